This design comes from an exercise in tuning for small area, a short achievable clock period and few clock cycles per item on the open sky130 flow, not from production work. In this exercise RTL edits were held to simulation tests only and were not proved equivalent to the original. Order is by start time. A run may have started before the one above it ended, and the first run may already hold edits. Not every run is shown, and edits may drop behaviour that the tests do not exercise.

`design/flow/pfe_gamma_l2s.hex`:
```
00
0d
16
1c
22
26
2a
2e
32
35
38
3b
3d
40
42
45
47
49
4b
4d
4f
51
53
55
56
58
5a
5c
5d
5f
60
62
63
65
66
68
69
6a
6c
6d
6e
70
71
72
73
75
76
77
78
79
7a
7c
7d
7e
7f
80
81
82
83
84
85
86
87
88
89
8a
8b
8c
8d
8e
8f
90
91
92
93
94
94
95
96
97
98
99
9a
9b
9b
9c
9d
9e
9f
9f
a0
a1
a2
a3
a3
a4
a5
a6
a7
a7
a8
a9
aa
aa
ab
ac
ad
ad
ae
af
af
b0
b1
b2
b2
b3
b4
b4
b5
b6
b6
b7
b8
b9
b9
ba
bb
bb
bc
bd
bd
be
be
bf
c0
c0
c1
c2
c2
c3
c4
c4
c5
c5
c6
c7
c7
c8
c8
c9
ca
ca
cb
cb
cc
cd
cd
ce
ce
cf
d0
d0
d1
d1
d2
d2
d3
d4
d4
d5
d5
d6
d6
d7
d7
d8
d8
d9
da
da
db
db
dc
dc
dd
dd
de
de
df
df
e0
e0
e1
e2
e2
e3
e3
e4
e4
e5
e5
e6
e6
e7
e7
e8
e8
e9
e9
ea
ea
eb
eb
ec
ec
ed
ed
ee
ee
ee
ef
ef
f0
f0
f1
f1
f2
f2
f3
f3
f4
f4
f5
f5
f6
f6
f6
f7
f7
f8
f8
f9
f9
fa
fa
fb
fb
fb
fc
fc
fd
fd
fe
fe
ff
ff
```
`design/flow/pfe_gamma_s2l.hex`:
```
00
00
00
00
00
00
00
01
01
01
01
01
01
01
01
01
01
01
02
02
02
02
02
02
02
02
03
03
03
03
03
03
04
04
04
04
04
05
05
05
05
06
06
06
06
07
07
07
08
08
08
08
09
09
09
0a
0a
0a
0b
0b
0c
0c
0c
0d
0d
0d
0e
0e
0f
0f
10
10
11
11
11
12
12
13
13
14
14
15
16
16
17
17
18
18
19
19
1a
1b
1b
1c
1d
1d
1e
1e
1f
20
20
21
22
23
23
24
25
25
26
27
28
29
29
2a
2b
2c
2d
2d
2e
2f
30
31
32
33
33
34
35
36
37
38
39
3a
3b
3c
3d
3e
3f
40
41
42
43
44
45
46
47
48
49
4a
4c
4d
4e
4f
50
51
52
54
55
56
57
58
5a
5b
5c
5d
5f
60
61
63
64
65
67
68
69
6b
6c
6d
6f
70
72
73
74
76
77
79
7a
7c
7d
7f
80
82
83
85
86
88
8a
8b
8d
8e
90
92
93
95
97
98
9a
9c
9d
9f
a1
a3
a4
a6
a8
aa
ab
ad
af
b1
b3
b5
b7
b8
ba
bc
be
c0
c2
c4
c6
c8
ca
cc
ce
d0
d2
d4
d6
d8
da
dc
de
e0
e2
e5
e7
e9
eb
ed
ef
f2
f4
f6
f8
fa
fd
ff
```
`design/flow/run.sh`:
```
#!/bin/bash
# synth_recipe.tcl (not shown) runs the flow's synth.tcl, then flattens the netlist and writes it again
# the make line also repeats each setting of config.mk as NAME=value (left out here)
make -C /OpenROAD-flow-scripts/flow DESIGN_CONFIG=/design/flow/config.mk WORK_HOME=/design/flow/orfs CLKGATE_MAP_FILE= SYNTH_SCRIPT=/design/flow/synth_recipe.tcl finish
```
`design/flow/config.mk`:
```
export PLATFORM = sky130hd
export DESIGN_NAME = pfe_gamma
export DESIGN_NICKNAME = pfe_gamma
export VERILOG_FILES = /design/flow/design.v
export SDC_FILE = /design/flow/constraint.sdc
export NUM_CORES = 4
export LEC_CHECK = 0
export CAP_MARGIN = 20
export CORE_MARGIN = 2
export CORE_UTILIZATION = 40
export SLEW_MARGIN = 20
```
`design/flow/constraint.sdc`:
```
create_clock -name core_clock -period 45.0 [get_ports {clk}]
set_input_delay 9.0000 -clock core_clock [delete_from_list [all_inputs] [get_ports {clk}]]
set_output_delay 9.0000 -clock core_clock [all_outputs]
set_load 0.01 [all_outputs]
```
`design/flow/design.v`:
```
module pfe_gamma (
    input  wire        clk,
    input  wire        rst,
    input  wire        in_valid,
    output wire        in_ready,
    input  wire        in_sel,
    input  wire [31:0] in_pix,
    output reg         out_valid,
    input  wire        out_ready,
    output reg  [31:0] out_pix
);
    reg [7:0] lut_s2l [0:255];
    reg [7:0] lut_l2s [0:255];
    initial begin
        $readmemh("pfe_gamma_s2l.hex", lut_s2l);
        $readmemh("pfe_gamma_l2s.hex", lut_l2s);
    end
    reg        s1_valid;
    reg        s1_sel;
    reg [31:0] s1_pix;
    wire out_load = s1_valid && (!out_valid || out_ready);
    wire in_fire  = in_valid && in_ready;
    assign in_ready = !s1_valid || out_load;
    always @(posedge clk) begin
        if (rst) begin
            s1_valid <= 1'b0;
        end else if (in_fire) begin
            s1_valid <= 1'b1;
        end else if (out_load) begin
            s1_valid <= 1'b0;
        end
    end
    always @(posedge clk) begin
        if (in_fire) begin
            s1_sel <= in_sel;
            s1_pix <= in_pix;
        end
    end
    wire [7:0] a = s1_pix[31:24];
    wire [7:0] ch_res [0:2];
    genvar i;
    generate
        for (i = 0; i < 3; i = i + 1) begin : g_ch
            wire [7:0]  c     = s1_pix[8*i +: 8];
            wire [15:0] unpre = (a == 8'd0) ? 16'd0 : (16'd255 * c) / a;
            wire [7:0]  idx   = (unpre > 16'd255) ? 8'd255 : unpre[7:0];
            wire [7:0]  t     = s1_sel ? lut_l2s[idx] : lut_s2l[idx];
            wire [16:0] pre   = t * ({1'b0, a} + 9'd1);
            assign ch_res[i] = pre[15:8];
        end
    endgenerate
    always @(posedge clk) begin
        if (rst) begin
            out_valid <= 1'b0;
        end else if (out_load) begin
            out_valid <= 1'b1;
        end else if (out_ready) begin
            out_valid <= 1'b0;
        end
    end
    always @(posedge clk)
        if (out_load)
            out_pix <= {a, ch_res[2], ch_res[1], ch_res[0]};
endmodule
```
==> results of run 1 <==
==> layout by cell type, fill, tap and decap left out, drive strengths merged, types with 38 or more instances in the layout <==
master / n
and2: 50
a211oi: 100
o21ai: 351
o22ai: 45
fa: 186
a31oi: 92
clkdlybuf4s50: 70
mux2i: 38
nand2b: 61
o21a: 164
o211ai: 107
a21o: 93
xor2: 49
or2: 69
nor2: 590
and3: 39
xnor2: 122
nor4: 38
o31ai: 88
mux2: 54
buf: 151
a21oi: 399
nor3: 224
nand2: 474
ha: 571
nand4: 45
inv: 387
nand3: 127
or3: 58
edfxtp: 65
==> path summary, 6_finish.rpt <==
path,to,cells after the start
max,out_pix[22],176
min,out_valid,2
max reg2reg,out_pix[22],176
min reg2reg,out_valid,2
==> logic make-up (layout without fill, tap and decap cells) <==
| family | after synthesis | in the layout |
|---|---|---|
| and+or+nand+nor | 1891 | 1891 |
| AOI/OAI and AO/OA | 1827 | 1828 |
| adders and majority gates | 759 | 759 |
| buffers and inverters | 630 | 624 |
| xor gates and xnor gates | 171 | 171 |
| muxes | 93 | 93 |
| DFF | 67 | 67 |
| other | 0 | 2 |
==> through the flow <==
stage               cell area (µm²)  instances  hold slack (ns)  TNS, ns
floorplan                     39450       5438           0.4206        0
global route                  42870       6720           0.5472  -0.1561
finish                        42870       6722           0.5243        0
CTS                           42210       6703           0.5247        0
detailed placement            41870       6683           0.5151   -2.669
global placement              41870       6683           0.5115   -2.396
==> worst min-delay path, cell delays in order, from the launching register on <==
cell	delay, ns
dfxtp_1	0.34
nor2_1	0.11
nor2_1	0.04
==> per-layer routing <==
| metal | GRT usage [%] | part of all wire, % | wire, µm | vias up |
|---|---|---|---|---|
| li1 | - | - | - | 20168 |
| met5 | 0 | 0 | 0 | - |
| met3 | 4.108 | 8.4 | 11790 | 463 |
| met1 | 36.32 | 43 | 60650 | 20282 |
| met2 | 43.37 | 44 | 62150 | 2075 |
| met4 | 10.34 | 4.2 | 5923 | 0 |
==> area by class of cell <==
| class | instances | area (µm²) |
|---|---|---|
| diodes | 2 | 5.005 |
| fillers | 10084 | 55260 |
| well taps | 1287 | 1610 |
| flip-flops and latches | 67 | 1992 |
| clock buffers | 9 | 225.2 |
| repair buffers | 221 | 1859 |
| inverters | 387 | 1453 |
| clock inverters | 7 | 82.58 |
| multi-input cells | 4742 | 35650 |
==> state kept, by name, summed over array words and instances (netlist names) <==
name       count
out_pix       32
out_valid      1
s1_valid       1
s1_sel         1
s1_pix        32
==> repair_timing <==
action | CTS | global route
gates cloned | 0 | 1
pin swaps | 1 | 8
resized for setup | 2 | 118
endpoints found under the setup margin | 7 | 24
setup buffers | 4 | 15
==> flow_metrics.env, run 1 <==
export IMPL_clk_pin_slew_worst_paths_ns=0.08
export IMPL_synth_comb_area_leader="compound AO/OA/AOI/OAI gates"
export IMPL_grt_pass1_vias=40859
export IMPL_gp_congestion=0.9816
export IMPL_synth_adder_area_share_pct=27.60
export IMPL_crit_family="compound AO/OA/AOI/OAI gates"
export IMPL_drcViolationCount=0
export IMPL_grt_pass1_wl_mm=224.2
export IMPL_cts_root_buf="clkbuf_16"
export IMPL_fin_skew_ns=0.02047
export IMPL_synth_common_cells="588 x nor2_1, 571 x ha_1, 472 x nand2_1"
export IMPL_status="complete, no violations"
export IMPL_fin_crit_sh_pct=93.93
export IMPL_port_buffers=70
export IMPL_r2r_start="s1_pix[18]"
export IMPL_grt_max_degree=53
export IMPL_crit_start="s1_pix[18]"
export IMPL_wl_per_cell_um=20.90
export IMPL_grt_antenna_before_repair=0
export IMPL_dr_total_vias=42988
export IMPL_hp_start="s1_valid"
export IMPL_cts_inserted_buffers=9
export IMPL_synth_simple_area_share_pct=22.92
export IMPL_drv_slew=0
export IMPL_cp_end_kind="flop"
export IMPL_die_height_um=318.0
export IMPL_seq_area_frac_synth_pct=5.050
export IMPL_core_um2=98130
export IMPL_ys_warn_count=1
export IMPL_netlist_instances=5438
export IMPL_critPathMostFrequentCell="o21a_1"
export IMPL_clkLatencyLatePin_ns=0.41
export IMPL_synth_main_ff_cell="edfxtp_1"
export IMPL_area_growth_pct=8.688
export IMPL_cts_sinks=67
export IMPL_synthDistinctLibCells=128
export IMPL_yosys_area_top_type="ha_1"
export IMPL_drive_gt1_share_pct=9.350
export IMPL_synth_edf_count=65
export IMPL_hold_viol=0
export IMPL_cp_arrival_ns=42.41
export IMPL_grtUsageTotal_pct=26.98
export IMPL_routed_wl_mm=140.5
export IMPL_via_per_inst=6.395
export IMPL_initial_utilization_pct=40.20
export IMPL_crit_buf_inv=12
export IMPL_slowest_delay_ns=0.63
export IMPL_finalSetupViolCount=0
export IMPL_crit_path_start_kind="flop"
export IMPL_synth_xor_area_share_pct=3.797
export IMPL_rows=115
export IMPL_async_flop_share_pct=0
export IMPL_synth_compound_area_share_pct=31.87
export IMPL_worstMarginPinSlew_ns=1.183
export IMPL_layout_setup_ws_ns=2.732
export IMPL_min_path_type="reg -> reg"
export IMPL_synth_net_count=6232
export IMPL_cts_htree_levels=3
export IMPL_period_needed_ns=42.27
export IMPL_synth_most_common_cell="nor2_1"
export IMPL_drt_iter0_markers=4796
export IMPL_max_cap_viol_count=0
export IMPL_nNetsFinal=6222
export IMPL_crit_type="reg -> reg"
export IMPL_die_area_um2=101100
export IMPL_dp_slack_ns=-0.6095
export IMPL_top_level_ports=71
export IMPL_yosysTopAreaCellShare_pct=18.11
export IMPL_synth_area_um2=39450
export IMPL_cts_tree="built"
export IMPL_synthMuxAreaShare_pct=2.601
export IMPL_cp_slowest_cell="fa_1"
export IMPL_ctsHoldBuffers=0
export IMPL_dr_pass1_iters=10
export IMPL_antenna_left=0
export IMPL_utilization_pct=43.69
export IMPL_ys_seq_elements=67
export IMPL_cts_max_path_buffers=2
export IMPL_grt_ovfl_total=0
export IMPL_rrSetupSlack_ns=2.73
export IMPL_required_ns=45.14
export IMPL_ys_top_cells_by_area="ha_1 18%, fa_1 9.4%, nor2_1 5.6%"
export IMPL_avgSynthCellArea_um2=7.254
export IMPL_post_dp_hpwl_mm=105.4
export IMPL_path_max_fanout=19
export IMPL_slew_headroom_pct=20.83
export IMPL_max_freq_mhz=23.66
export IMPL_die_x_um=318.0
Testbench counts, summed over its fixed seeds: cycles 16,400, items 16,384.
Power of run 1 is left out: the tool's default activity adds up to more than one toggle a clock period on the data nets, which glitch-free logic cannot reach.
==> inputs of run 2 (changes only) <==
==> design/flow/design.v (replaced) <==
module pfe_gamma (
    input  wire        clk,
    input  wire        rst,
    input  wire        in_valid,
    output wire        in_ready,
    input  wire        in_sel,
    input  wire [31:0] in_pix,
    output reg         out_valid,
    input  wire        out_ready,
    output reg  [31:0] out_pix
);
    localparam [9:0] PIPE = 10'b1000100100;
    reg [7:0] lut_s2l [0:255];
    reg [7:0] lut_l2s [0:255];
    initial begin
        $readmemh("pfe_gamma_s2l.hex", lut_s2l);
        $readmemh("pfe_gamma_l2s.hex", lut_l2s);
    end
    reg        sk_valid;
    reg [31:0] sk_pix;
    reg        rdy;                  
    wire       adv = !sk_valid;
    assign in_ready = rdy;
    reg        s0_valid;
    reg        s0_sel;
    reg [31:0] s0_pix;
    always @(posedge clk) begin
        if (rst)
            s0_valid <= 1'b0;
        else if (adv)
            s0_valid <= in_valid;
    end
    always @(posedge clk)
        if (adv) begin
            s0_sel <= in_sel;
            s0_pix <= in_pix;
        end
    wire [9:0]  ctl [0:10];
    wire [24:0] chs [0:10][0:2];
    assign ctl[0] = {s0_valid, s0_sel, s0_pix[31:24]};
    genvar i, k, j;
    generate
        for (i = 0; i < 3; i = i + 1) begin : g_pre
            wire [7:0] a   = s0_pix[31:24];
            wire [7:0] c   = s0_pix[8*i +: 8];
            wire [7:0] lo  = 8'd0 - c;                  
            wire [7:0] hi  = (c == 8'd0) ? 8'd0 : ~lo;  
            wire       sat = (hi >= a);                 
            assign chs[0][i] = {sat, lo, 8'd0, hi};
        end
        for (k = 0; k <= 9; k = k + 1) begin : g_b
            wire [9:0]  c_in = ctl[k];
            wire [9:0]  c_q;
            wire [24:0] d_q [0:2];
            if (PIPE[k]) begin : g_reg
                reg        v;
                reg [8:0]  cr;
                reg [24:0] dr [0:2];
                always @(posedge clk) begin
                    if (rst)
                        v <= 1'b0;
                    else if (adv)
                        v <= c_in[9];
                end
                always @(posedge clk)
                    if (adv) begin
                        cr    <= c_in[8:0];
                        dr[0] <= chs[k][0];
                        dr[1] <= chs[k][1];
                        dr[2] <= chs[k][2];
                    end
                assign c_q = {v, cr};
                assign d_q[0] = dr[0];
                assign d_q[1] = dr[1];
                assign d_q[2] = dr[2];
            end else begin : g_wire
                assign c_q = c_in;
                assign d_q[0] = chs[k][0];
                assign d_q[1] = chs[k][1];
                assign d_q[2] = chs[k][2];
            end
            assign ctl[k+1] = c_q;
            wire [7:0] a  = c_q[7:0];
            wire [7:0] na = ~a;
            for (i = 0; i < 3; i = i + 1) begin : g_ch
                wire       sat = d_q[i][24];
                wire [7:0] lo  = d_q[i][23:16];
                wire [7:0] q   = d_q[i][15:8];
                wire [7:0] r   = d_q[i][7:0];
                if (k < 8) begin : g_row
                    wire [8:0] x = {r, lo[7-k]};
                    wire [8:0] cy;
                    wire [7:0] d;
                    assign cy[0] = 1'b1;
                    for (j = 0; j < 8; j = j + 1) begin : g_bit
                        assign d[j]    = x[j] ^ na[j] ^ cy[j];
                        assign cy[j+1] = (x[j] & na[j]) | (x[j] & cy[j]) | (na[j] & cy[j]);
                    end
                    wire qb = x[8] | cy[8];
                    wire [7:0] qn = q | (qb << (7 - k));
                    assign chs[k+1][i] = {sat, lo, qn, qb ? d : x[7:0]};
                end else if (k == 8) begin : g_lut
                    wire [7:0] u = q | {8{sat}};
                    wire [7:0] t = c_q[8] ? lut_l2s[u] : lut_s2l[u];
                    assign chs[k+1][i] = {17'd0, t};
                end else begin : g_mul
                    assign chs[k+1][i] = d_q[i];
                end
            end
        end
    endgenerate
    wire [7:0] pa = ctl[10][7:0];
    wire [7:0] res [0:2];
    generate
        for (i = 0; i < 3; i = i + 1) begin : g_pm
            wire [7:0] t = chs[10][i][7:0];
            wire [7:0] s  [0:7];
            wire [7:0] cv [0:7];
            for (j = 0; j < 8; j = j + 1) begin : g_r0
                assign s[0][j]  = t[j] & ~pa[0];
                assign cv[0][j] = t[j] & pa[0];
            end
            for (k = 1; k < 8; k = k + 1) begin : g_rows
                for (j = 0; j < 8; j = j + 1) begin : g_cols
                    wire pp = t[j] & pa[k];
                    wire x  = (j == 7) ? 1'b0 : s[k-1][j+1];
                    wire y  = cv[k-1][j];
                    assign s[k][j]  = pp ^ x ^ y;
                    assign cv[k][j] = (pp & x) | (pp & y) | (x & y);
                end
            end
            wire [8:0] fc;
            assign fc[0] = 1'b0;
            for (j = 0; j < 8; j = j + 1) begin : g_fin
                wire x = (j == 7) ? 1'b0 : s[7][j+1];
                wire y = cv[7][j];
                assign res[i][j] = x ^ y ^ fc[j];
                assign fc[j+1] = (x & y) | (x & fc[j]) | (y & fc[j]);
            end
        end
    endgenerate
    wire        p_valid = ctl[10][9];
    wire [31:0] p_pix   = {pa, res[2], res[1], res[0]};
    wire deliver = adv && p_valid;
    always @(posedge clk)
        if (adv)
            sk_pix <= p_pix;
    always @(posedge clk) begin
        if (rst) begin
            out_valid <= 1'b0;
            sk_valid  <= 1'b0;
            rdy       <= 1'b1;
        end else begin
            if (!out_valid || out_ready)
                out_valid <= sk_valid || deliver;
            sk_valid <= out_valid && !out_ready && (sk_valid || deliver);
            rdy      <= !(out_valid && !out_ready && (sk_valid || deliver));
        end
    end
    always @(posedge clk)
        if (!out_valid || out_ready)
            out_pix <= sk_valid ? sk_pix : p_pix;
endmodule
==> flow_metrics.env, run 2 <==
export IMPL_cts_htree_levels=1
export IMPL_post_dp_hpwl_mm=66.37
export IMPL_slowest_delay_ns=0.68
export IMPL_critPathMostFrequentCell="fa_1"
export IMPL_ctsHoldBuffers=0
export IMPL_final_setup_tns_ns=0
export IMPL_die_area_um2=74770
export IMPL_drive_gt1_share_pct=7.615
export IMPL_via_per_inst=6.212
export IMPL_top_layer="met5"
export IMPL_cp_arrival_ns=12.54
export IMPL_netlist_instances=3135
export IMPL_die_height_um=273.4
export IMPL_ys_seq_elements=256
export IMPL_rows=98
export IMPL_port_buffers=70
export IMPL_wl_met2_mm=42.23
export IMPL_dr_wl_met3_mm=8.708
export IMPL_yosysTopAreaCellShare_pct=22.44
export IMPL_worstRegToRegCells=38
export IMPL_placed_area_um2=30430
export IMPL_dr_pass1_iters=7
export IMPL_gp_congestion=0.9681
export IMPL_hp_start="g_b[2].g_reg.dr[1][17]"
export IMPL_synth_most_common_cell="fa_1"
export IMPL_required_ns=45.31
export IMPL_wl_per_cell_um=23.13
export IMPL_grt_max_degree=87
export IMPL_drv_slew=0
export IMPL_grt_antenna_before_repair=3
export IMPL_antenna_left=0
export IMPL_period_needed_ns=12.24
export IMPL_top_level_ports=71
export IMPL_crit_path_start_kind="flop"
export IMPL_max_cap_viol_count=0
export IMPL_cts_root_buf="clkbuf_16"
export IMPL_cts_resized=0
export IMPL_drt_iter0_markers=2865
export IMPL_finalSetupViolCount=0
export IMPL_grt_pass1_wl_mm=146.4
export IMPL_cts_sinks=256
export IMPL_dr_total_vias=24999
export IMPL_stdcell_count=4024
export IMPL_drt_met1_wl_mm=38.80
export IMPL_area_growth_pct=8.199
export IMPL_cts_tree="built"
export IMPL_grt_pass1_vias=25131
export IMPL_final_cell_mix="288 x fa_1, 281 x nand2_1, 242 x nor2_1, 231 x o21ai_0, 217 x edfxtp_1"
export IMPL_ys_warn_count=4
export IMPL_grt_ovfl_total=0
export IMPL_final_area_um2=31420
export IMPL_grtUsageTotal_pct=24.60
export IMPL_placed_cells=3970
export IMPL_post_cts_buffers=0
export IMPL_synth_area_um2=29040
export IMPL_nNetsFinal=3523
export IMPL_rsz0062_at_grt="false"
export IMPL_layout_setup_ws_ns=32.76
export IMPL_r2r_start="g_b[5].g_reg.cr[1]"
export IMPL_fin_crit_sh_pct=27.19
export IMPL_synth_main_ff_cell="edfxtp_1"
export IMPL_clkLatencyLatePin_ns=0.59
export IMPL_hold_depth=0
export IMPL_clk_pin_slew_worst_paths_ns=0.06
export IMPL_dp_slack_ns=32.95
export IMPL_final_common_cell="fa_1"
export IMPL_max_freq_mhz=81.73
export IMPL_ys_top_cells_by_area="edfxtp_1 22%, fa_1 20%, ha_1 6.3%"
export IMPL_cp_slowest_cell="a2111oi_0"
export IMPL_die_x_um=273.4
export IMPL_rrSetupSlack_ns=32.76
export IMPL_core_um2=71730
export IMPL_whs_endpoint="g_b[5].g_reg.dr[1][17]"
export IMPL_yosys_area_top_type="edfxtp_1"
export IMPL_cp_end_kind="flop"
export IMPL_top_register="g_b.g_reg.dr"
export IMPL_worstMarginPinSlew_ns=1.068
export IMPL_synth_common_cells="288 x fa_1, 281 x nand2_1, 247 x nor2_1"
export IMPL_cts_max_path_buffers=3
export IMPL_fin_skew_ns=0.01837
export IMPL_async_flop_share_pct=0
export IMPL_avgSynthCellArea_um2=9.263
export IMPL_worstReg2RegEnd="g_b[9].g_reg.dr[1][0]"
export IMPL_seq_area_frac_synth_pct=25.13
export IMPL_largest_register_ffs=126
export IMPL_crit_start="g_b[5].g_reg.cr[1]"
export IMPL_min_path_type="reg -> reg"
export IMPL_routed_wl_mm=93.07
export IMPL_initial_utilization_pct=40.48
export IMPL_synth_edf_count=217
export IMPL_hold_viol=0
export IMPL_synth_net_count=3607
export IMPL_status="complete, no violations"
export IMPL_path_max_fanout=33
export IMPL_slew_headroom_pct=28.28
export IMPL_synthDistinctLibCells=98
export IMPL_cts_inserted_buffers=29
export IMPL_crit_type="reg -> reg"
export IMPL_drcViolationCount=0
## run 2: worst max path at each step
stage,cells past startpoint,endpoint
2_1_floorplan,44,g_b[9].g_reg.dr[1][0]
3_3_place_gp,40,g_b[9].g_reg.dr[1][0]
3_5_place_dp,38,g_b[9].g_reg.dr[1][0]
4_1_cts,38,g_b[9].g_reg.dr[1][0]
5_1_grt,40,g_b[9].g_reg.dr[1][0]
6_report,38,g_b[9].g_reg.dr[1][0]
## run 2: area by class of cell
cell class	count	area [µm²]
repair buffers	126	1125
well taps	950	1189
clock buffers	36	793.3
clock inverters	17	195.2
multi-input cells	2485	20240
flip-flops and latches	256	7298
diodes	1	2.502
fillers	6938	40310
inverters	153	581.8
## run 2: logic make-up (layout without fill, tap and decap cells)
family                     Yosys count  after routing  synth area share, %
buffers and inverters              394            332                5.248
other                                0              1                    0
muxes                              174            174                6.454
xor gates and xnor gates            26             26               0.7841
and+or+nand+nor                    950            950                15.68
adders and majority gates          449            449                26.67
DFF                                256            256                25.13
AOI/OAI and AO/OA                  886            886                20.04
## run 2: metal layers
layer  vias to the layer above  global-route usage, %
met3                       246                  5.070
met1                     12235                  33.03
met2                      1402                  39.45
li1                      11114                      -
met5                         -                      0
met4                         2                  8.441
## run 2: critical path: cells and delay by family, from the launching register on
family / cells / cell delay [ns]
adders and majority gates: 16 / 5.92
buffers and inverters: 6 / 1.11
and+or+nand+nor: 6 / 1.60
DFF: 1 / 0.48
muxes: 2 / 0.57
AOI/OAI and AO/OA: 8 / 2.27
## run 2: metrics by stage
stage / utilization, % / hold WS, ns
floorplan: - / 0.4003
global placement: 42.42 / 0.4048
detailed placement: 42.42 / 0.4045
CTS: 43.79 / 0.4189
global route: 43.80 / 0.4293
finish: 43.80 / 0.4197
Testbench counts for the RTL of run 2, summed over its fixed seeds: cycles 16,424, items 16,384.
Power of run 2 is left out for the same reason.
==> inputs of run 3 (changes only) <==
--- a/design/flow/design.v
+++ b/design/flow/design.v
@@ -9,7 +9,7 @@
     input  wire        out_ready,
     output reg  [31:0] out_pix
 );
-    localparam [9:0] PIPE = 10'b1000100100;
+    localparam [9:0] PIPE = 10'b1001010100;
     reg [7:0] lut_s2l [0:255];
     reg [7:0] lut_l2s [0:255];
     initial begin
==> flow_metrics.env, run 3 <==
export IMPL_synth_most_common_cell="fa_1"
export IMPL_cp_arrival_ns=1.46
export IMPL_period_needed_ns=10.46
export IMPL_path_max_fanout=2
export IMPL_max_cap_viol_count=0
export IMPL_routed_wl_mm=88.43
export IMPL_synth_edf_count=277
export IMPL_yosys_area_top_type="edfxtp_1"
export IMPL_die_area_um2=79350
export IMPL_rsz0062_at_grt="false"
export IMPL_cts_resized=0
export IMPL_die_x_um=281.7
export IMPL_netlist_instances=3184
export IMPL_crit_type="reg -> out"
export IMPL_area_growth_pct=9.216
export IMPL_nNetsFinal=3595
export IMPL_cts_tree="built"
export IMPL_core_um2=76200
export IMPL_worstMarginPinSlew_ns=1.035
export IMPL_ctsHoldBuffers=0
export IMPL_fin_skew_ns=0.03618
export IMPL_gp_congestion=0.9781
export IMPL_antenna_left=0
export IMPL_largest_register_ffs=177
export IMPL_final_common_cell="fa_1"
export IMPL_fin_crit_sh_pct=23.25
export IMPL_top_regs="g_b.g_reg.dr (177), g_b.g_reg.cr (35)"
export IMPL_clkLatencyLatePin_ns=0.59
export IMPL_drt_iter0_markers=2755
export IMPL_finalSetupViolCount=0
export IMPL_synth_main_ff_cell="edfxtp_1"
export IMPL_hold_viol=0
export IMPL_grt_max_degree=121
export IMPL_via_per_inst=5.963
export IMPL_top_level_ports=71
export IMPL_dr_total_vias=24966
export IMPL_cp_end_kind="output pin"
export IMPL_dr_pass1_iters=6
export IMPL_final_setup_tns_ns=0
export IMPL_drive_gt1_share_pct=9.004
export IMPL_cts_root_buf="clkbuf_16"
export IMPL_drv_slew=0
export IMPL_crit_buf_inv=1
export IMPL_die_height_um=281.7
export IMPL_clk_pin_slew_worst_paths_ns=0.06
export IMPL_post_cts_buffers=0
export IMPL_post_dp_hpwl_mm=61.20
export IMPL_grt_ovfl_total=0
export IMPL_drcViolationCount=0
export IMPL_rows=101
export IMPL_initial_utilization_pct=40.48
export IMPL_slowest_delay_ns=0.54
export IMPL_grt_pass1_wl_mm=142.2
export IMPL_min_path_type="reg -> reg"
export IMPL_seq_area_frac_synth_pct=29.56
export IMPL_avgSynthCellArea_um2=9.687
export IMPL_grt_antenna_before_repair=1
export IMPL_cts_max_path_buffers=3
export IMPL_async_flop_share_pct=0
export IMPL_ys_warn_count=5
export IMPL_yosysTopAreaCellShare_pct=26.97
export IMPL_synth_common_cells="291 x fa_1, 277 x edfxtp_1, 256 x nand2_1"
export IMPL_crit_path_start_kind="flop"
export IMPL_cts_htree_levels=2
export IMPL_critical_path_cell_chain="clkdlybuf4s50_1"
export IMPL_grt_pass1_vias=24563
export IMPL_max_freq_mhz=95.59
export IMPL_synth_area_um2=30840
export IMPL_required_ns=36.00
export IMPL_slew_headroom_pct=30.48
export IMPL_synthDistinctLibCells=100
export IMPL_final_cell_mix="291 x fa_1, 277 x edfxtp_1, 256 x nand2_1, 239 x nor2_1"
export IMPL_cp_slowest_cell="clkdlybuf4s50_1"
export IMPL_status="complete, no violations"
export IMPL_wl_per_cell_um=21.12
export IMPL_port_buffers=70
export IMPL_ys_top_cells_by_area="edfxtp_1 27%, fa_1 19%, ha_1 5.8%"
export IMPL_synth_net_count=3656
export IMPL_cts_inserted_buffers=40
export IMPL_top_register="g_b.g_reg.dr"
export IMPL_ys_seq_elements=317
export IMPL_grtUsageTotal_pct=22.53
export IMPL_cts_sinks=317
export IMPL_crit_family="buffers and inverters"
==> run 3: cell count changes in the layout (fill, tap and decap cells not counted), moves of 11 or more <==
cell / before / now
mux2_2: 72 / 102
nor3_1: 62 / 49
mux2i_1: 98 / 61
edfxtp_1: 217 / 277
a21oi_1: 207 / 228
a211oi_1: 44 / 57
nand2_1: 281 / 256
a21o_1: 23 / 36
nand3_1: 50 / 39
o22ai_1: 23 / 40
maj3_1: 13 / 2
==> run 3: kinds of logic (layout without fill, tap and decap cells) <==
group	Yosys count	count (layout)	share of synthesized area, %
other cells	0	3	0
fa+ha+maj	437	437	24.79
simple gates	923	923	14.64
mux	166	166	5.886
flops	317	317	29.56
compound gates	924	924	19.51
xor+xnor	23	23	0.6531
buf+inv	394	364	4.957
==> run 3: metal layers <==
metal | vias up | GRT usage, % | wire, µm
li1 | 11366 | - | -
met1 | 12107 | 30.74 | 37520
met2 | 1246 | 35.93 | 40290
met3 | 247 | 3.911 | 7353
met4 | 0 | 8.333 | 3264
met5 | - | 0 | 0
==> run 3: worst paths after layout <==
check,end,from,depth (start not counted),slack (ns)
worst max-delay path,out_valid,out_valid,1,34.54
worst min-delay path,g_b[4].g_reg.dr[0][16],g_b[2].g_reg.dr[0][16],0,0.41
worst max register to register,g_b[9].g_reg.dr[0][1],g_b[6].g_reg.cr[0],26,36.22
worst min register to register,g_b[4].g_reg.dr[0][16],g_b[2].g_reg.dr[0][16],0,0.41
==> run 3: through the flow <==
stage	worst slack (ns)	util, %	area [µm²]	instances	hold WS [ns]
6_report	34.54	44.21	33690	4187	0.4114
3_3_place_gp	34.39	42.52	32400	4111	0.4023
5_1_grt	34.47	44.20	33680	4184	0.4220
3_5_place_dp	34.33	42.52	32400	4111	0.4045
2_1_floorplan	34.76	-	30840	3184	0.4003
4_1_cts	34.49	44.20	33680	4184	0.4143
==> run 3: layout make-up <==
type,instances,area [µm²]
Fill cell,7316,42510
Multi-Input combinational cell,2473,20210
Sequential cell,317,9120
Tap cell,1030,1289
Timing Repair Buffer,134,1181
Clock buffer,50,1059
Inverter,157,596.8
Clock inverter,23,221.5
Antenna cell,3,7.507
Testbench counts for the RTL of run 3, summed over its fixed seeds: cycles 16,432, items 16,384.
Power of run 3 is not shown: the default activity estimate is doubtful for this run.
==> inputs of run 4 (changes only) <==
--- a/design/flow/config.mk
+++ b/design/flow/config.mk
@@ -5,6 +5,7 @@
 export SDC_FILE = /design/flow/constraint.sdc
 export NUM_CORES = 4
 export LEC_CHECK = 0
+export ABC_CLOCK_PERIOD_IN_PS = 8000
 export CAP_MARGIN = 20
 export CORE_MARGIN = 2
 export CORE_UTILIZATION = 40
==> flow_metrics.env, run 4 <==
export IMPL_status="complete, no violations"
export IMPL_grtUsageTotal_pct=22.53
export IMPL_post_dp_hpwl_mm=61.20
export IMPL_synthDistinctLibCells=100
export IMPL_top_level_ports=71
export IMPL_worstMarginPinSlew_ns=1.035
export IMPL_slew_headroom_pct=30.48
export IMPL_die_x_um=281.7
export IMPL_min_path_type="reg -> reg"
export IMPL_rrSetupSlack_ns=36.22
export IMPL_cts_inserted_buffers=40
export IMPL_crit_path_start_kind="flop"
export IMPL_finalSetupViolCount=0
export IMPL_synth_net_count=3656
export IMPL_antenna_left=0
export IMPL_synth_most_common_cell="fa_1"
export IMPL_max_freq_mhz=95.59
export IMPL_final_setup_tns_ns=0
export IMPL_synth_edf_count=277
export IMPL_dr_total_vias=24966
export IMPL_cts_tree="built"
export IMPL_largest_register_ffs=177
export IMPL_regArea_um2=9120
export IMPL_worstReg2RegEnd="g_b[9].g_reg.dr[0][1]"
export IMPL_routed_wl_mm=88.43
export IMPL_clk_pin_slew_worst_paths_ns=0.06
export IMPL_hold_viol=0
export IMPL_post_cts_buffers=0
export IMPL_synth_area_um2=30840
export IMPL_top_regs="g_b.g_reg.dr (177), g_b.g_reg.cr (35)"
export IMPL_cp_arrival_ns=1.46
export IMPL_final_common_cell="fa_1"
export IMPL_die_height_um=281.7
export IMPL_drive_gt1_share_pct=9.004
export IMPL_yosys_area_top_type="edfxtp_1"
export IMPL_drt_iter0_markers=2755
export IMPL_ys_top_cells_by_area="edfxtp_1 27%, fa_1 19%, ha_1 5.8%"
export IMPL_multi_input_area_um2=20210
export IMPL_crit_family="buffers and inverters"
export IMPL_grt_antenna_before_repair=1
export IMPL_initial_utilization_pct=40.48
export IMPL_ctsHoldBuffers=0
export IMPL_top_register="g_b.g_reg.dr"
export IMPL_period_needed_ns=10.46
export IMPL_avgSynthCellArea_um2=9.687
export IMPL_slowest_delay_ns=0.54
export IMPL_rsz0062_at_grt="false"
export IMPL_drcViolationCount=0
export IMPL_wl_per_cell_um=21.12
export IMPL_gp_congestion=0.9781
export IMPL_cts_max_path_buffers=3
export IMPL_r2r_start="g_b[6].g_reg.cr[0]"
export IMPL_fillers=7316
export IMPL_die_area_um2=79350
export IMPL_grt_ovfl_total=0
export IMPL_cts_resized=0
export IMPL_async_flop_share_pct=0
export IMPL_critical_path_cell_chain="clkdlybuf4s50_1"
export IMPL_cts_root_buf="clkbuf_16"
export IMPL_via_per_inst=5.963
export IMPL_grt_pass1_vias=24563
export IMPL_fin_crit_sh_pct=23.25
export IMPL_cp_slowest_cell="clkdlybuf4s50_1"
export IMPL_cp_end_kind="output pin"
export IMPL_crit_buf_inv=1
export IMPL_yosysTopAreaCellShare_pct=26.97
export IMPL_worstRegToRegCells=26
export IMPL_rows=101
export IMPL_cts_htree_levels=2
export IMPL_synth_common_cells="291 x fa_1, 277 x edfxtp_1, 256 x nand2_1"
export IMPL_max_cap_viol_count=0
export IMPL_crit_type="reg -> out"
export IMPL_synth_main_ff_cell="edfxtp_1"
export IMPL_core_um2=76200
export IMPL_ys_seq_elements=317
export IMPL_whs_endpoint="g_b[4].g_reg.dr[0][16]"
export IMPL_fin_skew_ns=0.03618
export IMPL_netlist_instances=3184
export IMPL_nNetsFinal=3595
export IMPL_dr_pass1_iters=6
export IMPL_seq_area_frac_synth_pct=29.56
export IMPL_area_growth_pct=9.216
export IMPL_path_max_fanout=2
export IMPL_hp_start="g_b[2].g_reg.dr[0][16]"
export IMPL_hold_depth=0
export IMPL_grt_max_degree=121
export IMPL_cts_sinks=317
export IMPL_port_buffers=70
export IMPL_final_cell_mix="291 x fa_1, 277 x edfxtp_1, 256 x nand2_1, 239 x nor2_1"
export IMPL_clkLatencyLatePin_ns=0.59
export IMPL_drv_slew=0
export IMPL_ys_warn_count=5
export IMPL_grt_pass1_wl_mm=142.2
export IMPL_required_ns=36.00
run 4: cell counts after synthesis:
Identical to the previous run, type by type.
run 4: how the worst max path moves through the flow:
| stage | from | to | slack (ns) | cells after the start |
|---|---|---|---|---|
| final | out_valid | out_valid | 34.54 | 1 |
| after CTS | out_valid | out_valid | 34.49 | 1 |
| after floorplan | out_ready | out_pix[0] | 34.76 | 1 |
| after global placement | out_ready | rdy | 34.39 | 4 |
| after global routing | out_valid | out_valid | 34.47 | 1 |
| after detailed placement | out_ready | rdy | 34.33 | 4 |
run 4: cell type report:
class                           instances  area share (%)
Antenna cell                            3         0.02228
Clock buffer                           50           3.142
Clock inverter                         23          0.6574
Inverter                              157           1.772
Multi-Input combinational cell       2473           60.00
Sequential cell                       317           27.07
Tap cell                             1030           3.826
Timing Repair Buffer                  134           3.506
run 4: cells by family (layout without fill, tap and decap cells):
family                     count (synthesis)  in the layout  synth area share (%)
buffers and inverters                    394            364                 4.957
xor gates and xnor gates                  23             23                0.6531
DFF                                      317            317                 29.56
muxes                                    166            166                 5.886
other                                      0              3                     0
adders and majority gates                437            437                 24.79
and+or+nand+nor                          923            923                 14.64
AOI/OAI and AO/OA                        924            924                 19.51
run 4: metal layers:
metal  global-route usage [%]  share of wire (%)
met5                        0                  0
met4                    8.333                3.7
met3                    3.911                8.3
met2                    35.93                 46
met1                    30.74                 42
run 4: stage by stage:
stage / util, % / worst slack, ns / hold WS, ns / cell area, µm² / cells
floorplan: - / 34.76 / 0.4003 / 30840 / 3184
global placement: 42.52 / 34.39 / 0.4023 / 32400 / 4111
detailed placement: 42.52 / 34.33 / 0.4045 / 32400 / 4111
CTS: 44.20 / 34.49 / 0.4143 / 33680 / 4184
global route: 44.20 / 34.47 / 0.4220 / 33680 / 4184
finish: 44.21 / 34.54 / 0.4114 / 33690 / 4187
Power of run 4 is not shown: the default activity estimate is doubtful for this run.
==> inputs of run 5 (changes only) <==
--- a/design/flow/design.v
+++ b/design/flow/design.v
@@ -10,12 +10,6 @@
     output reg  [31:0] out_pix
 );
     localparam [9:0] PIPE = 10'b1001010100;
-    reg [7:0] lut_s2l [0:255];
-    reg [7:0] lut_l2s [0:255];
-    initial begin
-        $readmemh("pfe_gamma_s2l.hex", lut_s2l);
-        $readmemh("pfe_gamma_l2s.hex", lut_l2s);
-    end
     reg        sk_valid;
     reg [31:0] sk_pix;
     reg        rdy;                  
@@ -100,8 +94,12 @@
                     wire [7:0] qn = q | (qb << (7 - k));
                     assign chs[k+1][i] = {sat, lo, qn, qb ? d : x[7:0]};
                 end else if (k == 8) begin : g_lut
-                    wire [7:0] u = q | {8{sat}};
-                    wire [7:0] t = c_q[8] ? lut_l2s[u] : lut_s2l[u];
+                    wire [6:0] m  = q[7:1] | {7{sat}};
+                    wire       u0 = q[0] | sat;
+                    wire [7:0] tb;
+                    wire [3:0] td;
+                    pfe_gamma_tab u_tab (.sel(c_q[8]), .m(m), .b(tb), .d(td));
+                    wire [7:0] t = u0 ? tb + {4'd0, td} : tb;
                     assign chs[k+1][i] = {17'd0, t};
                 end else begin : g_mul
                     assign chs[k+1][i] = d_q[i];
@@ -161,3 +159,271 @@
         if (!out_valid || out_ready)
             out_pix <= sk_valid ? sk_pix : p_pix;
 endmodule
+module pfe_gamma_tab (
+    input  wire       sel,
+    input  wire [6:0] m,
+    output reg  [7:0] b,
+    output reg  [3:0] d
+);
+    always @* begin
+        case ({sel, m})
+            8'd0: begin b = 8'd0; d = 4'd0; end
+            8'd1: begin b = 8'd0; d = 4'd0; end
+            8'd2: begin b = 8'd0; d = 4'd0; end
+            8'd3: begin b = 8'd0; d = 4'd1; end
+            8'd4: begin b = 8'd1; d = 4'd0; end
+            8'd5: begin b = 8'd1; d = 4'd0; end
+            8'd6: begin b = 8'd1; d = 4'd0; end
+            8'd7: begin b = 8'd1; d = 4'd0; end
+            8'd8: begin b = 8'd1; d = 4'd0; end
+            8'd9: begin b = 8'd2; d = 4'd0; end
+            8'd10: begin b = 8'd2; d = 4'd0; end
+            8'd11: begin b = 8'd2; d = 4'd0; end
+            8'd12: begin b = 8'd2; d = 4'd0; end
+            8'd13: begin b = 8'd3; d = 4'd0; end
+            8'd14: begin b = 8'd3; d = 4'd0; end
+            8'd15: begin b = 8'd3; d = 4'd0; end
+            8'd16: begin b = 8'd4; d = 4'd0; end
+            8'd17: begin b = 8'd4; d = 4'd0; end
+            8'd18: begin b = 8'd4; d = 4'd1; end
+            8'd19: begin b = 8'd5; d = 4'd0; end
+            8'd20: begin b = 8'd5; d = 4'd1; end
+            8'd21: begin b = 8'd6; d = 4'd0; end
+            8'd22: begin b = 8'd6; d = 4'd1; end
+            8'd23: begin b = 8'd7; d = 4'd0; end
+            8'd24: begin b = 8'd8; d = 4'd0; end
+            8'd25: begin b = 8'd8; d = 4'd0; end
+            8'd26: begin b = 8'd9; d = 4'd0; end
+            8'd27: begin b = 8'd9; d = 4'd1; end
+            8'd28: begin b = 8'd10; d = 4'd0; end
+            8'd29: begin b = 8'd11; d = 4'd0; end
+            8'd30: begin b = 8'd12; d = 4'd0; end
+            8'd31: begin b = 8'd12; d = 4'd1; end
+            8'd32: begin b = 8'd13; d = 4'd0; end
+            8'd33: begin b = 8'd14; d = 4'd0; end
+            8'd34: begin b = 8'd15; d = 4'd0; end
+            8'd35: begin b = 8'd16; d = 4'd0; end
+            8'd36: begin b = 8'd17; d = 4'd0; end
+            8'd37: begin b = 8'd17; d = 4'd1; end
+            8'd38: begin b = 8'd18; d = 4'd1; end
+            8'd39: begin b = 8'd19; d = 4'd1; end
+            8'd40: begin b = 8'd20; d = 4'd1; end
+            8'd41: begin b = 8'd22; d = 4'd0; end
+            8'd42: begin b = 8'd23; d = 4'd0; end
+            8'd43: begin b = 8'd24; d = 4'd0; end
+            8'd44: begin b = 8'd25; d = 4'd0; end
+            8'd45: begin b = 8'd26; d = 4'd1; end
+            8'd46: begin b = 8'd27; d = 4'd1; end
+            8'd47: begin b = 8'd29; d = 4'd0; end
+            8'd48: begin b = 8'd30; d = 4'd0; end
+            8'd49: begin b = 8'd31; d = 4'd1; end
+            8'd50: begin b = 8'd32; d = 4'd1; end
+            8'd51: begin b = 8'd34; d = 4'd1; end
+            8'd52: begin b = 8'd35; d = 4'd1; end
+            8'd53: begin b = 8'd37; d = 4'd0; end
+            8'd54: begin b = 8'd38; d = 4'd1; end
+            8'd55: begin b = 8'd40; d = 4'd1; end
+            8'd56: begin b = 8'd41; d = 4'd1; end
+            8'd57: begin b = 8'd43; d = 4'd1; end
+            8'd58: begin b = 8'd45; d = 4'd0; end
+            8'd59: begin b = 8'd46; d = 4'd1; end
+            8'd60: begin b = 8'd48; d = 4'd1; end
+            8'd61: begin b = 8'd50; d = 4'd1; end
+            8'd62: begin b = 8'd51; d = 4'd1; end
+            8'd63: begin b = 8'd53; d = 4'd1; end
+            8'd64: begin b = 8'd55; d = 4'd1; end
+            8'd65: begin b = 8'd57; d = 4'd1; end
+            8'd66: begin b = 8'd59; d = 4'd1; end
+            8'd67: begin b = 8'd61; d = 4'd1; end
+            8'd68: begin b = 8'd63; d = 4'd1; end
+            8'd69: begin b = 8'd65; d = 4'd1; end
+            8'd70: begin b = 8'd67; d = 4'd1; end
+            8'd71: begin b = 8'd69; d = 4'd1; end
+            8'd72: begin b = 8'd71; d = 4'd1; end
+            8'd73: begin b = 8'd73; d = 4'd1; end
+            8'd74: begin b = 8'd76; d = 4'd1; end
+            8'd75: begin b = 8'd78; d = 4'd1; end
+            8'd76: begin b = 8'd80; d = 4'd1; end
+            8'd77: begin b = 8'd82; d = 4'd2; end
+            8'd78: begin b = 8'd85; d = 4'd1; end
+            8'd79: begin b = 8'd87; d = 4'd1; end
+            8'd80: begin b = 8'd90; d = 4'd1; end
+            8'd81: begin b = 8'd92; d = 4'd1; end
+            8'd82: begin b = 8'd95; d = 4'd1; end
+            8'd83: begin b = 8'd97; d = 4'd2; end
+            8'd84: begin b = 8'd100; d = 4'd1; end
+            8'd85: begin b = 8'd103; d = 4'd1; end
+            8'd86: begin b = 8'd105; d = 4'd2; end
+            8'd87: begin b = 8'd108; d = 4'd1; end
+            8'd88: begin b = 8'd111; d = 4'd1; end
+            8'd89: begin b = 8'd114; d = 4'd1; end
+            8'd90: begin b = 8'd116; d = 4'd2; end
+            8'd91: begin b = 8'd119; d = 4'd2; end
+            8'd92: begin b = 8'd122; d = 4'd2; end
+            8'd93: begin b = 8'd125; d = 4'd2; end
+            8'd94: begin b = 8'd128; d = 4'd2; end
+            8'd95: begin b = 8'd131; d = 4'd2; end
+            8'd96: begin b = 8'd134; d = 4'd2; end
+            8'd97: begin b = 8'd138; d = 4'd1; end
+            8'd98: begin b = 8'd141; d = 4'd1; end
+            8'd99: begin b = 8'd144; d = 4'd2; end
+            8'd100: begin b = 8'd147; d = 4'd2; end
+            8'd101: begin b = 8'd151; d = 4'd1; end
+            8'd102: begin b = 8'd154; d = 4'd2; end
+            8'd103: begin b = 8'd157; d = 4'd2; end
+            8'd104: begin b = 8'd161; d = 4'd2; end
+            8'd105: begin b = 8'd164; d = 4'd2; end
+            8'd106: begin b = 8'd168; d = 4'd2; end
+            8'd107: begin b = 8'd171; d = 4'd2; end
+            8'd108: begin b = 8'd175; d = 4'd2; end
+            8'd109: begin b = 8'd179; d = 4'd2; end
+            8'd110: begin b = 8'd183; d = 4'd1; end
+            8'd111: begin b = 8'd186; d = 4'd2; end
+            8'd112: begin b = 8'd190; d = 4'd2; end
+            8'd113: begin b = 8'd194; d = 4'd2; end
+            8'd114: begin b = 8'd198; d = 4'd2; end
+            8'd115: begin b = 8'd202; d = 4'd2; end
+            8'd116: begin b = 8'd206; d = 4'd2; end
+            8'd117: begin b = 8'd210; d = 4'd2; end
+            8'd118: begin b = 8'd214; d = 4'd2; end
+            8'd119: begin b = 8'd218; d = 4'd2; end
+            8'd120: begin b = 8'd222; d = 4'd2; end
+            8'd121: begin b = 8'd226; d = 4'd3; end
+            8'd122: begin b = 8'd231; d = 4'd2; end
+            8'd123: begin b = 8'd235; d = 4'd2; end
+            8'd124: begin b = 8'd239; d = 4'd3; end
+            8'd125: begin b = 8'd244; d = 4'd2; end
+            8'd126: begin b = 8'd248; d = 4'd2; end
+            8'd127: begin b = 8'd253; d = 4'd2; end
+            8'd128: begin b = 8'd0; d = 4'd13; end
+            8'd129: begin b = 8'd22; d = 4'd6; end
+            8'd130: begin b = 8'd34; d = 4'd4; end
+            8'd131: begin b = 8'd42; d = 4'd4; end
+            8'd132: begin b = 8'd50; d = 4'd3; end
+            8'd133: begin b = 8'd56; d = 4'd3; end
+            8'd134: begin b = 8'd61; d = 4'd3; end
+            8'd135: begin b = 8'd66; d = 4'd3; end
+            8'd136: begin b = 8'd71; d = 4'd2; end
+            8'd137: begin b = 8'd75; d = 4'd2; end
+            8'd138: begin b = 8'd79; d = 4'd2; end
+            8'd139: begin b = 8'd83; d = 4'd2; end
+            8'd140: begin b = 8'd86; d = 4'd2; end
+            8'd141: begin b = 8'd90; d = 4'd2; end
+            8'd142: begin b = 8'd93; d = 4'd2; end
+            8'd143: begin b = 8'd96; d = 4'd2; end
+            8'd144: begin b = 8'd99; d = 4'd2; end
+            8'd145: begin b = 8'd102; d = 4'd2; end
+            8'd146: begin b = 8'd105; d = 4'd1; end
+            8'd147: begin b = 8'd108; d = 4'd1; end
+            8'd148: begin b = 8'd110; d = 4'd2; end
+            8'd149: begin b = 8'd113; d = 4'd1; end
+            8'd150: begin b = 8'd115; d = 4'd2; end
+            8'd151: begin b = 8'd118; d = 4'd1; end
+            8'd152: begin b = 8'd120; d = 4'd1; end
+            8'd153: begin b = 8'd122; d = 4'd2; end
+            8'd154: begin b = 8'd125; d = 4'd1; end
+            8'd155: begin b = 8'd127; d = 4'd1; end
+            8'd156: begin b = 8'd129; d = 4'd1; end
+            8'd157: begin b = 8'd131; d = 4'd1; end
+            8'd158: begin b = 8'd133; d = 4'd1; end
+            8'd159: begin b = 8'd135; d = 4'd1; end
+            8'd160: begin b = 8'd137; d = 4'd1; end
+            8'd161: begin b = 8'd139; d = 4'd1; end
+            8'd162: begin b = 8'd141; d = 4'd1; end
+            8'd163: begin b = 8'd143; d = 4'd1; end
+            8'd164: begin b = 8'd145; d = 4'd1; end
+            8'd165: begin b = 8'd147; d = 4'd1; end
+            8'd166: begin b = 8'd148; d = 4'd1; end
+            8'd167: begin b = 8'd150; d = 4'd1; end
+            8'd168: begin b = 8'd152; d = 4'd1; end
+            8'd169: begin b = 8'd154; d = 4'd1; end
+            8'd170: begin b = 8'd155; d = 4'd1; end
+            8'd171: begin b = 8'd157; d = 4'd1; end
+            8'd172: begin b = 8'd159; d = 4'd0; end
+            8'd173: begin b = 8'd160; d = 4'd1; end
+            8'd174: begin b = 8'd162; d = 4'd1; end
+            8'd175: begin b = 8'd163; d = 4'd1; end
+            8'd176: begin b = 8'd165; d = 4'd1; end
+            8'd177: begin b = 8'd167; d = 4'd0; end
+            8'd178: begin b = 8'd168; d = 4'd1; end
+            8'd179: begin b = 8'd170; d = 4'd0; end
+            8'd180: begin b = 8'd171; d = 4'd1; end
+            8'd181: begin b = 8'd173; d = 4'd0; end
+            8'd182: begin b = 8'd174; d = 4'd1; end
+            8'd183: begin b = 8'd175; d = 4'd1; end
+            8'd184: begin b = 8'd177; d = 4'd1; end
+            8'd185: begin b = 8'd178; d = 4'd1; end
+            8'd186: begin b = 8'd180; d = 4'd0; end
+            8'd187: begin b = 8'd181; d = 4'd1; end
+            8'd188: begin b = 8'd182; d = 4'd1; end
+            8'd189: begin b = 8'd184; d = 4'd1; end
+            8'd190: begin b = 8'd185; d = 4'd1; end
+            8'd191: begin b = 8'd187; d = 4'd0; end
+            8'd192: begin b = 8'd188; d = 4'd1; end
+            8'd193: begin b = 8'd189; d = 4'd1; end
+            8'd194: begin b = 8'd190; d = 4'd1; end
+            8'd195: begin b = 8'd192; d = 4'd0; end
+            8'd196: begin b = 8'd193; d = 4'd1; end
+            8'd197: begin b = 8'd194; d = 4'd1; end
+            8'd198: begin b = 8'd196; d = 4'd0; end
+            8'd199: begin b = 8'd197; d = 4'd0; end
+            8'd200: begin b = 8'd198; d = 4'd1; end
+            8'd201: begin b = 8'd199; d = 4'd1; end
+            8'd202: begin b = 8'd200; d = 4'd1; end
+            8'd203: begin b = 8'd202; d = 4'd0; end
+            8'd204: begin b = 8'd203; d = 4'd0; end
+            8'd205: begin b = 8'd204; d = 4'd1; end
+            8'd206: begin b = 8'd205; d = 4'd1; end
+            8'd207: begin b = 8'd206; d = 4'd1; end
+            8'd208: begin b = 8'd208; d = 4'd0; end
+            8'd209: begin b = 8'd209; d = 4'd0; end
+            8'd210: begin b = 8'd210; d = 4'd0; end
+            8'd211: begin b = 8'd211; d = 4'd1; end
+            8'd212: begin b = 8'd212; d = 4'd1; end
+            8'd213: begin b = 8'd213; d = 4'd1; end
+            8'd214: begin b = 8'd214; d = 4'd1; end
+            8'd215: begin b = 8'd215; d = 4'd1; end
+            8'd216: begin b = 8'd216; d = 4'd1; end
+            8'd217: begin b = 8'd218; d = 4'd0; end
+            8'd218: begin b = 8'd219; d = 4'd0; end
+            8'd219: begin b = 8'd220; d = 4'd0; end
+            8'd220: begin b = 8'd221; d = 4'd0; end
+            8'd221: begin b = 8'd222; d = 4'd0; end
+            8'd222: begin b = 8'd223; d = 4'd0; end
+            8'd223: begin b = 8'd224; d = 4'd0; end
+            8'd224: begin b = 8'd225; d = 4'd1; end
+            8'd225: begin b = 8'd226; d = 4'd1; end
+            8'd226: begin b = 8'd227; d = 4'd1; end
+            8'd227: begin b = 8'd228; d = 4'd1; end
+            8'd228: begin b = 8'd229; d = 4'd1; end
+            8'd229: begin b = 8'd230; d = 4'd1; end
+            8'd230: begin b = 8'd231; d = 4'd1; end
+            8'd231: begin b = 8'd232; d = 4'd1; end
+            8'd232: begin b = 8'd233; d = 4'd1; end
+            8'd233: begin b = 8'd234; d = 4'd1; end
+            8'd234: begin b = 8'd235; d = 4'd1; end
+            8'd235: begin b = 8'd236; d = 4'd1; end
+            8'd236: begin b = 8'd237; d = 4'd1; end
+            8'd237: begin b = 8'd238; d = 4'd0; end
+            8'd238: begin b = 8'd239; d = 4'd0; end
+            8'd239: begin b = 8'd240; d = 4'd0; end
+            8'd240: begin b = 8'd241; d = 4'd0; end
+            8'd241: begin b = 8'd242; d = 4'd0; end
+            8'd242: begin b = 8'd243; d = 4'd0; end
+            8'd243: begin b = 8'd244; d = 4'd0; end
+            8'd244: begin b = 8'd245; d = 4'd0; end
+            8'd245: begin b = 8'd246; d = 4'd0; end
+            8'd246: begin b = 8'd246; d = 4'd1; end
+            8'd247: begin b = 8'd247; d = 4'd1; end
+            8'd248: begin b = 8'd248; d = 4'd1; end
+            8'd249: begin b = 8'd249; d = 4'd1; end
+            8'd250: begin b = 8'd250; d = 4'd1; end
+            8'd251: begin b = 8'd251; d = 4'd0; end
+            8'd252: begin b = 8'd252; d = 4'd0; end
+            8'd253: begin b = 8'd253; d = 4'd0; end
+            8'd254: begin b = 8'd254; d = 4'd0; end
+            8'd255: begin b = 8'd255; d = 4'd0; end
+            default: begin b = 8'd0; d = 4'd0; end
+        endcase
+    end
+endmodule
--- a/design/flow/config.mk
+++ b/design/flow/config.mk
@@ -5,7 +5,6 @@
 export SDC_FILE = /design/flow/constraint.sdc
 export NUM_CORES = 4
 export LEC_CHECK = 0
-export ABC_CLOCK_PERIOD_IN_PS = 8000
 export CAP_MARGIN = 20
 export CORE_MARGIN = 2
 export CORE_UTILIZATION = 40
removed: design/flow/pfe_gamma_l2s.hex
removed: design/flow/pfe_gamma_s2l.hex
==> flow_metrics.env, run 5 <==
export IMPL_status="complete, no violations"
export IMPL_async_flop_share_pct=0
export IMPL_stdcell_count=3868
export IMPL_drcViolationCount=0
export IMPL_cp_end_kind="output pin"
export IMPL_synth_compound_area_share_pct=16.43
export IMPL_yosys_area_top_type="edfxtp_1"
export IMPL_slew_headroom_pct=27.40
export IMPL_antenna_left=0
export IMPL_die_x_um=275.7
export IMPL_top_regs="g_b.g_reg.dr (177), g_b.g_reg.cr (35)"
export IMPL_worstMarginPinSlew_ns=1.075
export IMPL_cts_resized=0
export IMPL_grt_ovfl_total=0
export IMPL_fin_skew_ns=0.02157
export IMPL_grt_pass1_wl_mm=133.8
export IMPL_synth_edf_count=277
export IMPL_ys_warn_count=6
export IMPL_cp_arrival_ns=1.42
export IMPL_final_cell_mix="288 x fa_1, 277 x edfxtp_1, 239 x nand2_1, 186 x inv_1, 178 x o21ai_0"
export IMPL_post_dp_hpwl_mm=61.17
export IMPL_ctsHoldBuffers=0
export IMPL_seq_area_frac_synth_pct=30.88
export IMPL_placed_cells=3798
export IMPL_die_height_um=275.7
export IMPL_drive_gt1_share_pct=9.213
export IMPL_rrSetupSlack_ns=35.75
export IMPL_wl_per_cell_um=21.79
export IMPL_core_um2=73080
export IMPL_rows=99
export IMPL_synth_net_count=3373
export IMPL_grt_pass1_vias=23400
export IMPL_fin_crit_sh_pct=23.16
export IMPL_final_common_cell="fa_1"
export IMPL_synth_common_cells="288 x fa_1, 277 x edfxtp_1, 239 x nand2_1"
export IMPL_grtUsageTotal_pct=22.39
export IMPL_crit_path_start_kind="flop"
export IMPL_synth_simple_area_share_pct=14.58
export IMPL_via_per_inst=5.862
export IMPL_worstRegToRegCells=27
export IMPL_synthDistinctLibCells=96
export IMPL_final_setup_tns_ns=0
export IMPL_slowest_delay_ns=0.53
export IMPL_yosysTopAreaCellShare_pct=28.17
export IMPL_hold_viol=0
export IMPL_max_freq_mhz=95.96
export IMPL_ys_top_cells_by_area="edfxtp_1 28%, fa_1 20%, ha_1 5.7%"
export IMPL_synth_most_common_cell="fa_1"
export IMPL_port_buffers=70
export IMPL_gp_congestion=0.9576
export IMPL_n_antenna_cell=0
export IMPL_cts_inserted_buffers=38
export IMPL_synth_main_ff_cell="edfxtp_1"
export IMPL_crit_family="buffers and inverters"
export IMPL_critical_path_cell_chain="clkdlybuf4s50_1"
export IMPL_finalSetupViolCount=0
export IMPL_clk_pin_slew_worst_paths_ns=0.06
export IMPL_min_path_type="reg -> reg"
export IMPL_dr_pass1_iters=19
export IMPL_rsz0062_at_grt="false"
export IMPL_synth_area_um2=29530
export IMPL_cts_tree="built"
export IMPL_netlist_instances=2913
export IMPL_top_level_ports=71
export IMPL_max_cap_viol_count=0
export IMPL_synth_comb_area_leader="adder cells"
export IMPL_top_register="g_b.g_reg.dr"
export IMPL_initial_utilization_pct=40.40
export IMPL_cts_max_path_buffers=3
export IMPL_period_needed_ns=10.42
export IMPL_clkLatencyLatePin_ns=0.58
export IMPL_synthMuxAreaShare_pct=6.055
export IMPL_post_cts_buffers=0
export IMPL_path_max_fanout=1
export IMPL_crit_type="reg -> out"
export IMPL_cts_htree_levels=2
export IMPL_synth_xor_area_share_pct=1.572
export IMPL_crit_buf_inv=1
export IMPL_die_area_um2=76010
export IMPL_nNetsFinal=3339
export IMPL_routed_wl_mm=84.28
export IMPL_largest_register_ffs=177
export IMPL_avgSynthCellArea_um2=10.14
export IMPL_grt_antenna_before_repair=0
export IMPL_area_growth_pct=9.259
export IMPL_synth_adder_area_share_pct=25.39
export IMPL_grt_max_degree=104
export IMPL_drt_iter0_markers=1942
export IMPL_cts_root_buf="clkbuf_16"
export IMPL_required_ns=36.00
export IMPL_cts_sinks=317
export IMPL_dr_total_vias=22676
export IMPL_drv_slew=0
export IMPL_path_depth=1
export IMPL_ys_seq_elements=317
export IMPL_hold_depth=0
export IMPL_cp_slowest_cell="clkdlybuf4s50_1"
[run 5: cell type report]
type / count / area (µm²)
fillers: 6941 / 40820
multi-input cells: 2220 / 18910
flip-flops and latches: 317 / 9120
well taps: 959 / 1200
repair buffers: 111 / 1008
clock buffers: 42 / 975.9
inverters: 191 / 724.4
clock inverters: 28 / 321.6
[run 5: cells by family after synthesis]
logic type,Yosys count
compound gates,729
simple gates,848
mux,163
flops,317
xor+xnor,53
buf+inv,376
fa+ha+maj,427
[run 5: final timing paths]
kind                          startpoint                     end
hold / removal    g_b[2].g_reg.dr[0][17]  g_b[4].g_reg.dr[0][17]
hold reg to reg   g_b[2].g_reg.dr[0][17]  g_b[4].g_reg.dr[0][17]
setup / recovery             out_pix[12]             out_pix[12]
setup reg to reg              s0_pix[19]   g_b[2].g_reg.dr[2][2]
[run 5: layer usage]
metal	wire (µm)	vias to the layer above	global-route usage, %	share of wire, %
met4	2813	0	7.951	3.3
met2	39450	931	36.88	47
met1	36100	11230	29.93	43
li1	-	10331	-	-
met5	0	-	0	0
met3	5914	184	3.541	7.0
[run 5: stage by stage]
step	hold slack [ns]	utilization, %	setup slack [ns]	instance area, µm²
after floorplan	0.4003	-	34.76	29530
after global placement	0.4028	42.37	34.71	30960
after detailed placement	0.4045	42.37	34.73	30960
after CTS	0.4106	44.14	34.54	32260
after global routing	0.4168	44.14	34.52	32260
final	0.4115	44.14	34.58	32260
Testbench counts for the RTL of run 5, summed over its fixed seeds: cycles 16,432, items 16,384.
Power of run 5 is not shown: the default activity estimate is doubtful for this run.
==> inputs of run 6 (changes only) <==
--- a/design/flow/config.mk
+++ b/design/flow/config.mk
@@ -5,6 +5,7 @@
 export SDC_FILE = /design/flow/constraint.sdc
 export NUM_CORES = 4
 export LEC_CHECK = 0
+export ABC_AREA = 1
 export CAP_MARGIN = 20
 export CORE_MARGIN = 2
 export CORE_UTILIZATION = 40
==> flow_metrics.env, run 6 <==
export IMPL_grtUsageTotal_pct=20.36
export IMPL_dp_slack_ns=34.66
export IMPL_synth_area_um2=29200
export IMPL_cts_max_path_buffers=3
export IMPL_synth_common_cells="985 x nand2_1, 525 x inv_1, 288 x fa_1"
export IMPL_initial_utilization_pct=40.23
export IMPL_post_cts_buffers=0
export IMPL_port_buffers=70
export IMPL_synth_edf_count=277
export IMPL_rrSetupSlack_ns=36.29
export IMPL_dr_pass1_iters=5
export IMPL_crit_type="reg -> out"
export IMPL_n_antenna_cell=0
export IMPL_multi_input_area_um2=17330
export IMPL_max_cap_viol_count=0
export IMPL_top_level_ports=71
export IMPL_synth_main_ff_cell="edfxtp_1"
export IMPL_async_flop_share_pct=0
export IMPL_finalSetupViolCount=0
export IMPL_wl_per_cell_um=16.64
export IMPL_seq_area_frac_synth_pct=31.23
export IMPL_fillers=7280
export IMPL_worstRegToRegCells=33
export IMPL_drv_slew=0
export IMPL_final_setup_tns_ns=0
export IMPL_yosysTopAreaCellShare_pct=28.48
export IMPL_drive_gt1_share_pct=5.596
export IMPL_fin_skew_ns=0.02236
export IMPL_grt_pass1_vias=22781
export IMPL_ys_seq_elements=317
export IMPL_cp_arrival_ns=1.43
export IMPL_yosys_area_top_type="edfxtp_1"
export IMPL_fin_crit_sh_pct=23.17
export IMPL_ctsHoldBuffers=0
export IMPL_ys_warn_count=6
export IMPL_gp_congestion=0.9615
export IMPL_drt_iter0_markers=1702
export IMPL_largest_register_ffs=177
export IMPL_top_layer="met4"
export IMPL_slew_headroom_pct=24.17
export IMPL_cts_resized=0
export IMPL_rsz0062_at_grt="false"
export IMPL_wl_met2_mm=36.01
export IMPL_period_needed_ns=10.43
export IMPL_core_um2=72590
export IMPL_final_area_um2=32050
export IMPL_avgSynthCellArea_um2=8.337
export IMPL_path_max_fanout=1
export IMPL_ys_top_cells_by_area="edfxtp_1 28%, fa_1 20%, nand2_1 13%"
export IMPL_die_area_um2=75190
export IMPL_cp_end_kind="output pin"
export IMPL_antenna_left=0
export IMPL_hp_start="g_b[2].g_reg.dr[2][19]"
export IMPL_die_height_um=274.2
export IMPL_rows=99
export IMPL_cts_root_buf="clkbuf_16"
export IMPL_final_cell_mix="985 x nand2_1, 525 x inv_1, 288 x fa_1, 277 x edfxtp_1, 221 x nand3_1"
export IMPL_cts_tree="built"
export IMPL_r2r_start="s0_pix[8]"
export IMPL_dr_wl_met3_mm=4.447
export IMPL_worstReg2RegEnd="g_b[2].g_reg.dr[1][1]"
export IMPL_top_register="g_b.g_reg.dr"
export IMPL_cp_slowest_cell="clkdlybuf4s50_1"
export IMPL_routed_wl_mm=74.81
export IMPL_hold_depth=0
export IMPL_critical_path_cell_chain="clkdlybuf4s50_1"
export IMPL_slowest_delay_ns=0.53
export IMPL_layout_setup_ws_ns=34.57
export IMPL_area_growth_pct=9.734
export IMPL_hold_viol=0
export IMPL_max_freq_mhz=95.91
export IMPL_status="complete, no violations"
export IMPL_crit_family="buffers and inverters"
export IMPL_cts_sinks=317
export IMPL_grt_max_degree=168
export IMPL_crit_path_start_kind="flop"
export IMPL_whs_endpoint="g_b[4].g_reg.dr[2][19]"
export IMPL_synthDistinctLibCells=68
export IMPL_crit_buf_inv=1
export IMPL_nNetsFinal=3965
export IMPL_synth_net_count=3963
export IMPL_worstMarginPinSlew_ns=1.133
export IMPL_min_path_type="reg -> reg"
export IMPL_dr_total_vias=23078
export IMPL_post_dp_hpwl_mm=56.17
export IMPL_die_x_um=274.2
export IMPL_cts_htree_levels=2
export IMPL_final_common_cell="nand2_1"
export IMPL_grt_ovfl_total=0
export IMPL_synth_most_common_cell="nand2_1"
export IMPL_required_ns=36.00
export IMPL_placed_area_um2=30630
export IMPL_netlist_instances=3503
export IMPL_clk_pin_slew_worst_paths_ns=0.06
export IMPL_regArea_um2=9120
export IMPL_cts_inserted_buffers=42
export IMPL_drcViolationCount=0
export IMPL_clkLatencyLatePin_ns=0.59
export IMPL_drt_met1_wl_mm=31.70
export IMPL_grt_antenna_before_repair=0
export IMPL_via_per_inst=5.132
export IMPL_top_regs="g_b.g_reg.dr (177), g_b.g_reg.cr (35)"
export IMPL_grt_pass1_wl_mm=122.6
## run 6: final cells by class
class / count / area share (%)
Inverter: 546 / 6.438
Tap cell: 959 / 3.744
Clock buffer: 48 / 3.483
Clock inverter: 29 / 0.9410
Sequential cell: 317 / 28.46
Multi-Input combinational cell: 2501 / 54.08
Timing Repair Buffer: 97 / 2.858
## run 6: cell families after synthesis
family | after synthesis | synth area share (%)
compound gates | 509 | 10.21
flops | 317 | 31.23
xor+xnor | 33 | 1.041
fa+ha+maj | 423 | 25.53
simple gates | 1514 | 21.81
buf+inv | 685 | 9.434
mux | 22 | 0.7541
## run 6: metrics by stage
step	util [%]	hold WS, ns	std cells
floorplan	-	0.4003	3503
global placement	42.20	0.4003	4420
detailed placement	42.20	0.4045	4420
CTS	44.15	0.4164	4497
global route	44.15	0.4220	4497
finish	44.15	0.4144	4497
## run 6: worst max path at each step
stage / cells past startpoint / startpoint / to
3_3_place_gp: 4 / out_ready / out_pix[22]
2_1_floorplan: 2 / out_ready / out_pix[0]
6_report: 1 / out_pix[14] / out_pix[14]
5_1_grt: 1 / out_valid / out_valid
3_5_place_dp: 4 / out_ready / out_pix[21]
4_1_cts: 1 / out_pix[14] / out_pix[14]
## run 6: layer usage
layer / GRT usage [%] / vias to the layer above
met5: 0 / -
met4: 7.509 / 0
met3: 2.408 / 181
met2: 34.89 / 801
met1: 26.45 / 10794
li1: - / 11302
Power of run 6 is not shown: the default activity estimate is doubtful for this run.
==> inputs of run 7 (changes only) <==
--- a/design/flow/config.mk
+++ b/design/flow/config.mk
@@ -5,8 +5,8 @@
 export SDC_FILE = /design/flow/constraint.sdc
 export NUM_CORES = 4
 export LEC_CHECK = 0
-export ABC_AREA = 1
 export CAP_MARGIN = 20
 export CORE_MARGIN = 2
 export CORE_UTILIZATION = 40
+export CTS_BUF_LIST = sky130_fd_sc_hd__clkbuf_4 sky130_fd_sc_hd__clkbuf_8
 export SLEW_MARGIN = 20
==> flow_metrics.env, run 7 <==
export IMPL_async_flop_share_pct=0
export IMPL_rows=99
export IMPL_regArea_um2=9120
export IMPL_placed_area_um2=30960
export IMPL_routed_wl_mm=84.41
export IMPL_fin_crit_sh_pct=23.37
export IMPL_die_area_um2=76010
export IMPL_ys_top_cells_by_area="edfxtp_1 28%, fa_1 20%, ha_1 5.7%"
export IMPL_post_dp_hpwl_mm=61.17
export IMPL_cts_htree_levels=2
export IMPL_area_growth_pct=8.759
export IMPL_top_regs="g_b.g_reg.dr (177), g_b.g_reg.cr (35)"
export IMPL_final_cell_mix="288 x fa_1, 277 x edfxtp_1, 239 x nand2_1, 186 x inv_1, 178 x o21ai_0"
export IMPL_nNetsFinal=3357
export IMPL_cts_inserted_buffers=56
export IMPL_initial_utilization_pct=40.40
export IMPL_cts_resized=0
export IMPL_top_register="g_b.g_reg.dr"
export IMPL_synth_most_common_cell="fa_1"
export IMPL_dr_total_vias=22780
export IMPL_drv_slew=0
export IMPL_cts_max_path_buffers=3
export IMPL_synth_area_um2=29530
export IMPL_drt_iter0_markers=1963
export IMPL_synth_main_ff_cell="edfxtp_1"
export IMPL_required_ns=36.00
export IMPL_synthDistinctLibCells=96
export IMPL_crit_family="buffers and inverters"
export IMPL_seq_area_frac_synth_pct=30.88
export IMPL_antenna_left=0
export IMPL_grt_pass1_wl_mm=134.0
export IMPL_drive_gt1_share_pct=10.03
export IMPL_fillers=6988
export IMPL_grt_antenna_before_repair=0
export IMPL_worstMarginPinSlew_ns=1.070
export IMPL_grt_ovfl_total=0
export IMPL_multi_input_area_um2=18910
export IMPL_cts_sinks=317
export IMPL_cp_arrival_ns=1.52
export IMPL_min_path_type="reg -> reg"
export IMPL_final_common_cell="fa_1"
export IMPL_crit_buf_inv=1
export IMPL_clk_pin_slew_worst_paths_ns=0.06
export IMPL_via_per_inst=5.841
export IMPL_max_cap_viol_count=0
export IMPL_wl_per_cell_um=21.64
export IMPL_final_setup_tns_ns=0
export IMPL_final_area_um2=32110
export IMPL_die_height_um=275.7
export IMPL_grt_max_degree=104
export IMPL_max_freq_mhz=95.10
export IMPL_avgSynthCellArea_um2=10.14
export IMPL_finalSetupViolCount=0
export IMPL_gp_congestion=0.9576
export IMPL_post_cts_buffers=0
export IMPL_ctsHoldBuffers=0
export IMPL_largest_register_ffs=177
export IMPL_netlist_instances=2913
export IMPL_cts_tree="built"
export IMPL_critical_path_cell_chain="clkdlybuf4s50_1"
export IMPL_ys_warn_count=6
export IMPL_die_x_um=275.7
export IMPL_grtUsageTotal_pct=22.37
export IMPL_yosysTopAreaCellShare_pct=28.17
export IMPL_yosys_area_top_type="edfxtp_1"
export IMPL_slew_headroom_pct=27.70
export IMPL_grt_pass1_vias=23624
export IMPL_synth_net_count=3373
export IMPL_n_antenna_cell=0
export IMPL_slowest_delay_ns=0.54
export IMPL_ys_seq_elements=317
export IMPL_cp_slowest_cell="clkdlybuf4s50_1"
export IMPL_rsz0062_at_grt="false"
export IMPL_core_um2=73080
export IMPL_crit_path_start_kind="flop"
export IMPL_drcViolationCount=0
export IMPL_path_max_fanout=2
export IMPL_cp_end_kind="output pin"
export IMPL_synth_common_cells="288 x fa_1, 277 x edfxtp_1, 239 x nand2_1"
export IMPL_cts_root_buf="clkbuf_8"
export IMPL_dr_pass1_iters=18
export IMPL_crit_type="reg -> out"
export IMPL_hold_viol=0
export IMPL_top_level_ports=71
export IMPL_status="complete, no violations"
export IMPL_fin_skew_ns=0.01799
export IMPL_clkLatencyLatePin_ns=0.66
export IMPL_synth_edf_count=277
export IMPL_period_needed_ns=10.52
export IMPL_port_buffers=70
==> run 7: kinds of logic after synthesis <==
logic type / count (synthesis) / share of synthesized area (%)
xor+xnor: 53 / 1.572
simple gates: 848 / 14.58
buf+inv: 376 / 5.097
mux: 163 / 6.055
flops: 317 / 30.88
fa+ha+maj: 427 / 25.39
compound gates: 729 / 16.43
==> run 7: area by class of cell <==
| class | instances | share of cell area, % |
|---|---|---|
| Clock buffer | 69 | 2.762 |
| Sequential cell | 317 | 28.40 |
| Multi-Input combinational cell | 2220 | 58.89 |
| Clock inverter | 33 | 0.8182 |
| Inverter | 191 | 2.256 |
| Timing Repair Buffer | 111 | 3.140 |
| Tap cell | 959 | 3.736 |
==> run 7: metrics by stage <==
step / utilization (%) / worst slack, ns / hold slack (ns) / std cells
after floorplan: - / 34.76 / 0.4003 / 2913
after global placement: 42.37 / 34.71 / 0.4028 / 3798
after detailed placement: 42.37 / 34.73 / 0.4045 / 3798
after CTS: 43.94 / 34.43 / 0.4174 / 3900
after global routing: 43.94 / 34.41 / 0.4224 / 3900
final: 43.94 / 34.48 / 0.4190 / 3900
==> run 7: layer usage <==
metal	part of all wire (%)	track usage, %	vias to the layer above
met5	0	0	-
met3	7.4	3.706	194
met4	3.3	8.036	0
met1	43	29.72	11213
li1	-	-	10382
met2	47	36.91	991
==> run 7: worst paths after layout <==
path                                               end  slack [ns]                    from  cells past startpoint
worst min-delay path            g_b[4].g_reg.dr[2][17]        0.42  g_b[2].g_reg.dr[2][17]                      0
worst min register to register  g_b[4].g_reg.dr[2][17]        0.42  g_b[2].g_reg.dr[2][17]                      0
worst max register to register   g_b[2].g_reg.dr[2][2]       35.74              s0_pix[19]                     27
worst max-delay path                         out_valid       34.48               out_valid                      1
Power of run 7 is not shown: the default activity estimate is doubtful for this run.
==> inputs of run 8 (changes only) <==
==> design/flow/flow/run.sh (new file) <==
#!/bin/bash
# The standard layout (standard.sh), with the input and output port
# buffers made from sky130_fd_sc_hd__buf_2 instead of the resizer's default
# pick. Everything else, including synthesis, is the standard flow.
set -euo pipefail
export BUFFER_PORTS_ARGS="-buffer_cell sky130_fd_sc_hd__buf_2"
bash standard.sh > standard.log 2>&1
==> design/flow/standard.sh (new file) <==
#!/bin/bash
# synth_recipe.tcl (not shown) runs the flow's synth.tcl, then flattens the netlist and writes it again
# the make line also repeats each setting of config.mk as NAME=value (left out here)
make -C /OpenROAD-flow-scripts/flow DESIGN_CONFIG=/design/flow/config.mk WORK_HOME=/design/flow/orfs CLKGATE_MAP_FILE= SYNTH_SCRIPT=/design/flow/synth_recipe.tcl "${@:-finish}"
==> design/flow/config.mk (replaced) <==
export PLATFORM = sky130hd
export DESIGN_NAME = pfe_gamma
export DESIGN_NICKNAME = pfe_gamma
export VERILOG_FILES = /design/flow/design.v
export SDC_FILE = /design/flow/constraint.sdc
export NUM_CORES = 4
export LEC_CHECK = 0
export ABC_AREA = 1
export CAP_MARGIN = 20
export CORE_MARGIN = 2
export CORE_UTILIZATION = 40
export SLEW_MARGIN = 20
removed: design/flow/run.sh
==> flow_metrics.env, run 8 <==
export IMPL_synth_common_cells="985 x nand2_1, 525 x inv_1, 288 x fa_1"
export IMPL_fin_crit_sh_pct=22.40
export IMPL_final_cell_mix="985 x nand2_1, 525 x inv_1, 288 x fa_1, 277 x edfxtp_1, 221 x nand3_1"
export IMPL_ys_top_cells_by_area="edfxtp_1 28%, fa_1 20%, nand2_1 13%"
export IMPL_clkLatencyLatePin_ns=0.58
export IMPL_antenna_left=0
export IMPL_max_freq_mhz=99.20
export IMPL_crit_family="flip-flops"
export IMPL_status="complete, no violations"
export IMPL_rrSetupSlack_ns=36.42
export IMPL_layout_setup_ws_ns=34.92
export IMPL_wl_per_cell_um=16.54
export IMPL_synth_edf_count=277
export IMPL_grt_pass1_vias=22870
export IMPL_die_x_um=274.2
export IMPL_max_cap_viol_count=0
export IMPL_finalSetupViolCount=0
export IMPL_final_setup_tns_ns=0
export IMPL_grt_pass1_wl_mm=122.2
export IMPL_crit_buf_inv=1
export IMPL_utilization_pct=43.58
export IMPL_cp_arrival_ns=1.08
export IMPL_ctsHoldBuffers=0
export IMPL_r2r_start="s0_pix[8]"
export IMPL_drt_iter0_markers=1546
export IMPL_post_cts_buffers=0
export IMPL_required_ns=36.00
export IMPL_ys_seq_elements=317
export IMPL_synthDistinctLibCells=68
export IMPL_slowest_delay_ns=0.36
export IMPL_grt_antenna_before_repair=0
export IMPL_whs_endpoint="g_b[6].g_reg.dr[2][24]"
export IMPL_dr_total_vias=23013
export IMPL_synth_net_count=3963
export IMPL_clk_pin_slew_worst_paths_ns=0.06
export IMPL_crit_path_start_kind="flop"
export IMPL_ys_warn_count=6
export IMPL_post_dp_hpwl_mm=56.49
export IMPL_gp_congestion=0.9638
export IMPL_top_level_ports=71
export IMPL_hold_depth=0
export IMPL_rows=99
export IMPL_grt_ovfl_total=0
export IMPL_cts_inserted_buffers=40
export IMPL_cts_sinks=317
export IMPL_dp_slack_ns=35.06
export IMPL_grt_max_degree=89
export IMPL_hold_viol=0
export IMPL_seq_area_frac_synth_pct=31.23
export IMPL_synth_area_um2=29200
export IMPL_stdcell_count=4495
export IMPL_cp_end_kind="output pin"
export IMPL_cts_root_buf="clkbuf_16"
export IMPL_rsz0062_at_grt="false"
export IMPL_cts_resized=0
export IMPL_fillers=7207
export IMPL_drive_gt1_share_pct=7.551
export IMPL_yosysTopAreaCellShare_pct=28.48
export IMPL_netlist_instances=3503
export IMPL_top_register="g_b.g_reg.dr"
export IMPL_worstMarginPinSlew_ns=1.142
export IMPL_dr_pass1_iters=6
export IMPL_die_area_um2=75190
export IMPL_yosys_area_top_type="edfxtp_1"
export IMPL_core_um2=72590
export IMPL_min_path_type="reg -> reg"
export IMPL_top_regs="g_b.g_reg.dr (177), g_b.g_reg.cr (35)"
export IMPL_crit_type="reg -> out"
export IMPL_die_height_um=274.2
export IMPL_drv_slew=0
export IMPL_fin_skew_ns=0.03788
export IMPL_cts_max_path_buffers=3
export IMPL_period_needed_ns=10.08
export IMPL_initial_utilization_pct=40.23
export IMPL_n_antenna_cell=0
export IMPL_worstRegToRegCells=34
export IMPL_final_common_cell="nand2_1"
export IMPL_critical_path_cell_chain="buf_2"
export IMPL_largest_register_ffs=177
export IMPL_port_buffers=70
export IMPL_synth_most_common_cell="nand2_1"
export IMPL_synth_main_ff_cell="edfxtp_1"
export IMPL_hp_start="g_b[4].g_reg.dr[2][24]"
export IMPL_cp_slowest_cell="edfxtp_1"
export IMPL_placed_cells=4422
export IMPL_slew_headroom_pct=23.57
export IMPL_async_flop_share_pct=0
export IMPL_path_max_fanout=1
export IMPL_worstReg2RegEnd="g_b[2].g_reg.dr[1][1]"
export IMPL_via_per_inst=5.120
export IMPL_avgSynthCellArea_um2=8.337
export IMPL_routed_wl_mm=74.35
export IMPL_drcViolationCount=0
export IMPL_area_growth_pct=8.316
export IMPL_grtUsageTotal_pct=20.23
export IMPL_cts_htree_levels=2
export IMPL_cts_tree="built"
export IMPL_nNetsFinal=3965
[run 8: worst max path at each step]
| stage | slack [ns] | cells after the start | startpoint | endpoint |
|---|---|---|---|---|
| detailed placement | 35.06 | 4 | out_ready | out_pix[23] |
| finish | 34.92 | 1 | out_pix[25] | out_pix[25] |
| floorplan | 34.92 | 2 | out_ready | out_pix[0] |
| global route | 34.87 | 1 | out_pix[30] | out_pix[30] |
| global placement | 35.08 | 4 | out_ready | out_pix[22] |
| CTS | 34.88 | 1 | out_pix[25] | out_pix[25] |
[run 8: routing by layer]
metal  GRT usage (%)  vias to the layer above  part of all wire [%]
met3           2.548                      193                   6.0
met5               0                        -                     0
met4           7.666                        0                   3.9
met2           34.76                      802                    48
li1                -                    11328                     -
met1           26.00                    10690                    42
[run 8: layout make-up]
cell class / count / area, µm² / share of cell area [%]
Sequential cell: 317 / 9120 / 28.83
Inverter: 546 / 2063 / 6.523
Multi-Input combinational cell: 2501 / 17330 / 54.78
Timing Repair Buffer: 99 / 568.0 / 1.796
Clock inverter: 27 / 285.3 / 0.9019
Clock buffer: 46 / 1066 / 3.370
Tap cell: 959 / 1200 / 3.793
[run 8: kinds of logic after synthesis]
family / count (synthesis) / synth area share (%)
muxes: 22 / 0.7541
adders and majority gates: 423 / 25.53
xor gates and xnor gates: 33 / 1.041
and+or+nand+nor: 1514 / 21.81
DFF: 317 / 31.23
AOI/OAI and AO/OA: 509 / 10.21
buffers and inverters: 685 / 9.434
[run 8: through the flow]
| step | hold slack [ns] | area, µm² |
|---|---|---|
| final | 0.4154 | 31630 |
| after global routing | 0.4240 | 31630 |
| after CTS | 0.4166 | 31630 |
| after detailed placement | 0.4045 | 30280 |
| after global placement | 0.4004 | 30280 |
| after floorplan | 0.4003 | 29200 |
[run 8: worst register-to-register path: cells and delay by family (launching register included)]
kind	cells	cell delay (ns)
flip-flops	1	0.46
buffers and inverters	8	1.10
AND/OR/NAND/NOR	8	1.20
adder cells (fa/ha/maj)	14	5.20
AO/OA/AOI/OAI	4	0.35
Power of run 8 is not shown: the default activity estimate is doubtful for this run.
==> inputs of run 9 (changes only) <==
--- a/design/flow/config.mk
+++ b/design/flow/config.mk
@@ -9,4 +9,5 @@
 export CAP_MARGIN = 20
 export CORE_MARGIN = 2
 export CORE_UTILIZATION = 40
+export CTS_CLUSTER_SIZE = 22
 export SLEW_MARGIN = 20
==> flow_metrics.env, run 9 <==
export IMPL_slowest_delay_ns=0.36
export IMPL_n_antenna_cell=0
export IMPL_grt_antenna_before_repair=0
export IMPL_synthDistinctLibCells=68
export IMPL_avgSynthCellArea_um2=8.337
export IMPL_ys_top_cells_by_area="edfxtp_1 28%, fa_1 20%, nand2_1 13%"
export IMPL_drv_slew=0
export IMPL_top_level_ports=71
export IMPL_final_cell_mix="985 x nand2_1, 525 x inv_1, 288 x fa_1, 277 x edfxtp_1, 221 x nand3_1"
export IMPL_gp_congestion=0.9638
export IMPL_nNetsFinal=3965
export IMPL_synth_area_um2=29200
export IMPL_crit_path_start_kind="flop"
export IMPL_cts_htree_levels=2
export IMPL_cts_root_buf="clkbuf_16"
export IMPL_cts_tree="built"
export IMPL_drcViolationCount=0
export IMPL_netlist_instances=3503
export IMPL_grtUsageTotal_pct=20.23
export IMPL_ys_seq_elements=317
export IMPL_die_x_um=274.2
export IMPL_largest_register_ffs=177
export IMPL_crit_buf_inv=1
export IMPL_dr_total_vias=23013
export IMPL_crit_type="reg -> out"
export IMPL_top_register="g_b.g_reg.dr"
export IMPL_antenna_left=0
export IMPL_dr_pass1_iters=6
export IMPL_routed_wl_mm=74.35
export IMPL_ys_warn_count=6
export IMPL_post_cts_buffers=0
export IMPL_synth_most_common_cell="nand2_1"
export IMPL_yosys_area_top_type="edfxtp_1"
export IMPL_cp_end_kind="output pin"
export IMPL_period_needed_ns=10.08
export IMPL_synth_main_ff_cell="edfxtp_1"
export IMPL_cts_inserted_buffers=40
export IMPL_fillers=7207
export IMPL_required_ns=36.00
export IMPL_rsz0062_at_grt="false"
export IMPL_grt_pass1_wl_mm=122.2
export IMPL_via_per_inst=5.120
export IMPL_grt_pass1_vias=22870
export IMPL_cp_arrival_ns=1.08
export IMPL_synth_common_cells="985 x nand2_1, 525 x inv_1, 288 x fa_1"
export IMPL_synth_net_count=3963
export IMPL_status="complete, no violations"
export IMPL_post_dp_hpwl_mm=56.49
export IMPL_cts_resized=0
export IMPL_worstMarginPinSlew_ns=1.142
export IMPL_area_growth_pct=8.316
export IMPL_min_path_type="reg -> reg"
export IMPL_hold_viol=0
export IMPL_hold_ws_ns=0.4154
export IMPL_yosysTopAreaCellShare_pct=28.48
export IMPL_initial_utilization_pct=40.23
export IMPL_synth_edf_count=277
export IMPL_grt_ovfl_total=0
export IMPL_top_regs="g_b.g_reg.dr (177), g_b.g_reg.cr (35)"
export IMPL_async_flop_share_pct=0
export IMPL_core_um2=72590
export IMPL_grt_max_degree=89
export IMPL_port_buffers=70
export IMPL_fin_crit_sh_pct=22.40
export IMPL_crit_family="flip-flops"
export IMPL_slew_headroom_pct=23.57
export IMPL_drive_gt1_share_pct=7.551
export IMPL_cts_max_path_buffers=3
export IMPL_drt_iter0_markers=1546
export IMPL_rows=99
export IMPL_final_setup_tns_ns=0
export IMPL_cts_sinks=317
export IMPL_max_cap_viol_count=0
export IMPL_finalSetupViolCount=0
export IMPL_die_height_um=274.2
export IMPL_wl_per_cell_um=16.54
export IMPL_path_max_fanout=1
export IMPL_fin_skew_ns=0.03788
export IMPL_ctsHoldBuffers=0
export IMPL_clkLatencyLatePin_ns=0.58
export IMPL_final_common_cell="nand2_1"
export IMPL_clk_pin_slew_worst_paths_ns=0.06
export IMPL_max_freq_mhz=99.20
export IMPL_critical_path_cell_chain="buf_2"
export IMPL_seq_area_frac_synth_pct=31.23
export IMPL_cp_slowest_cell="edfxtp_1"
export IMPL_die_area_um2=75190
-- run 9: cell counts after synthesis --
Identical to the previous run, type by type.
-- run 9: final cells by class --
cell class	instances	area [µm²]	share of cell area, %
inverters	546	2063	6.523
clock inverters	27	285.3	0.9019
multi-input cells	2501	17330	54.78
well taps	959	1200	3.793
clock buffers	46	1066	3.370
repair buffers	99	568.0	1.796
flip-flops and latches	317	9120	28.83
-- run 9: path summary, 6_finish.rpt --
kind / startpoint / end / slack [ns] / cells after the start
worst max-delay path: out_pix[25] / out_pix[25] / 34.92 / 1
worst min-delay path: g_b[4].g_reg.dr[2][24] / g_b[6].g_reg.dr[2][24] / 0.42 / 0
worst max register to register: s0_pix[8] / g_b[2].g_reg.dr[1][1] / 36.42 / 34
worst min register to register: g_b[4].g_reg.dr[2][24] / g_b[6].g_reg.dr[2][24] / 0.42 / 0
-- run 9: per-layer routing --
metal / part of all wire (%) / up-vias / track usage [%]
met5: 0 / - / 0
met2: 48 / 802 / 34.76
met1: 42 / 10690 / 26.00
li1: - / 11328 / -
met4: 3.9 / 0 / 7.666
met3: 6.0 / 193 / 2.548
-- run 9: per-stage QoR --
step                      cell area [µm²]  utilization (%)  worst slack (ns)  instances
after detailed placement            30280            41.72             35.06       4422
after global placement              30280            41.72             35.08       4422
final                               31630            43.58             34.92       4495
after floorplan                     29200                -             34.92       3503
after global routing                31630            43.58             34.87       4495
after CTS                           31630            43.58             34.88       4495
-- run 9: logic make-up after synthesis --
| family | share of synthesized area, % |
|---|---|
| XOR/XNOR | 1.041 |
| buffers and inverters | 9.434 |
| adder cells (fa/ha/maj) | 25.53 |
| AO/OA/AOI/OAI | 10.21 |
| flip-flops | 31.23 |
| AND/OR/NAND/NOR | 21.81 |
| multiplexers | 0.7541 |
Power of run 9 is not shown: the default activity estimate is doubtful for this run.
==> inputs of run 10 (changes only) <==
--- a/design/flow/config.mk
+++ b/design/flow/config.mk
@@ -9,5 +9,5 @@
 export CAP_MARGIN = 20
 export CORE_MARGIN = 2
 export CORE_UTILIZATION = 40
-export CTS_CLUSTER_SIZE = 22
+export CTS_CLUSTER_SIZE = 30
 export SLEW_MARGIN = 20
==> flow_metrics.env, run 10 <==
export IMPL_grt_ovfl_total=0
export IMPL_yosys_area_top_type="edfxtp_1"
export IMPL_hold_ws_ns=0.4154
export IMPL_wl_per_cell_um=16.54
export IMPL_crit_buf_inv=1
export IMPL_ys_top_cells_by_area="edfxtp_1 28%, fa_1 20%, nand2_1 13%"
export IMPL_fin_skew_ns=0.03788
export IMPL_cts_max_path_buffers=3
export IMPL_ys_seq_elements=317
export IMPL_cp_endpoint="out_pix[25]"
export IMPL_final_common_cell="nand2_1"
export IMPL_cp_arrival_ns=1.08
export IMPL_grt_antenna_before_repair=0
export IMPL_via_per_inst=5.120
export IMPL_final_setup_tns_ns=0
export IMPL_seq_area_frac_synth_pct=31.23
export IMPL_worstMarginPinSlew_ns=1.142
export IMPL_min_path_type="reg -> reg"
export IMPL_clkLatencyLatePin_ns=0.58
export IMPL_top_register="g_b.g_reg.dr"
export IMPL_synth_most_common_cell="nand2_1"
export IMPL_critical_path_cell_chain="buf_2"
export IMPL_post_dp_hpwl_mm=56.49
export IMPL_initial_utilization_pct=40.23
export IMPL_ys_warn_count=6
export IMPL_core_um2=72590
export IMPL_post_cts_buffers=0
export IMPL_dr_total_vias=23013
export IMPL_nNetsFinal=3965
export IMPL_rrSetupSlack_ns=36.42
export IMPL_port_buffers=70
export IMPL_die_area_um2=75190
export IMPL_hold_viol=0
export IMPL_drcViolationCount=0
export IMPL_antenna_left=0
export IMPL_final_cell_mix="985 x nand2_1, 525 x inv_1, 288 x fa_1, 277 x edfxtp_1, 221 x nand3_1"
export IMPL_cp_end_kind="output pin"
export IMPL_cp_slowest_cell="edfxtp_1"
export IMPL_ctsHoldBuffers=0
export IMPL_required_ns=36.00
export IMPL_grt_pass1_vias=22870
export IMPL_path_depth=1
export IMPL_slowest_delay_ns=0.36
export IMPL_synthDistinctLibCells=68
export IMPL_n_antenna_cell=0
export IMPL_top_level_ports=71
export IMPL_synth_net_count=3963
export IMPL_crit_path_start_kind="flop"
export IMPL_status="complete, no violations"
export IMPL_max_freq_mhz=99.20
export IMPL_cts_htree_levels=2
export IMPL_drt_iter0_markers=1546
export IMPL_top_regs="g_b.g_reg.dr (177), g_b.g_reg.cr (35)"
export IMPL_dr_pass1_iters=6
export IMPL_layout_setup_ws_ns=34.92
export IMPL_worstRegToRegCells=34
export IMPL_gp_congestion=0.9638
export IMPL_netlist_instances=3503
export IMPL_grt_pass1_wl_mm=122.2
export IMPL_worstReg2RegEnd="g_b[2].g_reg.dr[1][1]"
export IMPL_async_flop_share_pct=0
export IMPL_avgSynthCellArea_um2=8.337
export IMPL_dp_slack_ns=35.06
export IMPL_crit_type="reg -> out"
export IMPL_rows=99
export IMPL_synth_edf_count=277
export IMPL_synth_main_ff_cell="edfxtp_1"
export IMPL_rsz0062_at_grt="false"
export IMPL_finalSetupViolCount=0
export IMPL_die_x_um=274.2
export IMPL_slew_headroom_pct=23.57
export IMPL_grtUsageTotal_pct=20.23
export IMPL_hold_depth=0
export IMPL_synth_area_um2=29200
export IMPL_path_max_fanout=1
export IMPL_routed_wl_mm=74.35
export IMPL_drive_gt1_share_pct=7.551
export IMPL_cts_inserted_buffers=40
export IMPL_max_cap_viol_count=0
export IMPL_fillers=7207
export IMPL_crit_start="out_pix[25]"
export IMPL_largest_register_ffs=177
export IMPL_grt_max_degree=89
export IMPL_fin_crit_sh_pct=22.40
export IMPL_yosysTopAreaCellShare_pct=28.48
export IMPL_cts_resized=0
export IMPL_die_height_um=274.2
export IMPL_cts_tree="built"
export IMPL_clk_pin_slew_worst_paths_ns=0.06
export IMPL_synth_common_cells="985 x nand2_1, 525 x inv_1, 288 x fa_1"
export IMPL_drv_slew=0
export IMPL_cts_sinks=317
export IMPL_cts_root_buf="clkbuf_16"
export IMPL_r2r_start="s0_pix[8]"
export IMPL_crit_family="flip-flops"
export IMPL_area_growth_pct=8.316
export IMPL_period_needed_ns=10.08
## run 10: cell type report
| class | instances | area (µm²) | share of cell area, % |
|---|---|---|---|
| Tap cell | 959 | 1200 | 3.793 |
| Sequential cell | 317 | 9120 | 28.83 |
| Clock inverter | 27 | 285.3 | 0.9019 |
| Inverter | 546 | 2063 | 6.523 |
| Multi-Input combinational cell | 2501 | 17330 | 54.78 |
| Clock buffer | 46 | 1066 | 3.370 |
| Timing Repair Buffer | 99 | 568.0 | 1.796 |
## run 10: metal layers
| metal | track usage [%] | part of all wire, % |
|---|---|---|
| met4 | 7.666 | 3.9 |
| met1 | 26.00 | 42 |
| met5 | 0 | 0 |
| met2 | 34.76 | 48 |
| met3 | 2.548 | 6.0 |
## run 10: how the worst min path moves through the flow
stage	startpoint	endpoint	slack [ns]
6_report	g_b[4].g_reg.dr[2][24]	g_b[6].g_reg.dr[2][24]	0.42
4_1_cts	g_b[4].g_reg.dr[2][24]	g_b[6].g_reg.dr[2][24]	0.42
5_1_grt	g_b[4].g_reg.dr[1][24]	g_b[6].g_reg.dr[1][24]	0.42
3_3_place_gp	g_b[2].g_reg.dr[1][17]	g_b[4].g_reg.dr[1][17]	0.40
2_1_floorplan	s0_sel	g_b[2].g_reg.cr[8]	0.40
3_5_place_dp	g_b[2].g_reg.dr[0][24]	g_b[4].g_reg.dr[0][24]	0.40
## run 10: kinds of logic (layout without fill, tap and decap cells)
group	after synthesis	after routing	synth area share, %
AOI/OAI and AO/OA	509	509	10.21
xor gates and xnor gates	33	33	1.041
adders and majority gates	423	423	25.53
buffers and inverters	685	718	9.434
DFF	317	317	31.23
muxes	22	22	0.7541
and+or+nand+nor	1514	1514	21.81
## run 10: per-stage QoR
stage | util, % | instances | cell area, µm²
2_1_floorplan | - | 3503 | 29200
3_3_place_gp | 41.72 | 4422 | 30280
3_5_place_dp | 41.72 | 4422 | 30280
4_1_cts | 43.58 | 4495 | 31630
5_1_grt | 43.58 | 4495 | 31630
6_report | 43.58 | 4495 | 31630
Power of run 10 is not shown: the default activity estimate is doubtful for this run.
==> inputs of run 11 (changes only) <==
--- a/design/flow/config.mk
+++ b/design/flow/config.mk
@@ -9,5 +9,6 @@
 export CAP_MARGIN = 20
 export CORE_MARGIN = 2
 export CORE_UTILIZATION = 40
+export CTS_CLUSTER_DIAMETER = 100
 export CTS_CLUSTER_SIZE = 30
 export SLEW_MARGIN = 20
==> flow_metrics.env, run 11 <==
export IMPL_synthDistinctLibCells=68
export IMPL_cp_slowest_cell="edfxtp_1"
export IMPL_port_buffers=70
export IMPL_die_height_um=274.2
export IMPL_antenna_left=0
export IMPL_max_freq_mhz=99.22
export IMPL_seq_area_frac_synth_pct=31.23
export IMPL_synth_net_count=3963
export IMPL_ys_seq_elements=317
export IMPL_wl_per_cell_um=16.57
export IMPL_period_needed_ns=10.08
export IMPL_avgSynthCellArea_um2=8.337
export IMPL_worstReg2RegEnd="g_b[2].g_reg.dr[1][1]"
export IMPL_cp_arrival_ns=1.08
export IMPL_final_cell_mix="985 x nand2_1, 525 x inv_1, 288 x fa_1, 277 x edfxtp_1, 221 x nand3_1"
export IMPL_max_cap_viol_count=0
export IMPL_synth_main_ff_cell="edfxtp_1"
export IMPL_grt_max_degree=89
export IMPL_initial_utilization_pct=40.23
export IMPL_gp_congestion=0.9638
export IMPL_crit_type="reg -> out"
export IMPL_core_um2=72590
export IMPL_die_area_um2=75190
export IMPL_rsz0062_at_grt="false"
export IMPL_worstMarginPinSlew_ns=1.150
export IMPL_top_level_ports=71
export IMPL_busiest_layer="met2"
export IMPL_cts_sinks=317
export IMPL_grt_antenna_before_repair=0
export IMPL_yosys_area_top_type="edfxtp_1"
export IMPL_hold_depth=0
export IMPL_min_path_type="reg -> reg"
export IMPL_crit_path_start_kind="flop"
export IMPL_hold_ws_ns=0.4243
export IMPL_use_met1_pct=26.11
export IMPL_grtUsageTotal_pct=20.03
export IMPL_via_per_inst=5.122
export IMPL_hp_start="g_b[2].g_reg.dr[0][14]"
export IMPL_grt_ovfl_total=0
export IMPL_r2r_start="s0_pix[8]"
export IMPL_routed_wl_mm=73.92
export IMPL_netlist_instances=3503
export IMPL_dr_total_vias=22854
export IMPL_synth_edf_count=277
export IMPL_nNetsFinal=3948
export IMPL_cts_max_path_buffers=3
export IMPL_path_max_fanout=1
export IMPL_dr_pass1_iters=6
export IMPL_synth_common_cells="985 x nand2_1, 525 x inv_1, 288 x fa_1"
export IMPL_cts_tree="built"
export IMPL_top_register="g_b.g_reg.dr"
export IMPL_cts_inserted_buffers=23
export IMPL_ys_top_cells_by_area="edfxtp_1 28%, fa_1 20%, nand2_1 13%"
export IMPL_finalSetupViolCount=0
export IMPL_drive_gt1_share_pct=6.908
export IMPL_area_growth_pct=6.585
export IMPL_whs_endpoint="g_b[4].g_reg.dr[0][14]"
export IMPL_yosysTopAreaCellShare_pct=28.48
export IMPL_rrSetupSlack_ns=36.42
export IMPL_worstRegToRegCells=34
export IMPL_final_setup_tns_ns=0
export IMPL_fin_crit_sh_pct=22.40
export IMPL_cts_resized=0
export IMPL_clkLatencyLatePin_ns=0.60
export IMPL_post_dp_hpwl_mm=56.49
export IMPL_slew_headroom_pct=23.03
export IMPL_cts_root_buf="clkbuf_16"
export IMPL_slowest_delay_ns=0.36
export IMPL_fin_skew_ns=0.04041
export IMPL_synth_area_um2=29200
export IMPL_ys_warn_count=6
export IMPL_post_cts_buffers=0
export IMPL_crit_family="flip-flops"
export IMPL_rows=99
export IMPL_use_met3_pct=2.189
export IMPL_drt_iter0_markers=1577
export IMPL_async_flop_share_pct=0
export IMPL_clk_pin_slew_worst_paths_ns=0.11
export IMPL_cts_htree_levels=1
export IMPL_final_common_cell="nand2_1"
export IMPL_grt_pass1_vias=22641
export IMPL_status="complete, no violations"
export IMPL_cp_end_kind="output pin"
export IMPL_grtUsageMet2_pct=34.78
export IMPL_drcViolationCount=0
export IMPL_grt_pass1_wl_mm=121.4
export IMPL_critical_path_cell_chain="buf_2"
export IMPL_drv_slew=0
export IMPL_crit_buf_inv=1
export IMPL_top_regs="g_b.g_reg.dr (177), g_b.g_reg.cr (35)"
export IMPL_largest_register_ffs=177
export IMPL_n_antenna_cell=0
export IMPL_synth_most_common_cell="nand2_1"
export IMPL_ctsHoldBuffers=0
export IMPL_die_x_um=274.2
export IMPL_required_ns=36.00
export IMPL_hold_viol=0
==> run 11: logic make-up (layout without fill, tap and decap cells) <==
kind of cell | count (synthesis) | in the layout | share of synthesized area (%)
muxes | 22 | 22 | 0.7541
AOI/OAI and AO/OA | 509 | 509 | 10.21
DFF | 317 | 317 | 31.23
xor gates and xnor gates | 33 | 33 | 1.041
buffers and inverters | 685 | 685 | 9.434
and+or+nand+nor | 1514 | 1514 | 21.81
adders and majority gates | 423 | 423 | 25.53
==> run 11: layout make-up <==
cell class	count	area [µm²]
Timing Repair Buffer	99	568.0
Fill cell	7245	41460
Clock inverter	17	270.3
Clock buffer	23	575.6
Multi-Input combinational cell	2501	17330
Tap cell	959	1200
Inverter	546	2063
Sequential cell	317	9120
==> run 11: worst reg2reg max path, delay by kind of cell (launching register included) <==
family | cells | cell delay [ns]
buffers and inverters | 8 | 1.10
adder cells (fa/ha/maj) | 14 | 5.20
AND/OR/NAND/NOR | 8 | 1.21
flip-flops | 1 | 0.48
AO/OA/AOI/OAI | 4 | 0.35
==> run 11: routing by layer <==
metal | share of wire (%) | vias to the layer above
met3 | 5.8 | 159
met2 | 48 | 785
li1 | - | 11261
met5 | 0 | -
met1 | 43 | 10649
met4 | 3.4 | 0
==> run 11: through the flow <==
step	worst slack [ns]	std cells	util (%)	instance area, µm²
2_1_floorplan	34.92	3503	-	29200
4_1_cts	34.88	4462	42.88	31130
5_1_grt	34.86	4462	42.88	31130
3_3_place_gp	35.08	4422	41.72	30280
6_report	34.92	4462	42.88	31130
3_5_place_dp	35.06	4422	41.72	30280
==> run 11: worst max path at each step <==
| stage | start | endpoint | slack (ns) | depth (start not counted) |
|---|---|---|---|---|
| floorplan | out_ready | out_pix[0] | 34.92 | 2 |
| global placement | out_ready | out_pix[22] | 35.08 | 4 |
| detailed placement | out_ready | out_pix[23] | 35.06 | 4 |
| CTS | out_pix[18] | out_pix[18] | 34.88 | 1 |
| global route | out_pix[15] | out_pix[15] | 34.86 | 1 |
| finish | out_pix[18] | out_pix[18] | 34.92 | 1 |
Power of run 11 is not shown: the default activity estimate is doubtful for this run.
==> inputs of run 12 (changes only) <==
--- a/design/flow/config.mk
+++ b/design/flow/config.mk
@@ -9,6 +9,6 @@
 export CAP_MARGIN = 20
 export CORE_MARGIN = 2
 export CORE_UTILIZATION = 40
-export CTS_CLUSTER_DIAMETER = 100
-export CTS_CLUSTER_SIZE = 30
+export CTS_CLUSTER_DIAMETER = 150
+export CTS_CLUSTER_SIZE = 25
 export SLEW_MARGIN = 20
==> flow_metrics.env, run 12 <==
export IMPL_status="complete, no violations"
export IMPL_top_regs="g_b.g_reg.dr (177), g_b.g_reg.cr (35)"
export IMPL_grt_antenna_before_repair=0
export IMPL_period_needed_ns=10.07
export IMPL_synth_simple_area_share_pct=21.81
export IMPL_wl_per_cell_um=16.60
export IMPL_fin_crit_sh_pct=22.38
export IMPL_netlist_instances=3503
export IMPL_synth_xor_area_share_pct=1.041
export IMPL_hold_depth=0
export IMPL_yosys_area_top_type="edfxtp_1"
export IMPL_crit_family="flip-flops"
export IMPL_rrSetupSlack_ns=36.38
export IMPL_avgSynthCellArea_um2=8.337
export IMPL_fin_skew_ns=0.02711
export IMPL_die_area_um2=75190
export IMPL_cp_end_kind="output pin"
export IMPL_gp_congestion=0.9638
export IMPL_cts_inserted_buffers=17
export IMPL_r2r_start="s0_pix[8]"
export IMPL_rsz0062_at_grt="false"
export IMPL_max_cap_viol_count=0
export IMPL_grt_ovfl_total=0
export IMPL_grt_max_degree=89
export IMPL_via_per_inst=5.117
export IMPL_yosysTopAreaCellShare_pct=28.48
export IMPL_drv_slew=0
export IMPL_ctsHoldBuffers=0
export IMPL_dr_pass1_iters=6
export IMPL_hold_viol=0
export IMPL_crit_path_start_kind="flop"
export IMPL_routed_wl_mm=73.77
export IMPL_dr_total_vias=22744
export IMPL_synth_main_ff_cell="edfxtp_1"
export IMPL_slew_headroom_pct=22.98
export IMPL_n_antenna_cell=0
export IMPL_largest_register_ffs=177
export IMPL_synth_most_common_cell="nand2_1"
export IMPL_required_ns=36.00
export IMPL_worstReg2RegEnd="g_b[2].g_reg.dr[1][1]"
export IMPL_synthDistinctLibCells=68
export IMPL_drt_iter0_markers=1608
export IMPL_drcViolationCount=0
export IMPL_cp_slowest_cell="edfxtp_1"
export IMPL_synth_adder_area_share_pct=25.53
export IMPL_critical_path_cell_chain="buf_2"
export IMPL_rows=99
export IMPL_synth_net_count=3963
export IMPL_clk_pin_slew_worst_paths_ns=0.10
export IMPL_ys_top_cells_by_area="edfxtp_1 28%, fa_1 20%, nand2_1 13%"
export IMPL_top_register="g_b.g_reg.dr"
export IMPL_crit_buf_inv=1
export IMPL_die_x_um=274.2
export IMPL_antenna_left=0
export IMPL_crit_type="reg -> out"
export IMPL_synth_common_cells="985 x nand2_1, 525 x inv_1, 288 x fa_1"
export IMPL_grt_pass1_vias=22610
export IMPL_finalSetupViolCount=0
export IMPL_min_path_type="reg -> reg"
export IMPL_ys_seq_elements=317
export IMPL_die_height_um=274.2
export IMPL_whs_endpoint="g_b[4].g_reg.dr[0][14]"
export IMPL_synthMuxAreaShare_pct=0.7541
export IMPL_cts_htree_levels=1
export IMPL_clkLatencyLatePin_ns=0.56
export IMPL_cts_max_path_buffers=3
export IMPL_area_growth_pct=5.325
export IMPL_seq_area_frac_synth_pct=31.23
export IMPL_post_dp_hpwl_mm=56.49
export IMPL_final_cell_mix="985 x nand2_1, 525 x inv_1, 288 x fa_1, 277 x edfxtp_1, 221 x nand3_1"
export IMPL_nNetsFinal=3942
export IMPL_top_level_ports=71
export IMPL_cts_sinks=317
export IMPL_async_flop_share_pct=0
export IMPL_synth_comb_area_leader="adder cells"
export IMPL_port_buffers=70
export IMPL_initial_utilization_pct=40.23
export IMPL_fillers=7285
export IMPL_synth_edf_count=277
export IMPL_cts_tree="built"
export IMPL_path_max_fanout=1
export IMPL_grtUsageTotal_pct=19.95
export IMPL_worstRegToRegCells=34
export IMPL_worstMarginPinSlew_ns=1.151
export IMPL_final_setup_tns_ns=0
export IMPL_synth_area_um2=29200
export IMPL_drive_gt1_share_pct=6.397
export IMPL_slowest_delay_ns=0.38
export IMPL_cts_resized=0
export IMPL_final_common_cell="nand2_1"
export IMPL_hp_start="g_b[2].g_reg.dr[0][14]"
export IMPL_grt_pass1_wl_mm=121.1
export IMPL_cts_root_buf="clkbuf_16"
export IMPL_core_um2=72590
export IMPL_max_freq_mhz=99.30
export IMPL_synth_compound_area_share_pct=10.21
export IMPL_post_cts_buffers=0
export IMPL_cp_arrival_ns=1.07
export IMPL_ys_warn_count=6
-- run 12: cell type report --
type	count	area, µm²	share of cell area (%)
clock buffer	19	432.9	1.407
tap	959	1200	3.901
inverter	546	2063	6.708
sequential	317	9120	29.65
timing repair buffer	99	568.0	1.847
clock inverter	4	45.04	0.1464
multi-input combinational	2501	17330	56.34
-- run 12: worst max path at each step --
stage           startpoint           to  cells after the start
2_1_floorplan    out_ready   out_pix[0]                      2
3_3_place_gp     out_ready  out_pix[22]                      4
3_5_place_dp     out_ready  out_pix[23]                      4
4_1_cts        out_pix[25]  out_pix[25]                      1
5_1_grt        out_pix[30]  out_pix[30]                      1
6_report       out_pix[25]  out_pix[25]                      1
-- run 12: cell families after synthesis --
kind of cell,Yosys count
mux,22
xor+xnor,33
flops,317
simple gates,1514
fa+ha+maj,423
buf+inv,685
compound gates,509
-- run 12: metrics by stage --
step                      area, µm²  instances  worst slack, ns  utilization (%)  hold WS (ns)
final                         30760       4445            34.93            42.37        0.4202
after CTS                     30760       4445            34.89            42.37        0.4196
after floorplan               29200       3503            34.92                -        0.4003
after global routing          30760       4445            34.87            42.37        0.4312
after global placement        30280       4422            35.08            41.72        0.4004
after detailed placement      30280       4422            35.06            41.72        0.4045
-- run 12: routing by layer --
metal  GRT usage, %  vias up  wire, µm
met3          2.032      148      4008
met4          6.565        0      2592
met5              0        -         0
li1               -    11231         -
met2          34.61      733     35590
met1          26.06    10632     31580
Power of run 12 is not shown: the default activity estimate is doubtful for this run.
==> inputs of run 13 (changes only) <==
--- a/design/flow/config.mk
+++ b/design/flow/config.mk
@@ -8,7 +8,7 @@
 export ABC_AREA = 1
 export CAP_MARGIN = 20
 export CORE_MARGIN = 2
-export CORE_UTILIZATION = 40
+export CORE_UTILIZATION = 60
 export CTS_CLUSTER_DIAMETER = 150
 export CTS_CLUSTER_SIZE = 25
 export SLEW_MARGIN = 20
==> flow_metrics.env, run 13 <==
export IMPL_worstRegToRegCells=32
export IMPL_ctsHoldBuffers=0
export IMPL_async_flop_share_pct=0
export IMPL_drive_gt1_share_pct=6.286
export IMPL_synth_most_common_cell="nand2_1"
export IMPL_hold_viol=0
export IMPL_top_register="g_b.g_reg.dr"
export IMPL_hp_start="g_b[4].g_reg.dr[0][16]"
export IMPL_area_growth_pct=3.792
export IMPL_hold_ws_ns=0.4131
export IMPL_routed_wl_mm=74.78
export IMPL_antenna_left=0
export IMPL_final_cell_mix="985 x nand2_1, 525 x inv_1, 288 x fa_1, 277 x edfxtp_1, 221 x nand3_1"
export IMPL_synth_net_count=3963
export IMPL_synth_area_um2=29200
export IMPL_slew_headroom_pct=27.73
export IMPL_drt_iter0_markers=2375
export IMPL_max_cap_viol_count=0
export IMPL_cp_arrival_ns=1.07
export IMPL_path_max_fanout=1
export IMPL_drv_slew=0
export IMPL_crit_family="flip-flops"
export IMPL_rows=80
export IMPL_synth_common_cells="985 x nand2_1, 525 x inv_1, 288 x fa_1"
export IMPL_dr_total_vias=23834
export IMPL_largest_register_ffs=177
export IMPL_cp_slowest_cell="edfxtp_1"
export IMPL_finalSetupViolCount=0
export IMPL_synth_comb_area_leader="adder cells"
export IMPL_die_area_um2=50450
export IMPL_status="complete, no violations"
export IMPL_grt_max_degree=104
export IMPL_grt_pass1_wl_mm=121.7
export IMPL_top_level_ports=71
export IMPL_cts_htree_levels=1
export IMPL_period_needed_ns=10.07
export IMPL_critical_path_cell_chain="buf_2"
export IMPL_rsz0062_at_grt="false"
export IMPL_grt_antenna_before_repair=0
export IMPL_synth_main_ff_cell="edfxtp_1"
export IMPL_cp_end_kind="output pin"
export IMPL_clkLatencyLatePin_ns=0.55
export IMPL_rrSetupSlack_ns=36.28
export IMPL_port_buffers=70
export IMPL_final_area_um2=30310
export IMPL_r2r_start="s0_pix[8]"
export IMPL_crit_type="reg -> out"
export IMPL_ys_seq_elements=317
export IMPL_synth_edf_count=277
export IMPL_synth_compound_area_share_pct=10.21
export IMPL_post_dp_hpwl_mm=57.10
export IMPL_synthDistinctLibCells=68
export IMPL_clk_pin_slew_worst_paths_ns=0.11
export IMPL_synth_xor_area_share_pct=1.041
export IMPL_netlist_instances=3503
export IMPL_synthMuxAreaShare_pct=0.7541
export IMPL_crit_start="out_pix[20]"
export IMPL_die_height_um=224.6
export IMPL_initial_utilization_pct=61.04
export IMPL_synth_adder_area_share_pct=25.53
export IMPL_grt_ovfl_total=0
export IMPL_via_per_inst=5.815
export IMPL_yosysTopAreaCellShare_pct=28.48
export IMPL_hold_depth=0
export IMPL_ys_top_cells_by_area="edfxtp_1 28%, fa_1 20%, nand2_1 13%"
export IMPL_fin_crit_sh_pct=22.37
export IMPL_die_x_um=224.6
export IMPL_n_antenna_cell=0
export IMPL_required_ns=36.00
export IMPL_cts_tree="built"
export IMPL_ys_warn_count=6
export IMPL_min_path_type="reg -> reg"
export IMPL_grt_pass1_vias=23435
export IMPL_synth_simple_area_share_pct=21.81
export IMPL_core_um2=47850
export IMPL_placed_cells=4074
export IMPL_final_setup_tns_ns=0
export IMPL_dr_pass1_iters=8
export IMPL_crit_buf_inv=1
export IMPL_worstMarginPinSlew_ns=1.080
export IMPL_avgSynthCellArea_um2=8.337
export IMPL_seq_area_frac_synth_pct=31.23
export IMPL_cts_resized=0
export IMPL_cts_root_buf="clkbuf_16"
export IMPL_cts_sinks=317
export IMPL_gp_congestion=1.000
export IMPL_drcViolationCount=0
export IMPL_wl_per_cell_um=18.24
export IMPL_yosys_area_top_type="edfxtp_1"
export IMPL_post_cts_buffers=0
export IMPL_worstReg2RegEnd="g_b[2].g_reg.dr[1][1]"
export IMPL_grtUsageTotal_pct=30.26
export IMPL_stdcell_count=4099
export IMPL_slowest_delay_ns=0.38
export IMPL_nNetsFinal=3938
export IMPL_crit_path_start_kind="flop"
export IMPL_final_common_cell="nand2_1"
export IMPL_cts_inserted_buffers=17
export IMPL_placed_area_um2=29820
export IMPL_fin_skew_ns=0.02115
export IMPL_max_freq_mhz=99.35
export IMPL_top_regs="g_b.g_reg.dr (177), g_b.g_reg.cr (35)"
export IMPL_whs_endpoint="g_b[6].g_reg.dr[0][16]"
export IMPL_cts_max_path_buffers=3
run 13: cell counts after synthesis:
No cell type changed its count.
run 13: logic make-up after synthesis:
group,Yosys count
xor gates and xnor gates,33
muxes,22
and+or+nand+nor,1514
buffers and inverters,685
DFF,317
AOI/OAI and AO/OA,509
adders and majority gates,423
run 13: how the worst max path moves through the flow:
| stage | depth (start not counted) | to | slack (ns) |
|---|---|---|---|
| 6_report | 1 | out_pix[20] | 34.93 |
| 5_1_grt | 1 | out_pix[20] | 34.87 |
| 4_1_cts | 1 | out_pix[20] | 34.90 |
| 3_5_place_dp | 6 | rdy | 35.09 |
| 3_3_place_gp | 6 | rdy | 35.06 |
| 2_1_floorplan | 2 | out_pix[0] | 34.92 |
run 13: area by class of cell:
| cell class | instances | area [µm²] |
|---|---|---|
| clock buffer | 21 | 440.4 |
| clock inverter | 4 | 50.05 |
| fill | 4014 | 17540 |
| inverter | 546 | 2063 |
| multi-input combinational | 2501 | 17330 |
| sequential | 317 | 9120 |
| tap | 615 | 769.5 |
| timing repair buffer | 95 | 538.0 |
run 13: layer usage:
layer | global-route usage [%] | share of wire, % | vias to the layer above
met5 | 0 | 0 | -
met4 | 11.02 | 3.9 | 0
met3 | 4.768 | 7.8 | 200
met2 | 50.28 | 47 | 1059
met1 | 40.44 | 41 | 11342
li1 | - | - | 11233
run 13: metrics by stage:
step	setup slack, ns	utilization, %
2_1_floorplan	34.92	-
3_3_place_gp	35.06	62.32
3_5_place_dp	35.09	62.32
4_1_cts	34.90	63.35
5_1_grt	34.87	63.35
6_report	34.93	63.35
Power of run 13 is not shown: the default activity estimate is doubtful for this run.
==> inputs of run 14 (changes only) <==
--- a/design/flow/config.mk
+++ b/design/flow/config.mk
@@ -8,7 +8,7 @@
 export ABC_AREA = 1
 export CAP_MARGIN = 20
 export CORE_MARGIN = 2
-export CORE_UTILIZATION = 60
+export CORE_UTILIZATION = 75
 export CTS_CLUSTER_DIAMETER = 150
 export CTS_CLUSTER_SIZE = 25
 export SLEW_MARGIN = 20
==> flow_metrics.env, run 14 <==
export IMPL_status="complete, no violations"
export IMPL_drive_gt1_share_pct=6.047
export IMPL_synth_common_cells="985 x nand2_1, 525 x inv_1, 288 x fa_1"
export IMPL_nNetsFinal=3930
export IMPL_die_area_um2=40530
export IMPL_rsz0062_at_grt="false"
export IMPL_die_height_um=201.3
export IMPL_top_register="g_b.g_reg.dr"
export IMPL_ctsHoldBuffers=0
export IMPL_area_growth_pct=3.025
export IMPL_synthMuxAreaShare_pct=0.7541
export IMPL_dr_total_vias=26189
export IMPL_avgSynthCellArea_um2=8.337
export IMPL_crit_family="flip-flops"
export IMPL_max_freq_mhz=99.30
export IMPL_initial_utilization_pct=75.74
export IMPL_grt_pass1_vias=26824
export IMPL_grtUsageTotal_pct=42.17
export IMPL_ys_warn_count=6
export IMPL_dr_pass1_iters=8
export IMPL_synth_simple_area_share_pct=21.81
export IMPL_period_needed_ns=10.07
export IMPL_placed_cells=3970
export IMPL_finalSetupViolCount=0
export IMPL_cts_resized=0
export IMPL_largest_register_ffs=177
export IMPL_synth_main_ff_cell="edfxtp_1"
export IMPL_die_x_um=201.3
export IMPL_slew_headroom_pct=24.16
export IMPL_path_depth=1
export IMPL_synth_comb_area_leader="adder cells"
export IMPL_top_level_ports=71
export IMPL_crit_path_start_kind="flop"
export IMPL_fin_crit_sh_pct=22.38
export IMPL_grt_max_degree=90
export IMPL_min_path_type="reg -> reg"
export IMPL_gp_congestion=1.030
export IMPL_n_antenna_cell=0
export IMPL_fin_skew_ns=0.02357
export IMPL_synth_area_um2=29200
export IMPL_ys_top_cells_by_area="edfxtp_1 28%, fa_1 20%, nand2_1 13%"
export IMPL_worstMarginPinSlew_ns=1.133
export IMPL_post_dp_hpwl_mm=62.91
export IMPL_worstRegToRegCells=33
export IMPL_async_flop_share_pct=0
export IMPL_clkLatencyLatePin_ns=0.54
export IMPL_synth_xor_area_share_pct=1.041
export IMPL_cp_arrival_ns=1.07
export IMPL_clk_pin_slew_worst_paths_ns=0.12
export IMPL_max_cap_viol_count=0
export IMPL_required_ns=36.00
export IMPL_cts_max_path_buffers=3
export IMPL_netlist_instances=3503
export IMPL_synth_compound_area_share_pct=10.21
export IMPL_cp_end_kind="output pin"
export IMPL_r2r_start="s0_pix[8]"
export IMPL_grt_antenna_before_repair=0
export IMPL_grt_pass1_wl_mm=135.8
export IMPL_synth_adder_area_share_pct=25.53
export IMPL_wl_per_cell_um=21.39
export IMPL_synth_net_count=3963
export IMPL_crit_start="out_pix[26]"
export IMPL_final_cell_mix="985 x nand2_1, 524 x inv_1, 288 x fa_1, 277 x edfxtp_1, 221 x nand3_1"
export IMPL_cp_slowest_cell="edfxtp_1"
export IMPL_worstReg2RegEnd="g_b[2].g_reg.dr[1][1]"
export IMPL_cts_sinks=317
export IMPL_via_per_inst=6.562
export IMPL_rows=72
export IMPL_yosysTopAreaCellShare_pct=28.48
export IMPL_slowest_delay_ns=0.39
export IMPL_cts_root_buf="clkbuf_16"
export IMPL_critical_path_cell_chain="buf_2"
export IMPL_synthDistinctLibCells=68
export IMPL_synth_edf_count=277
export IMPL_final_setup_tns_ns=0
export IMPL_cts_tree="built"
export IMPL_dp_slack_ns=34.61
export IMPL_drt_iter0_markers=3642
export IMPL_crit_type="reg -> out"
export IMPL_seq_area_frac_synth_pct=31.23
export IMPL_stdcell_count=3991
export IMPL_core_um2=38560
export IMPL_final_common_cell="nand2_1"
export IMPL_port_buffers=70
export IMPL_layout_setup_ws_ns=34.93
export IMPL_placed_area_um2=29650
export IMPL_drv_slew=0
export IMPL_routed_wl_mm=85.38
export IMPL_cts_htree_levels=1
export IMPL_crit_buf_inv=1
export IMPL_rrSetupSlack_ns=35.71
export IMPL_antenna_left=0
export IMPL_yosys_area_top_type="edfxtp_1"
export IMPL_path_max_fanout=1
export IMPL_drcViolationCount=0
export IMPL_cts_inserted_buffers=16
export IMPL_grt_ovfl_total=0
export IMPL_ys_seq_elements=317
export IMPL_cp_endpoint="out_pix[26]"
export IMPL_top_regs="g_b.g_reg.dr (177), g_b.g_reg.cr (35)"
export IMPL_final_area_um2=30090
export IMPL_synth_most_common_cell="nand2_1"
export IMPL_hold_viol=0
export IMPL_post_cts_buffers=0
## run 14: cell count changes in the layout (fill, tap and decap cells not counted), sizes merged
cell / before / now
buf: 95 / 88
inv: 546 / 544
clkbuf: 21 / 19
## run 14: cell type report
type | count | area (µm²)
Multi-Input combinational cell | 2501 | 17330
Sequential cell | 317 | 9120
Fill cell | 2409 | 8471
Inverter | 546 | 2063
Tap cell | 518 | 648.1
Timing Repair Buffer | 88 | 489.2
Clock buffer | 19 | 411.6
Clock inverter | 2 | 25.02
## run 14: logic make-up after synthesis
kind of cell | after synthesis
fa+ha+maj | 423
simple gates | 1514
compound gates | 509
mux | 22
xor+xnor | 33
buf+inv | 685
flops | 317
## run 14: how the worst min path moves through the flow
stage | start | to | slack, ns | cells after the start
floorplan | s0_sel | g_b[2].g_reg.cr[8] | 0.40 | 0
global placement | g_b[2].g_reg.dr[1][24] | g_b[4].g_reg.dr[1][24] | 0.40 | 0
detailed placement | g_b[4].g_reg.dr[0][12] | g_b[6].g_reg.dr[0][12] | 0.40 | 0
CTS | g_b[4].g_reg.dr[0][15] | g_b[6].g_reg.dr[0][15] | 0.42 | 0
global route | g_b[2].g_reg.cr[8] | g_b[4].g_reg.cr[8] | 0.43 | 0
finish | g_b[4].g_reg.dr[0][15] | g_b[6].g_reg.dr[0][15] | 0.42 | 0
## run 14: routing by layer
layer  part of all wire (%)  wire (µm)  global-route usage [%]  vias up
met1                     34      29050                   51.49    12135
li1                       -          -                       -    11191
met2                     47      40510                   70.36     2280
met5                      0          0                       0        -
met4                    6.9       5879                   25.05        0
met3                     12       9935                   7.937      583
## run 14: metrics by stage
stage          utilization (%)  hold slack [ns]
2_1_floorplan                -           0.4003
3_3_place_gp             76.89           0.4014
3_5_place_dp             76.89           0.4045
4_1_cts                  78.02           0.4208
5_1_grt                  78.03           0.4314
6_report                 78.03           0.4161
Power of run 14 is left out: the tool's default activity adds up to more than one toggle a clock period on the data nets, which glitch-free logic cannot reach.

afterwards: timing with drivers on the ports:
No port has a modelled driver above. Below, the same layouts with a new extraction and two added sets of constraints.
Step 1: set_driving_cell puts a clkbuf_16 on clk and a buf_2 on each other input, an assumption about the parent block.
Step 2, shift: input delay + t, output delay - t, t = (earliest + latest rising clock arrival at the registers) / 2. This alone moves slack from input paths to output paths.
Three values: no drivers, after step 1, after step 2; two values: the first two.
| run | t, ns | setup WS [ns] | worst hold slack (ns) | latest minus earliest clock arrival (ns) | worst slew at a driven data input, ns |
|---|---|---|---|---|---|
| run 1 | 0.468 | 2.732 / 2.732 / 2.732 | 0.524 / 0.524 / 0.524 | 0.022 / 0.022 | 0.05 |
| run 2 | 0.641 | 32.765 / 32.765 / 32.765 | 0.420 / 0.420 / 0.420 | 0.023 / 0.023 | 0.05 |
| run 3 | 0.631 | 34.538 / 34.480 / 34.409 | 0.411 / 0.411 / 0.411 | 0.037 / 0.037 | 0.03 |
| run 4 | 0.631 | 34.538 / 34.480 / 34.409 | 0.411 / 0.411 / 0.411 | 0.037 / 0.037 | 0.03 |
| run 5 | 0.629 | 34.579 / 34.518 / 34.713 | 0.412 / 0.412 / 0.412 | 0.022 / 0.022 | 0.03 |
| run 6 | 0.637 | 34.574 / 34.515 / 34.648 | 0.414 / 0.414 / 0.414 | 0.025 / 0.024 | 0.03 |
| run 7 | 0.706 | 34.485 / 34.430 / 34.722 | 0.419 / 0.419 / 0.419 | 0.018 / 0.018 | 0.03 |
| run 8 | 0.617 | 34.919 / 34.860 / 35.052 | 0.415 / 0.415 / 0.415 | 0.042 / 0.042 | 0.03 |
| run 9 | 0.617 | 34.919 / 34.860 / 35.052 | 0.415 / 0.415 / 0.415 | 0.042 / 0.042 | 0.03 |
| run 10 | 0.617 | 34.919 / 34.860 / 35.052 | 0.415 / 0.415 / 0.415 | 0.042 / 0.042 | 0.03 |
| run 11 | 0.638 | 34.921 / 34.859 / 35.051 | 0.424 / 0.424 / 0.424 | 0.046 / 0.046 | 0.03 |
| run 12 | 0.605 | 34.929 / 34.870 / 35.059 | 0.420 / 0.420 / 0.420 | 0.027 / 0.027 | 0.03 |
| run 13 | 0.591 | 34.934 / 34.877 / 35.102 | 0.413 / 0.413 / 0.413 | 0.023 / 0.024 | 0.03 |
| run 14 | 0.589 | 34.929 / 34.870 / 34.981 | 0.416 / 0.416 / 0.416 | 0.024 / 0.023 | 0.04 |
After both steps setup and hold are still met in every run listed.
